What follows belongs to an exercise in optimizing a design on an open flow for small area, a short achievable clock period and few clock cycles per item; a production flow would make more cautious choices. Only simulation tests tie the RTL to the original design; equivalence was not proved. Order is by start time. A run may have started before the one above it ended, and the first run may already hold edits. The series may have gaps, and a smaller design here may also do less where the tests do not look. Power figures rest on the tool's default switching activity, not on a simulated workload.

==> flow/design.v <==
module fivmac_core (
    input  wire         clk,
    input  wire         rst,         
    input  wire         cmd_valid,
    input  wire [4:0]   cmd_op,
    input  wire [511:0] blk,         
    input  wire [159:0] h_in,        
    output wire         ready,
    output wire [159:0] h_out,       
    output wire [63:0]  blkcnt
);
    localparam [4:0] OP_INIT_MD5  = 5'h01;
    localparam [4:0] OP_COMP_MD5  = 5'h02;
    localparam [4:0] OP_WRITE_H   = 5'h04;
    localparam [4:0] OP_INIT_SHA1 = 5'h11;
    localparam [4:0] OP_COMP_SHA1 = 5'h12;
    localparam [31:0] IV0 = 32'h67452301;
    localparam [31:0] IV1 = 32'hEFCDAB89;
    localparam [31:0] IV2 = 32'h98BADCFE;
    localparam [31:0] IV3 = 32'h10325476;
    localparam [31:0] IV4 = 32'hC3D2E1F0;
    reg [31:0]  h0, h1, h2, h3, h4;      
    reg [63:0]  cnt;                     
    reg [31:0]  a, b, c, d, e;           
    reg [511:0] w;                       
    reg         busy;
    reg         is_sha;                  
    reg         add_phase;               
    reg [6:0]   t;                       
    reg [31:0] md5_kt;
    always @(*) begin
        case (t[5:0])
            6'd0:  md5_kt = 32'hD76AA478;  6'd1:  md5_kt = 32'hE8C7B756;
            6'd2:  md5_kt = 32'h242070DB;  6'd3:  md5_kt = 32'hC1BDCEEE;
            6'd4:  md5_kt = 32'hF57C0FAF;  6'd5:  md5_kt = 32'h4787C62A;
            6'd6:  md5_kt = 32'hA8304613;  6'd7:  md5_kt = 32'hFD469501;
            6'd8:  md5_kt = 32'h698098D8;  6'd9:  md5_kt = 32'h8B44F7AF;
            6'd10: md5_kt = 32'hFFFF5BB1;  6'd11: md5_kt = 32'h895CD7BE;
            6'd12: md5_kt = 32'h6B901122;  6'd13: md5_kt = 32'hFD987193;
            6'd14: md5_kt = 32'hA679438E;  6'd15: md5_kt = 32'h49B40821;
            6'd16: md5_kt = 32'hF61E2562;  6'd17: md5_kt = 32'hC040B340;
            6'd18: md5_kt = 32'h265E5A51;  6'd19: md5_kt = 32'hE9B6C7AA;
            6'd20: md5_kt = 32'hD62F105D;  6'd21: md5_kt = 32'h02441453;
            6'd22: md5_kt = 32'hD8A1E681;  6'd23: md5_kt = 32'hE7D3FBC8;
            6'd24: md5_kt = 32'h21E1CDE6;  6'd25: md5_kt = 32'hC33707D6;
            6'd26: md5_kt = 32'hF4D50D87;  6'd27: md5_kt = 32'h455A14ED;
            6'd28: md5_kt = 32'hA9E3E905;  6'd29: md5_kt = 32'hFCEFA3F8;
            6'd30: md5_kt = 32'h676F02D9;  6'd31: md5_kt = 32'h8D2A4C8A;
            6'd32: md5_kt = 32'hFFFA3942;  6'd33: md5_kt = 32'h8771F681;
            6'd34: md5_kt = 32'h6D9D6122;  6'd35: md5_kt = 32'hFDE5380C;
            6'd36: md5_kt = 32'hA4BEEA44;  6'd37: md5_kt = 32'h4BDECFA9;
            6'd38: md5_kt = 32'hF6BB4B60;  6'd39: md5_kt = 32'hBEBFBC70;
            6'd40: md5_kt = 32'h289B7EC6;  6'd41: md5_kt = 32'hEAA127FA;
            6'd42: md5_kt = 32'hD4EF3085;  6'd43: md5_kt = 32'h04881D05;
            6'd44: md5_kt = 32'hD9D4D039;  6'd45: md5_kt = 32'hE6DB99E5;
            6'd46: md5_kt = 32'h1FA27CF8;  6'd47: md5_kt = 32'hC4AC5665;
            6'd48: md5_kt = 32'hF4292244;  6'd49: md5_kt = 32'h432AFF97;
            6'd50: md5_kt = 32'hAB9423A7;  6'd51: md5_kt = 32'hFC93A039;
            6'd52: md5_kt = 32'h655B59C3;  6'd53: md5_kt = 32'h8F0CCC92;
            6'd54: md5_kt = 32'hFFEFF47D;  6'd55: md5_kt = 32'h85845DD1;
            6'd56: md5_kt = 32'h6FA87E4F;  6'd57: md5_kt = 32'hFE2CE6E0;
            6'd58: md5_kt = 32'hA3014314;  6'd59: md5_kt = 32'h4E0811A1;
            6'd60: md5_kt = 32'hF7537E82;  6'd61: md5_kt = 32'hBD3AF235;
            6'd62: md5_kt = 32'h2AD7D2BB;  default: md5_kt = 32'hEB86D391;
        endcase
    end
    reg [4:0] md5_st;
    always @(*) begin
        case ({t[5:4], t[1:0]})
            4'b00_00: md5_st = 5'd7;   4'b00_01: md5_st = 5'd12;
            4'b00_10: md5_st = 5'd17;  4'b00_11: md5_st = 5'd22;
            4'b01_00: md5_st = 5'd5;   4'b01_01: md5_st = 5'd9;
            4'b01_10: md5_st = 5'd14;  4'b01_11: md5_st = 5'd20;
            4'b10_00: md5_st = 5'd4;   4'b10_01: md5_st = 5'd11;
            4'b10_10: md5_st = 5'd16;  4'b10_11: md5_st = 5'd23;
            4'b11_00: md5_st = 5'd6;   4'b11_01: md5_st = 5'd10;
            4'b11_10: md5_st = 5'd15;  default:  md5_st = 5'd21;
        endcase
    end
    reg [3:0] md5_j;
    always @(*) begin
        case (t[5:4])
            2'd0: md5_j = t[3:0];
            2'd1: md5_j = 4'd1 + 4'd5 * t[3:0];
            2'd2: md5_j = 4'd5 + 4'd3 * t[3:0];
            default: md5_j = 4'd7 * t[3:0];
        endcase
    end
    function [31:0] rol32(input [31:0] x, input [4:0] s);
        rol32 = (x << s) | (x >> (6'd32 - {1'b0, s}));
    endfunction
    function [31:0] bswap32(input [31:0] x);
        bswap32 = {x[7:0], x[15:8], x[23:16], x[31:24]};
    endfunction
    assign ready  = ~busy;
    assign h_out  = {h4, h3, h2, h1, h0};
    assign blkcnt = cnt;
    wire accept = cmd_valid & ~busy;
    reg  [31:0] md5_f;
    always @(*) begin
        case (t[5:4])
            2'd0:    md5_f = (b & c) | (~b & d);
            2'd1:    md5_f = (b & d) | (c & ~d);
            2'd2:    md5_f = b ^ c ^ d;
            default: md5_f = c ^ (b | ~d);
        endcase
    end
    wire [31:0] md5_x   = w[{md5_j, 5'd0} +: 32];
    wire [31:0] md5_tmp = a + md5_f + md5_x + md5_kt;
    wire [31:0] md5_nb  = b + rol32(md5_tmp, md5_st);
    reg [31:0] sha_f, sha_k;
    always @(*) begin
        if (t < 7'd20) begin
            sha_f = (b & c) | (~b & d);
            sha_k = 32'h5A827999;
        end else if (t < 7'd40) begin
            sha_f = b ^ c ^ d;
            sha_k = 32'h6ED9EBA1;
        end else if (t < 7'd60) begin
            sha_f = (b & c) | (b & d) | (c & d);
            sha_k = 32'h8F1BBCDC;
        end else begin
            sha_f = b ^ c ^ d;
            sha_k = 32'hCA62C1D6;
        end
    end
    wire [31:0] sha_temp = rol32(a, 5'd5) + e + w[31:0] + sha_f + sha_k;
    wire [31:0] sha_wnew = rol32(w[13*32 +: 32] ^ w[8*32 +: 32] ^ w[2*32 +: 32] ^ w[31:0], 5'd1);
    integer j;
    always @(posedge clk) begin
        if (rst) begin
            h0 <= 32'd0; h1 <= 32'd0; h2 <= 32'd0; h3 <= 32'd0; h4 <= 32'd0;
            cnt <= 64'd0;
            busy <= 1'b0;
            is_sha <= 1'b0;
            add_phase <= 1'b0;
            t <= 7'd0;
        end else if (accept) begin
            case (cmd_op)
                OP_INIT_MD5: begin
                    h0 <= IV0; h1 <= IV1; h2 <= IV2; h3 <= IV3;
                    cnt <= 64'd0;
                end
                OP_INIT_SHA1: begin
                    h0 <= IV0; h1 <= IV1; h2 <= IV2; h3 <= IV3; h4 <= IV4;
                    cnt <= 64'd0;
                end
                OP_WRITE_H: begin
                    h0 <= h_in[31:0];    h1 <= h_in[63:32];   h2 <= h_in[95:64];
                    h3 <= h_in[127:96];  h4 <= h_in[159:128];
                end
                OP_COMP_MD5, OP_COMP_SHA1: begin
                    busy      <= 1'b1;
                    is_sha    <= (cmd_op == OP_COMP_SHA1);
                    add_phase <= 1'b0;
                    t         <= 7'd0;
                    a <= h0; b <= h1; c <= h2; d <= h3; e <= h4;
                    for (j = 0; j < 16; j = j + 1)
                        w[32*j +: 32] <= (cmd_op == OP_COMP_SHA1) ? bswap32(blk[32*j +: 32])
                                                                  : blk[32*j +: 32];
                end
                default: ;   
            endcase
        end else if (busy) begin
            if (add_phase) begin
                h0 <= h0 + a; h1 <= h1 + b; h2 <= h2 + c; h3 <= h3 + d;
                if (is_sha) h4 <= h4 + e;
                cnt <= cnt + 64'd1;
                busy <= 1'b0;
            end else if (is_sha) begin
                a <= sha_temp; b <= a; c <= rol32(b, 5'd30); d <= c; e <= d;
                w <= {sha_wnew, w[511:32]};
                t <= t + 7'd1;
                if (t == 7'd79) add_phase <= 1'b1;
            end else begin
                a <= d; b <= md5_nb; c <= b; d <= c;
                t <= t + 7'd1;
                if (t == 7'd63) add_phase <= 1'b1;
            end
        end
    end
endmodule
==> flow/run.sh <==
#!/bin/bash
# synth_recipe.tcl (not shown) runs the flow's synth.tcl, then flattens the netlist and writes it again
# the make line also repeats each setting of config.mk as NAME=value (left out here)
make -C /OpenROAD-flow-scripts/flow DESIGN_CONFIG=/design/flow/config.mk WORK_HOME=/design/flow/orfs CLKGATE_MAP_FILE= SYNTH_SCRIPT=/design/flow/synth_recipe.tcl finish
==> flow/config.mk <==
export PLATFORM = sky130hd
export DESIGN_NAME = fivmac_core
export DESIGN_NICKNAME = fivmac_core
export VERILOG_FILES = /design/flow/design.v
export SDC_FILE = /design/flow/constraint.sdc
export NUM_CORES = 4
export LEC_CHECK = 0
export CAP_MARGIN = 20
export CORE_MARGIN = 2
export CORE_UTILIZATION = 30
export SLEW_MARGIN = 40
==> flow/constraint.sdc <==
create_clock -name core_clock -period 11.5 [get_ports {clk}]
set_input_delay 2.3000 -clock core_clock [delete_from_list [all_inputs] [get_ports {clk}]]
set_output_delay 2.3000 -clock core_clock [all_outputs]
set_load 0.01 [all_outputs]
==> impl_summary.txt, run 1 <==
----------------------------------------------------
[Outcome]
  Run status ... no timing/DRC/antenna violations

[Pwr]
  Relative contribution of the clock network to total power ... 0.377
  Post-layout power ... 10.4 mW
  Comb pwr share ... 0.257
  Share of power burned in registers ... 0.365
  Switching power share of the total ... 0.318
  Peak supply drop ... around 0.13 mV
  Power per cell area ... roughly 110 nW/um2
  Internal power of the cells ... 7.12 mW
  Power dissipated by switching net loads ... ~3.3 mW
  Pleak ... 34.8 nW

[Yosys]
  Number of flops mapped to enable cells by yosys ... approximately 670
  Asr flop ratio synth ... 0
  Share of the synthesized area in the top cell type ... 0.275
  Total of warnings raised by yosys ... 1
  Number of standard cells after synthesis ... 8737
  Ys flop type ... sky130_fd_sc_hd__edfxtp_1
  Area contributors post-synth ... sky130_fd_sc_hd__edfxtp_1 27%, sky130_fd_sc_hd__nand2_1 9.2%, sky130_fd_sc_hd__dfxtp_1 7.4%
  Unique masters post-synth ... 94
  Cell type with the largest total area after synthesis ... sky130_fd_sc_hd__edfxtp_1
  Synthesized area per cell ... roughly 8.4 um2
  Register bit count reported by yosys ... around 940
  Syn Std Cell Area ... approximately 74000 um2
  Sequential fraction of the synthesis area ... 0.348

[Floorplan]
  Total number of placement rows ... between 150 and 200
  Core Footprint ... 243000 um2
  Die Y-Extent ... ~500 um
  Die Area ... about 250000 um2
  Initial cell density of the core ... 0.302
  Top-level port count ... 905
  Width of the die ... 499 um

[Worst setup path]
  Kind of critical path ... reg -> reg
  Maximum fanout encountered on the critical timing path ... 53
  Endpoint arrival time on the critical path ... roughly 11 ns
  Data required time at the worst endpoint ... approximately 12 ns
  Standard cell with the maximum stage delay on the critical path ... sky130_fd_sc_hd__dfxtp_1
  Crit. End Element ... flip-flop
  Category of the worst setup path launch point ... flip-flop
  Max incr delay on CP ... 0.57 ns

[Layout]
  Filler Cell Count ... ~25000
  Area of combinational cells with multiple inputs ... about 45000 um2
  Signed area change from the synthesized netlist to the final layout ... 25.0%
  FF/Latch Area ... ~26000 um2
  Layout Cell Area excl Fill ... between 90000 and 100000 um2
  Registers with the most flip-flops ... w: 512 flops, cnt: 64 flops
  Register bank with the most flops ... w
  Fraction of final layout cells with drive strength greater than 1 ... 0.0872
  Finished Layout Cells ... 12900
  Net count reported at finish ... 10700
  Most frequent cells in the layout ... 1804 x sky130_fd_sc_hd__nand2_1, 1061 x sky130_fd_sc_hd__nor2_1, 903 x sky130_fd_sc_hd__clkdlybuf4s50_1
  Max FFs per register ... a little over 500
  Most common cell after layout, fill and taps aside ... sky130_fd_sc_hd__nand2_1
  Utilization after layout ... 0.377

[Drt]
  Total vias in the final route ... ~75000
  DRC violations left ... 0
  Wire length reported by the detailed router ... about 410000 um
  DR iter-0 viols ... 9502
  Via/cell ratio ... 5.84
  Routed len/inst ... around 32 um
  First drt pass iteration count ... 6
  DRT antenna net count ... 0

[Global routing]
  Vias in the first global route ... 70300
  Antenna violations before repair ... 63
  Wire length of the first global-routing pass ... between 500000 and 600000 um
  Total global-route track usage ... 0.314
  Gr ovfl total ... 0
  Largest net degree at the start of global routing ... 205

[CTS]
  Clock latency on the worst-skew pair ... between 0.8 and 0.9 ns
  Clock edge transition at the registers on the reported setup and hold paths ... 0.08 ns
  Root Buffer ... sky130_fd_sc_hd__clkbuf_16
  CTS H-tree depth ... 3
  Post-cts gate resize count ... 0
  TritonCTS buffer count ... roughly 120
  Buffers from clock root to sink, at most ... 3
  Sink Count ... approximately 940
  Setup Buffers After CTS ... 0
  CTS tree ... built
  Hold bufs inserted after CTS ... 0

[STA]
  Worst-margin pin slew ... 0.963 ns
  Final hold vios ... 0
  Rel. slew slack ... 0.351
  Crit path time final ... 10.43 ns
  RSZ-0062 raised after global routing ... no
  Final number of max-transition violations ... 0
  Count of endpoints failing setup in the final report ... 0
  Portion of the clock cycle consumed by the worst path in the final layout ... 0.907
  Largest clock skew in the final design ... between 0.05 and 0.06 ns
  Aggregate negative setup slack ... 0 ns
  Maximum clock frequency ... about 0.096 GHz

[Job]
  Max Cap Violations ... 0

[Placement]
  Area after detailed placement ... about 90000 um2
  DP Cell Count ... about 13000
  RD Place Congestion ... 1.01
  Port-buffer cells ... 904
  Dpl hpwl ... ~320000 um

[Worst hold path]
  Type of the most critical hold path ... reg -> reg

----------------------------------------------------
-- cell type report --
cell class | count | share of cell area
antenna | 34 | 0.000926
clock buffer | 146 | 0.0338
clock inverter | 69 | 0.00919
inverter | 365 | 0.0149
multi-input combinational | 6858 | 0.486
sequential | 943 | 0.279
tap | 3202 | 0.0436
timing repair buffer | 1278 | 0.133
-- metrics by stage --
stage | worst slack [ns] | hold WS (ns)
2_1_floorplan | -5.75 | 0.469
3_3_place_gp | 1.18 | 0.467
3_5_place_dp | 1.23 | 0.495
4_1_cts | 1.16 | 0.503
5_1_grt | 0.331 | 0.513
6_report | 1.07 | 0.504
-- synth_stat cells (10+ instances only) --
library cell,count
sky130_fd_sc_hd__or2_2,19
sky130_fd_sc_hd__nand2_1,1809
sky130_fd_sc_hd__inv_1,356
sky130_fd_sc_hd__o311ai_0,19
sky130_fd_sc_hd__nand3_1,101
sky130_fd_sc_hd__a311oi_1,47
sky130_fd_sc_hd__mux2_2,53
sky130_fd_sc_hd__o21a_1,42
sky130_fd_sc_hd__a221oi_1,34
sky130_fd_sc_hd__nor2_1,1071
sky130_fd_sc_hd__or3_1,38
sky130_fd_sc_hd__nor3_1,94
sky130_fd_sc_hd__dfxtp_1,271
sky130_fd_sc_hd__o31ai_1,22
sky130_fd_sc_hd__a21o_1,98
sky130_fd_sc_hd__a22oi_1,20
sky130_fd_sc_hd__o21ai_0,415
sky130_fd_sc_hd__o2111ai_1,19
sky130_fd_sc_hd__a211oi_1,118
sky130_fd_sc_hd__ha_1,284
sky130_fd_sc_hd__a31oi_1,568
sky130_fd_sc_hd__a21oi_1,463
sky130_fd_sc_hd__clkbuf_1,474
sky130_fd_sc_hd__fa_1,190
sky130_fd_sc_hd__edfxtp_1,672
sky130_fd_sc_hd__mux2i_1,162
sky130_fd_sc_hd__nand2b_1,53
sky130_fd_sc_hd__o21ai_1,15
sky130_fd_sc_hd__nor4_1,19
sky130_fd_sc_hd__and3_1,45
sky130_fd_sc_hd__nand4_1,19
sky130_fd_sc_hd__buf_1,83
sky130_fd_sc_hd__xnor2_1,243
sky130_fd_sc_hd__o21bai_1,32
sky130_fd_sc_hd__o22ai_1,37
sky130_fd_sc_hd__mux4_2,142
sky130_fd_sc_hd__and2_1,39
sky130_fd_sc_hd__nor2b_1,62
sky130_fd_sc_hd__xor2_1,158
sky130_fd_sc_hd__a2111oi_0,12
sky130_fd_sc_hd__and4_1,13
sky130_fd_sc_hd__o211ai_1,55
sky130_fd_sc_hd__o221ai_1,78
sky130_fd_sc_hd__buf_2,10
sky130_fd_sc_hd__nand3b_1,10
-- logic make-up after synthesis --
group                    synth area share
AND/OR/NAND/NOR                     0.192
flip-flops                          0.348
multiplexers                       0.0739
adder cells (fa/ha/maj)             0.100
buffers and inverters              0.0482
AO/OA/AOI/OAI                       0.190
XOR/XNOR                           0.0481
-- power groups by stage --
stage	logic, mW	registers (mW)	clock network (mW)
floorplan	1.42	3.85	0
global placement	2.62	3.88	0
detailed placement	2.63	3.88	0
CTS	2.65	3.81	3.96
global route	2.89	3.81	4.06
finish	2.69	3.82	3.94
-- critical path, delay by kind of cell, from the launching register on --
kind	cells	cell delay, ns
mux	2	0.63
buf+inv	6	0.97
compound gates	17	4.36
flops	1	0.57
fa+ha+maj	5	1.79
xor+xnor	3	0.50
simple gates	8	1.28
-- metal layers --
layer	up-vias	routed length, um	track usage
li1	32900	-	-
met1	36900	156000	0.396
met2	4695	176000	0.479
met3	827	41600	0.0677
met4	30	33500	0.219
met5	-	179	0
-- final timing paths --
kind / start / endpoint / depth (start not counted) / slack (ns)
setup / recovery: t[0]$_SDFFE_PP0P_ / b[31]$_DFFE_PP_ / 41 / 1.07
setup reg to reg: t[0]$_SDFFE_PP0P_ / b[31]$_DFFE_PP_ / 41 / 1.07
hold / removal: cnt[60]$_SDFFE_PP0P_ / cnt[60]$_SDFFE_PP0P_ / 2 / 0.50
hold reg to reg: cnt[60]$_SDFFE_PP0P_ / cnt[60]$_SDFFE_PP0P_ / 2 / 0.50
Testbench counts, summed over its fixed seeds: cycles 48,110, blocks 648.
==> inputs of run 2 (changes only) <==
==> flow/design.v (replaced) <==
module fivmac_core (
    input  wire         clk,
    input  wire         rst,         
    input  wire         cmd_valid,
    input  wire [4:0]   cmd_op,
    input  wire [511:0] blk,         
    input  wire [159:0] h_in,        
    output wire         ready,
    output wire [159:0] h_out,       
    output wire [63:0]  blkcnt
);
    localparam [4:0] OP_INIT_MD5  = 5'h01;
    localparam [4:0] OP_COMP_MD5  = 5'h02;
    localparam [4:0] OP_WRITE_H   = 5'h04;
    localparam [4:0] OP_INIT_SHA1 = 5'h11;
    localparam [4:0] OP_COMP_SHA1 = 5'h12;
    localparam [31:0] IV0 = 32'h67452301;
    localparam [31:0] IV1 = 32'hEFCDAB89;
    localparam [31:0] IV2 = 32'h98BADCFE;
    localparam [31:0] IV3 = 32'h10325476;
    localparam [31:0] IV4 = 32'hC3D2E1F0;
    function [31:0] rol32(input [31:0] x, input [4:0] s);
        rol32 = (x << s) | (x >> (6'd32 - {1'b0, s}));
    endfunction
    function [31:0] bswap32(input [31:0] x);
        bswap32 = {x[7:0], x[15:8], x[23:16], x[31:24]};
    endfunction
    function [31:0] md5_k(input [5:0] i);
        case (i)
            6'd0:  md5_k = 32'hD76AA478;  6'd1:  md5_k = 32'hE8C7B756;
            6'd2:  md5_k = 32'h242070DB;  6'd3:  md5_k = 32'hC1BDCEEE;
            6'd4:  md5_k = 32'hF57C0FAF;  6'd5:  md5_k = 32'h4787C62A;
            6'd6:  md5_k = 32'hA8304613;  6'd7:  md5_k = 32'hFD469501;
            6'd8:  md5_k = 32'h698098D8;  6'd9:  md5_k = 32'h8B44F7AF;
            6'd10: md5_k = 32'hFFFF5BB1;  6'd11: md5_k = 32'h895CD7BE;
            6'd12: md5_k = 32'h6B901122;  6'd13: md5_k = 32'hFD987193;
            6'd14: md5_k = 32'hA679438E;  6'd15: md5_k = 32'h49B40821;
            6'd16: md5_k = 32'hF61E2562;  6'd17: md5_k = 32'hC040B340;
            6'd18: md5_k = 32'h265E5A51;  6'd19: md5_k = 32'hE9B6C7AA;
            6'd20: md5_k = 32'hD62F105D;  6'd21: md5_k = 32'h02441453;
            6'd22: md5_k = 32'hD8A1E681;  6'd23: md5_k = 32'hE7D3FBC8;
            6'd24: md5_k = 32'h21E1CDE6;  6'd25: md5_k = 32'hC33707D6;
            6'd26: md5_k = 32'hF4D50D87;  6'd27: md5_k = 32'h455A14ED;
            6'd28: md5_k = 32'hA9E3E905;  6'd29: md5_k = 32'hFCEFA3F8;
            6'd30: md5_k = 32'h676F02D9;  6'd31: md5_k = 32'h8D2A4C8A;
            6'd32: md5_k = 32'hFFFA3942;  6'd33: md5_k = 32'h8771F681;
            6'd34: md5_k = 32'h6D9D6122;  6'd35: md5_k = 32'hFDE5380C;
            6'd36: md5_k = 32'hA4BEEA44;  6'd37: md5_k = 32'h4BDECFA9;
            6'd38: md5_k = 32'hF6BB4B60;  6'd39: md5_k = 32'hBEBFBC70;
            6'd40: md5_k = 32'h289B7EC6;  6'd41: md5_k = 32'hEAA127FA;
            6'd42: md5_k = 32'hD4EF3085;  6'd43: md5_k = 32'h04881D05;
            6'd44: md5_k = 32'hD9D4D039;  6'd45: md5_k = 32'hE6DB99E5;
            6'd46: md5_k = 32'h1FA27CF8;  6'd47: md5_k = 32'hC4AC5665;
            6'd48: md5_k = 32'hF4292244;  6'd49: md5_k = 32'h432AFF97;
            6'd50: md5_k = 32'hAB9423A7;  6'd51: md5_k = 32'hFC93A039;
            6'd52: md5_k = 32'h655B59C3;  6'd53: md5_k = 32'h8F0CCC92;
            6'd54: md5_k = 32'hFFEFF47D;  6'd55: md5_k = 32'h85845DD1;
            6'd56: md5_k = 32'h6FA87E4F;  6'd57: md5_k = 32'hFE2CE6E0;
            6'd58: md5_k = 32'hA3014314;  6'd59: md5_k = 32'h4E0811A1;
            6'd60: md5_k = 32'hF7537E82;  6'd61: md5_k = 32'hBD3AF235;
            6'd62: md5_k = 32'h2AD7D2BB;  default: md5_k = 32'hEB86D391;
        endcase
    endfunction
    function [3:0] md5_g(input [5:0] i);
        case (i[5:4])
            2'd0:    md5_g = i[3:0];
            2'd1:    md5_g = 4'd1 + 4'd5 * i[3:0];
            2'd2:    md5_g = 4'd5 + 4'd3 * i[3:0];
            default: md5_g = 4'd7 * i[3:0];
        endcase
    endfunction
    function [1:0] sha_r(input [6:0] i);
        sha_r = (i < 7'd20) ? 2'd0 : (i < 7'd40) ? 2'd1 : (i < 7'd60) ? 2'd2 : 2'd3;
    endfunction
    function [1:0] md5_delta(input [1:0] r, input [1:0] j);
        case ({r, j})
            4'b00_00: md5_delta = 2'd3;  4'b00_01: md5_delta = 2'd3;
            4'b00_10: md5_delta = 2'd3;  4'b00_11: md5_delta = 2'd2;
            4'b01_00: md5_delta = 2'd1;  4'b01_01: md5_delta = 2'd0;
            4'b01_10: md5_delta = 2'd0;  4'b01_11: md5_delta = 2'd0;
            4'b10_00: md5_delta = 2'd0;  4'b10_01: md5_delta = 2'd2;
            4'b10_10: md5_delta = 2'd2;  4'b10_11: md5_delta = 2'd3;
            4'b11_00: md5_delta = 2'd2;  4'b11_01: md5_delta = 2'd1;
            4'b11_10: md5_delta = 2'd1;  default:  md5_delta = 2'd1;
        endcase
    endfunction
    localparam [31:0] SK0 = 32'h5A827999;
    localparam [31:0] SK1 = 32'h6ED9EBA1;
    localparam [31:0] SK2 = 32'h8F1BBCDC;
    localparam [31:0] SK3 = 32'hCA62C1D6;
    function [31:0] sha_f1(input [3:0] r, input [31:0] b, input [31:0] c, input [31:0] d);
        sha_f1 = ({32{r[0]}} & ((b & c) | (~b & d)))
               | ({32{r[1] | r[3]}} & (b ^ c ^ d))
               | ({32{r[2]}} & ((b & c) | (b & d) | (c & d)));
    endfunction
    function [31:0] sha_k1(input [3:0] r);
        sha_k1 = ({32{r[0]}} & SK0) | ({32{r[1]}} & SK1) | ({32{r[2]}} & SK2) | ({32{r[3]}} & SK3);
    endfunction
    function [3:0] onehot4(input [1:0] r);
        onehot4 = 4'b0001 << r;
    endfunction
    reg [31:0]  h0, h1, h2, h3, h4;      
    reg [63:0]  cnt;                     
    reg [31:0]  ra, rb, rc, rd, re;      
    reg [31:0]  pa;                      
    reg [31:0]  pb;                      
    reg [31:0]  qr;                      
    reg [511:0] w;                       
    reg         busy;
    reg         h0f, h1f;                
    reg         sha;                     
    reg         first;                   
    reg         last;                    
    reg [6:0]   t;                       
    reg [3:0]   xi;                      
    reg [4:0]   mf;                      
    reg [1:0]   md;                      
    reg [1:0]   mj;                      
    reg [3:0]   sr0;                     
    reg [3:0]   sr2;                     
    assign ready  = ~busy;
    wire [31:0] h0e   = h0f ? ra : h0;
    wire [31:0] h1e   = h1f ? rb : h1;
    assign h_out  = {h4, h3, h2, h1e, h0e};
    assign blkcnt = cnt;
    function [31:0] slot(input [3:0] j);
        slot = w[{j, 5'd0} +: 32];
    endfunction
    wire [5:0]  m_tn  = t[5:0] + 6'd1;
    wire [5:0]  m_tnn = t[5:0] + 6'd2;
    wire [3:0]  m_xi  = md5_g(m_tnn) - {m_tn[2:0], 1'b0};   
    wire [31:0] c1;                                      
    wire [31:0] m_bop = last ? c1 : rb;                  
    wire [31:0] m_nb;
    fm_md5_step u_md5 (.b(rb), .c(rc), .d(rd), .q(qr), .p(pa), .bop(m_bop),
                       .fsel(mf), .dl(md), .j(mj), .nb(m_nb));
    wire [31:0] s_g1  = first ? rd : last ? h0 : 32'd0;
    wire [31:0] s_g2  = first ? SK0 : 32'd0;
    wire [31:0] s_a1;                                    
    wire [31:0] s_a2;                                    
    fm_sha_pair u_sha (.q(qr), .p(pa), .a(ra), .b(rb), .c(rc), .pb(pb), .g1(s_g1), .g2(s_g2),
                       .r(sr0), .a1(s_a1), .a2(s_a2));
    wire [31:0] s_n0  = bswap32(rol32(bswap32(slot(4'd13) ^ slot(4'd8) ^ slot(4'd2) ^ slot(4'd0)), 5'd1));
    wire [31:0] s_n1  = bswap32(rol32(bswap32(slot(4'd14) ^ slot(4'd9) ^ slot(4'd3) ^ slot(4'd1)), 5'd1));
    wire [31:0] a_op1 = sha ? rol32(rb, 5'd30) : rd;
    wire [31:0] a_op2 = last ? (sha ? h3 : h0) : (sha ? sha_k1(sr2) : md5_k(m_tn));
    wire [31:0] a_op3 = last ? 32'd0 : (sha ? bswap32(slot(4'd3)) : slot(xi));
    wire [31:0] add_a;
    fm_add3 u_adda (.a(a_op1), .b(a_op2), .c(a_op3), .y(add_a));
    wire [31:0] b_op2 = last ? (sha ? h4 : h3) : sha_k1(sr2);
    wire [31:0] b_op3 = last ? 32'd0 : bswap32(slot(4'd2));
    wire [31:0] add_b;
    fm_sha_presum u_addb (.a1(s_a1), .a(ra), .b(rb), .c(rc), .k(b_op2), .w(b_op3),
                          .r(sr2 & {4{~last}}), .y(add_b));
    fm_add3 u_c1 (.a(h1), .b(sha ? qr : rb), .c(sha ? pa : 32'd0), .y(c1));
    wire [31:0] c2;
    fm_add3 u_c2 (.a(h2), .b(sha ? rol32(ra, 5'd30) : rb), .c(32'd0), .y(c2));
    wire [31:0] ch0   = (h1e & h2) | (~h1e & h3);
    wire [31:0] q_md5, q_sha;
    fm_add3 u_qmd5 (.a(ch0), .b(h0e), .c(md5_k(6'd0)), .y(q_md5));
    fm_add4 u_qsha (.a(rol32(h0e, 5'd5)), .b(ch0), .c(h4), .d(SK0), .y(q_sha));
    always @(posedge clk) begin
        if (busy & ~sha) begin
            ra <= rd; rb <= m_nb;
        end else if (busy) begin
            ra <= s_a2; rb <= s_a1;
        end else begin
            ra <= h0e; rb <= h1e;
        end
    end
    always @(posedge clk) begin
        if (!busy) begin
            rc <= h2; rd <= h3; re <= h4;
            w  <= blk;
            pa <= cmd_op[4] ? bswap32(blk[31:0]) : blk[31:0];
            pb <= bswap32(blk[63:32]);
            qr <= cmd_op[4] ? q_sha : q_md5;
            sha <= cmd_op[4];
            first <= 1'b1;
            last  <= 1'b0;
            t  <= 7'd0;
            xi <= 4'd1;
            mf <= 5'b10000;
            md <= md5_delta(2'd0, 2'd0);
            mj <= 2'd0;
            sr0 <= 4'b0001;
            sr2 <= 4'b0001;
        end else begin
            first <= 1'b0;
            last  <= sha ? (t == 7'd76) : (t == 7'd62);
            if (sha) begin
                rc <= rol32(ra, 5'd30); rd <= rol32(rb, 5'd30); re <= rc;
                qr <= rol32(s_a2, 5'd5);
                w  <= {s_n1, s_n0, w[511:64]};
                pa <= add_b;
                pb <= add_a;
                t  <= t + 7'd2;
                sr0 <= sr2;
                sr2 <= onehot4(sha_r(t + 7'd4));
            end else begin
                rc <= rb; rd <= rc;
                w  <= {w[63:0], w[511:64]};
                pa <= add_a;
                t  <= t + 7'd1;
                xi <= m_xi;
                mf <= {1'b0, onehot4(m_tn[5:4])};
                md <= md5_delta(m_tn[5:4], m_tn[1:0]);
                mj <= m_tn[1:0];
            end
        end
    end
    always @(posedge clk) begin
        if (rst) begin
            h0 <= 32'd0; h1 <= 32'd0; h2 <= 32'd0; h3 <= 32'd0; h4 <= 32'd0;
            cnt <= 64'd0;
            busy <= 1'b0;
            h0f <= 1'b0; h1f <= 1'b0;
        end else if (!busy) begin
            h0 <= h0e; h1 <= h1e;
            h0f <= 1'b0; h1f <= 1'b0;
            if (cmd_valid) begin
                case (cmd_op)
                    OP_INIT_MD5: begin
                        h0 <= IV0; h1 <= IV1; h2 <= IV2; h3 <= IV3;
                        cnt <= 64'd0;
                    end
                    OP_INIT_SHA1: begin
                        h0 <= IV0; h1 <= IV1; h2 <= IV2; h3 <= IV3; h4 <= IV4;
                        cnt <= 64'd0;
                    end
                    OP_WRITE_H: begin
                        h0 <= h_in[31:0];    h1 <= h_in[63:32];   h2 <= h_in[95:64];
                        h3 <= h_in[127:96];  h4 <= h_in[159:128];
                    end
                    OP_COMP_MD5, OP_COMP_SHA1: busy <= 1'b1;
                    default: ;   
                endcase
            end
        end else if (last) begin
            busy <= 1'b0;
            cnt  <= cnt + 64'd1;
            h0f <= sha; h1f <= ~sha;
            if (sha) begin
                h1 <= c1; h2 <= c2; h3 <= add_a; h4 <= add_b;
            end else begin
                h0 <= add_a; h2 <= c2; h3 <= add_b;
            end
        end
    end
endmodule
module fm_md5_step (
    input  wire [31:0] b, c, d, q, p, bop,
    input  wire [4:0]  fsel,
    input  wire [1:0]  dl, j,
    output wire [31:0] nb
);
    wire [31:0] f = ({32{fsel[0]}} & ((b & c) | (~b & d)))
                  | ({32{fsel[1]}} & ((b & d) | (c & ~d)))
                  | ({32{fsel[2]}} & (b ^ c ^ d))
                  | ({32{fsel[3]}} & (c ^ (b | ~d)))
                  | ({32{fsel[4]}} & q);
    wire [31:0] s = f + p;
    reg  [31:0] y, r;
    always @(*) begin
        case (dl)
            2'd0:    y = s;
            2'd1:    y = {s[30:0], s[31]};
            2'd2:    y = {s[29:0], s[31:30]};
            default: y = {s[28:0], s[31:29]};
        endcase
        case (j)
            2'd0:    r = {y[27:0], y[31:28]};
            2'd1:    r = {y[22:0], y[31:23]};
            2'd2:    r = {y[17:0], y[31:18]};
            default: r = {y[11:0], y[31:12]};
        endcase
    end
    assign nb = bop + r;
endmodule
module fm_sha_f (
    input  wire [3:0]  r,
    input  wire [31:0] b, c, d,
    output wire [31:0] f
);
    assign f = ({32{r[0]}} & ((b & c) | (~b & d)))
             | ({32{r[1] | r[3]}} & (b ^ c ^ d))
             | ({32{r[2]}} & ((b & c) | (b & d) | (c & d)));
endmodule
module fm_sha_pair (
    input  wire [31:0] q, p, a, b, c, pb, g1, g2,
    input  wire [3:0]  r,
    output wire [31:0] a1, a2
);
    wire [31:0] f;
    fm_sha_f u_f (.r(r), .b(a), .c({b[1:0], b[31:2]}), .d(c), .f(f));
    assign a1 = q + p;
    wire [31:0] s1 = f ^ pb ^ g1;
    wire [31:0] m1 = (f & pb) | (f & g1) | (pb & g1);
    wire [31:0] c1 = {m1[30:0], 1'b0};
    wire [31:0] s2 = s1 ^ c1 ^ g2;
    wire [31:0] m2 = (s1 & c1) | (s1 & g2) | (c1 & g2);
    wire [31:0] c2 = {m2[30:0], 1'b0};
    wire [31:0] x  = {a1[26:0], a1[31:27]};
    wire [31:0] s3 = s2 ^ c2 ^ x;
    wire [31:0] m3 = (s2 & c2) | (s2 & x) | (c2 & x);
    assign a2 = s3 + {m3[30:0], 1'b0};
endmodule
module fm_sha_presum (
    input  wire [31:0] a1, a, b, c, k, w,
    input  wire [3:0]  r,
    output wire [31:0] y
);
    wire [31:0] f;
    fm_sha_f u_f (.r(r), .b(a1), .c({a[1:0], a[31:2]}), .d({b[1:0], b[31:2]}), .f(f));
    wire [31:0] s1 = c ^ k ^ w;
    wire [31:0] m1 = (c & k) | (c & w) | (k & w);
    wire [31:0] c1 = {m1[30:0], 1'b0};
    wire [31:0] s2 = s1 ^ c1 ^ f;
    wire [31:0] m2 = (s1 & c1) | (s1 & f) | (c1 & f);
    assign y = s2 + {m2[30:0], 1'b0};
endmodule
module fm_add3 (input wire [31:0] a, b, c, output wire [31:0] y);
    assign y = a + b + c;
endmodule
module fm_add4 (input wire [31:0] a, b, c, d, output wire [31:0] y);
    assign y = a + b + c + d;
endmodule
--- a/flow/config.mk
+++ b/flow/config.mk
@@ -7,5 +7,8 @@
 export LEC_CHECK = 0
 export CAP_MARGIN = 20
 export CORE_MARGIN = 2
-export CORE_UTILIZATION = 30
-export SLEW_MARGIN = 40
+export CORE_UTILIZATION = 50
+export SETUP_SLACK_MARGIN = 5
+export SLEW_MARGIN = 20
+export SYNTH_HIERARCHICAL = 1
+export SYNTH_MINIMUM_KEEP_SIZE = 1200
==> impl_summary.txt, run 2 <==
----------------------------------------------------
[Layout]
  Net count reported at finish ... 11600 (+7.9%)
  Filler Cell Count ... 13300 (-46%)
  Area of combinational cells with multiple inputs ... 60200 um2 (+35%)
  Most common cell after layout, fill and taps aside ... sky130_fd_sc_hd__nand2_1
  Finished Layout Cells ... 12500 (-3.3%)
  Signed area change from the synthesized netlist to the final layout ... 26.8%
  Register bank with the most flops ... w
  FF/Latch Area ... 20800 um2 (-19%)
  Registers with the most flip-flops ... w: 512 flops, cnt: 64 flops
  Most frequent cells in the layout ... 949 x sky130_fd_sc_hd__nand2_1, 902 x sky130_fd_sc_hd__clkdlybuf4s50_1, 829 x sky130_fd_sc_hd__dfxtp_1
  Fraction of final layout cells with drive strength greater than 1 ... 0.204 (+0.117)
  Max FFs per register ... 512 (unchanged)

[Pwr]
  Share of power burned in registers ... 0.226 (-0.139)
  Power per cell area ... 174 nW/um2 (+53%)
  Pleak ... 42.3 nW (+22%)
  Relative contribution of the clock network to total power ... 0.225 (-0.152)
  Comb pwr share ... 0.549 (+0.292)
  Switching power share of the total ... 0.448 (+0.131)
  Peak supply drop ... 0.229 mV (+80%)
  Internal power of the cells ... 9.91 mW (+39%)
  Power dissipated by switching net loads ... 8.06 mW (+140%)

[STA]
  Aggregate negative setup slack ... 0 ns (unchanged)
  Worst-margin pin slew ... 1.28 ns (+0.320 ns)
  Final hold vios ... 0 (unchanged)
  Maximum clock frequency ... 0.148 GHz (+55%)
  Setup slack after layout ... 4.76 ns (+3.69 ns)
  RSZ-0062 raised after global routing ... yes
  Crit path time final ... 6.74 ns (-3.69 ns)
  Hold_ws ... 0.468 ns (-0.0365 ns)
  Portion of the clock cycle consumed by the worst path in the final layout ... 0.586 (-0.321)
  Final number of max-transition violations ... 0 (unchanged)
  Rel. slew slack ... 0.138 (-0.213)
  Count of endpoints failing setup in the final report ... 0 (unchanged)
  Largest clock skew in the final design ... 0.0774 ns (+0.0181 ns)

[Global routing]
  Total global-route track usage ... 0.509 (+0.195)
  Largest net degree at the start of global routing ... 142 (-31%)
  Wire length of the first global-routing pass ... 607000 um (+9.4%)
  Antenna violations before repair ... 61 (-3.2%)
  Vias in the first global route ... 80200 (+14%)
  Gr ovfl total ... 0 (unchanged)

[Floorplan]
  Die Y-Extent ... 408 um (-18%)
  Width of the die ... 408 um (-18%)
  Initial cell density of the core ... 0.502 (+0.200)
  Top-level port count ... 905 (unchanged)
  Total number of placement rows ... 148 (-18%)
  Core Footprint ... 162000 um2 (-33%)
  Die Area ... 166000 um2 (-33%)

[Drt]
  DRC violations left ... 0 (unchanged)
  Total vias in the final route ... 84800 (+13%)
  Via/cell ratio ... 6.80 (+16%)
  Routed len/inst ... 35.6 um (+13%)
  First drt pass iteration count ... 13 (+7)
  DRT antenna net count ... 0 (unchanged)
  DR iter-0 viols ... 13100 (+38%)
  Wire length reported by the detailed router ... 444000 um (+9.1%)

[CTS]
  Root Buffer ... sky130_fd_sc_hd__clkbuf_16
  Buffers from clock root to sink, at most ... 3 (unchanged)
  CTS tree ... built
  Sink Count ... 994 (+5.4%)
  Hold bufs inserted after CTS ... 0 (unchanged)
  CTS H-tree depth ... 3 (unchanged)
  TritonCTS buffer count ... 113 (-1.7%)
  Clock edge transition at the registers on the reported setup and hold paths ... 0.07 ns (about the same)
  Clock latency on the worst-skew pair ... 0.84 ns (about the same)

[Worst hold path]
  Worst hold path startpoint ... w[242]$_DFF_P_
  Type of the most critical hold path ... reg -> reg
  Hold Path Cell Cnt ... 1 (-1)
  Sink of the worst hold path ... w[178]$_DFF_P_

[Yosys]
  Unique masters post-synth ... 119 (+27%)
  Share of the synthesized area in the top cell type ... 0.228 (-0.0465)
  Ys flop type ... sky130_fd_sc_hd__dfxtp_1
  Asr flop ratio synth ... 0 (unchanged)
  Number of standard cells after synthesis ... 9254 (+5.9%)
  Register bit count reported by yosys ... 994 (+5.4%)
  Commonest cells in the netlist ... 971 x sky130_fd_sc_hd__nand2_1, 929 x sky130_fd_sc_hd__dfxtp_1, 680 x sky130_fd_sc_hd__nor2_1
  Most common cell in the synthesized netlist ... sky130_fd_sc_hd__nand2_1
  Number of flops mapped to enable cells by yosys ... 65 (-90%)
  Total of warnings raised by yosys ... 8 (+7)
  Sequential fraction of the synthesis area ... 0.252 (-0.0963)
  Synthesized area per cell ... 8.81 um2 (+4.7%)
  Area contributors post-synth ... sky130_fd_sc_hd__dfxtp_1 23%, sky130_fd_sc_hd__mux2_2 8.5%, sky130_fd_sc_hd__fa_1 7.9%
  Syn Std Cell Area ... 81500 um2 (+11%)
  Cell type with the largest total area after synthesis ... sky130_fd_sc_hd__dfxtp_1

[Placement]
  DP Cell Count ... 12000 (-5.5%)
  Dpl hpwl ... 339000 um (+4.7%)
  Port-buffer cells ... 904 (unchanged)
  Pre-CTS WS ... 2.54 ns (+1.31 ns)
  RD Place Congestion ... 1.10 (+9.0%)

[Worst setup path]
  Destination of the worst register-to-register timing path ... rb[31]$_DFF_P_
  Beginning of the worst register-to-register path ... sha$_DFFE_PN_
  Category of the worst setup path launch point ... flip-flop
  Reg-to-reg setup timing slack ... 4.76 ns (+3.69 ns)
  Crit. End Element ... flip-flop
  Critical path's top delay family ... compound AO/OA/AOI/OAI gates
  Endpoint arrival time on the critical path ... 7.46 ns (-3.51 ns)
  Data required time at the worst endpoint ... 12.22 ns (+0.18 ns)
  Number of cells traversed by the worst register-to-register path ... 27 (-34%)
  Depth of the critical timing path with buffers and inverters included ... 27 (-34%)
  Buffers and inverters on the worst path ... 3 (-3)
  Max incr delay on CP ... 0.54 ns (-0.03 ns)
  Standard cell with the maximum stage delay on the critical path ... sky130_fd_sc_hd__fa_1
  Kind of critical path ... reg -> reg
  Maximum fanout encountered on the critical timing path ... 52 (-1.9%)

[Job]
  Max Cap Violations ... 0 (unchanged)

[Outcome]
  Run status ... no timing/DRC/antenna violations

----------------------------------------------------
[run 2: changes by cell type after synthesis, sizes merged, moves of 106 or more]
cell	before	now
nand2	1809	971
dfxtp	271	929
edfxtp	672	65
mux2	54	620
a31oi	568	102
nor2	1072	683
a21oi	464	675
inv	359	569
xnor2	243	424
fa	190	322
ha	284	404
a21o	98	215
a211oi	118	224
[run 2: cell families after synthesis]
group | share of synthesized area
xor gates and xnor gates | 0.0638
adders and majority gates | 0.141
DFF | 0.252
buffers and inverters | 0.0538
other | 0.0000460
and+or+nand+nor | 0.130
muxes | 0.163
AOI/OAI and AO/OA | 0.196
[run 2: worst max path at each step]
| stage | from | to | slack (ns) |
|---|---|---|---|
| floorplan | sha$_DFFE_PN_ | rb[31]$_DFF_P_ | 5.03 |
| global placement | mf[3]$_SDFFE_PN0N_ | rb[28]$_DFF_P_ | 2.55 |
| detailed placement | mf[3]$_SDFFE_PN0N_ | rb[28]$_DFF_P_ | 2.54 |
| CTS | rd[5]$_DFF_P_ | rb[31]$_DFF_P_ | 4.93 |
| global route | rd[17]$_DFF_P_ | rb[31]$_DFF_P_ | 4.57 |
| finish | sha$_DFFE_PN_ | rb[31]$_DFF_P_ | 4.76 |
[run 2: final cells by class]
type	count	area share
clock buffers	159	0.0321
multi-input cells	7132	0.583
inverters	573	0.0213
flip-flops and latches	994	0.201
clock inverters	52	0.00727
diodes	49	0.00119
well taps	2175	0.0263
repair buffers	1340	0.128
[run 2: what timing repair did]
action,in CTS,in global routing
resized for setup,561,319
setup buffers,140,102
pin swaps,149,205
setup endpoints to repair,203,129
gates cloned,11,8
[run 2: per-layer routing]
layer | GRT usage | routed length [um] | vias up
met3 | 0.155 | 59300 | 1598
met5 | 0 | 137 | -
met1 | 0.610 | 154000 | 41200
met2 | 0.731 | 180000 | 6797
li1 | - | - | 35100
met4 | 0.464 | 50300 | 22
[run 2: power groups by stage]
stage / sequential, mW / clock, mW / combinational, mW
after global routing: 4.05 / 4.14 / 10.1
after CTS: 4.02 / 4.02 / 8.73
after detailed placement: 4.09 / 0 / 7.66
final: 4.06 / 4.05 / 9.86
after global placement: 4.08 / 0 / 7.60
after floorplan: 3.94 / 0 / 4.72
[run 2: per-module statistics from Yosys (local to each module, per instance)]
module	cells inside	area, um2
fivmac_core	7424	67200
fm_md5_step	1038	7370
fm_sha_pair	792	6920
[run 2: through the flow]
| stage | util | total power, mW | area, um2 |
|---|---|---|---|
| floorplan | - | 8.65 | 81600 |
| CTS | 0.620 | 16.8 | 101000 |
| global route | 0.636 | 18.3 | 103000 |
| global placement | 0.571 | 11.7 | 92800 |
| detailed placement | 0.571 | 11.8 | 92800 |
| finish | 0.637 | 18.0 | 103000 |
Testbench counts for the RTL of run 2, summed over its fixed seeds: cycles 34,782, blocks 648.
==> inputs of run 3 (changes only) <==
--- a/flow/design.v
+++ b/flow/design.v
@@ -101,10 +101,12 @@
     endfunction
     reg [31:0]  h0, h1, h2, h3, h4;      
     reg [63:0]  cnt;                     
-    reg [31:0]  ra, rb, rc, rd, re;      
+    reg [31:0]  ra, rb, rc, rd;          
+    reg [31:0]  rbm;                     
     reg [31:0]  pa;                      
     reg [31:0]  pb;                      
     reg [31:0]  qr;                      
+    reg         c32;                     
     reg [511:0] w;                       
     reg         busy;
     reg         h0f, h1f;                
@@ -113,14 +115,14 @@
     reg         last;                    
     reg [6:0]   t;                       
     reg [3:0]   xi;                      
-    reg [4:0]   mf;                      
+    reg [3:0]   mf;                      
     reg [1:0]   md;                      
     reg [1:0]   mj;                      
     reg [3:0]   sr0;                     
     reg [3:0]   sr2;                     
     assign ready  = ~busy;
     wire [31:0] h0e   = h0f ? ra : h0;
-    wire [31:0] h1e   = h1f ? rb : h1;
+    wire [31:0] h1e   = h1f ? rbm : h1;
     assign h_out  = {h4, h3, h2, h1e, h0e};
     assign blkcnt = cnt;
     function [31:0] slot(input [3:0] j);
@@ -130,15 +132,13 @@
     wire [5:0]  m_tnn = t[5:0] + 6'd2;
     wire [3:0]  m_xi  = md5_g(m_tnn) - {m_tn[2:0], 1'b0};   
     wire [31:0] c1;                                      
-    wire [31:0] m_bop = last ? c1 : rb;                  
     wire [31:0] m_nb;
-    fm_md5_step u_md5 (.b(rb), .c(rc), .d(rd), .q(qr), .p(pa), .bop(m_bop),
+    fm_md5_step u_md5 (.b(rbm), .c(rc), .d(rd), .p(pa), .hx(last ? h1 : 32'd0),
                        .fsel(mf), .dl(md), .j(mj), .nb(m_nb));
-    wire [31:0] s_g1  = first ? rd : last ? h0 : 32'd0;
-    wire [31:0] s_g2  = first ? SK0 : 32'd0;
+    wire [31:0] s_g1  = last ? h0 : 32'd0;
     wire [31:0] s_a1;                                    
     wire [31:0] s_a2;                                    
-    fm_sha_pair u_sha (.q(qr), .p(pa), .a(ra), .b(rb), .c(rc), .pb(pb), .g1(s_g1), .g2(s_g2),
+    fm_sha_pair u_sha (.q(qr), .p(pa), .a(ra), .b(rb), .c(rc), .pb(pb), .g1(s_g1),
                        .r(sr0), .a1(s_a1), .a2(s_a2));
     wire [31:0] s_n0  = bswap32(rol32(bswap32(slot(4'd13) ^ slot(4'd8) ^ slot(4'd2) ^ slot(4'd0)), 5'd1));
     wire [31:0] s_n1  = bswap32(rol32(bswap32(slot(4'd14) ^ slot(4'd9) ^ slot(4'd3) ^ slot(4'd1)), 5'd1));
@@ -152,35 +152,37 @@
     wire [31:0] add_b;
     fm_sha_presum u_addb (.a1(s_a1), .a(ra), .b(rb), .c(rc), .k(b_op2), .w(b_op3),
                           .r(sr2 & {4{~last}}), .y(add_b));
-    fm_add3 u_c1 (.a(h1), .b(sha ? qr : rb), .c(sha ? pa : 32'd0), .y(c1));
+    fm_add3 u_c1 (.a(h1), .b(qr), .c(pa), .y(c1));
     wire [31:0] c2;
-    fm_add3 u_c2 (.a(h2), .b(sha ? rol32(ra, 5'd30) : rb), .c(32'd0), .y(c2));
-    wire [31:0] ch0   = (h1e & h2) | (~h1e & h3);
-    wire [31:0] q_md5, q_sha;
-    fm_add3 u_qmd5 (.a(ch0), .b(h0e), .c(md5_k(6'd0)), .y(q_md5));
-    fm_add4 u_qsha (.a(rol32(h0e, 5'd5)), .b(ch0), .c(h4), .d(SK0), .y(q_sha));
+    fm_add3 u_c2 (.a(h2), .b(sha ? rol32(ra, 5'd30) : rbm), .c(32'd0), .y(c2));
     always @(posedge clk) begin
-        if (busy & ~sha) begin
-            ra <= rd; rb <= m_nb;
-        end else if (busy) begin
+        rbm <= (busy & ~first) ? m_nb : h1;
+        if (busy & ~first) begin
             ra <= s_a2; rb <= s_a1;
+            if (sha) begin
+                rc <= rol32(ra, 5'd30); rd <= rol32(rb, 5'd30);
+            end else begin
+                rc <= rbm; rd <= rc;
+            end
+        end else if (busy) begin
+            ra <= h0; rb <= h1; rc <= h2; rd <= h3;
         end else begin
-            ra <= h0e; rb <= h1e;
+            ra <= rol32(h2, 5'd2); rb <= rol32(h3, 5'd2); rc <= h4; rd <= h0e;
         end
     end
+    always @(posedge clk) pb <= add_a;
     always @(posedge clk) begin
         if (!busy) begin
-            rc <= h2; rd <= h3; re <= h4;
-            w  <= blk;
-            pa <= cmd_op[4] ? bswap32(blk[31:0]) : blk[31:0];
-            pb <= bswap32(blk[63:32]);
-            qr <= cmd_op[4] ? q_sha : q_md5;
+            w  <= {blk[447:0], blk[511:448]};
+            pa <= 32'd0;
+            qr <= h1e;
+            c32 <= &cnt[31:0];
             sha <= cmd_op[4];
             first <= 1'b1;
             last  <= 1'b0;
-            t  <= 7'd0;
-            xi <= 4'd1;
-            mf <= 5'b10000;
+            t  <= 7'd63;
+            xi <= 4'd2;
+            mf <= 4'b0001;
             md <= md5_delta(2'd0, 2'd0);
             mj <= 2'd0;
             sr0 <= 4'b0001;
@@ -189,21 +191,18 @@
             first <= 1'b0;
             last  <= sha ? (t == 7'd76) : (t == 7'd62);
             if (sha) begin
-                rc <= rol32(ra, 5'd30); rd <= rol32(rb, 5'd30); re <= rc;
-                qr <= rol32(s_a2, 5'd5);
-                w  <= {s_n1, s_n0, w[511:64]};
+                qr <= first ? rol32(h0, 5'd5) : rol32(s_a2, 5'd5);
+                w  <= {first ? w[63:0] : {s_n1, s_n0}, w[511:64]};
                 pa <= add_b;
-                pb <= add_a;
-                t  <= t + 7'd2;
+                t  <= first ? 7'd0 : t + 7'd2;
                 sr0 <= sr2;
-                sr2 <= onehot4(sha_r(t + 7'd4));
+                sr2 <= first ? 4'b0001 : onehot4(sha_r(t + 7'd4));
             end else begin
-                rc <= rb; rd <= rc;
                 w  <= {w[63:0], w[511:64]};
                 pa <= add_a;
-                t  <= t + 7'd1;
+                t  <= first ? 7'd0 : t + 7'd1;
                 xi <= m_xi;
-                mf <= {1'b0, onehot4(m_tn[5:4])};
+                mf <= onehot4(m_tn[5:4]);
                 md <= md5_delta(m_tn[5:4], m_tn[1:0]);
                 mj <= m_tn[1:0];
             end
@@ -238,7 +237,7 @@
             end
         end else if (last) begin
             busy <= 1'b0;
-            cnt  <= cnt + 64'd1;
+            cnt  <= {cnt[63:32] + {31'd0, c32}, cnt[31:0] + 32'd1};
             h0f <= sha; h1f <= ~sha;
             if (sha) begin
                 h1 <= c1; h2 <= c2; h3 <= add_a; h4 <= add_b;
@@ -249,33 +248,73 @@
     end
 endmodule
 module fm_md5_step (
-    input  wire [31:0] b, c, d, q, p, bop,
-    input  wire [4:0]  fsel,
+    input  wire [31:0] b, c, d, p, hx,
+    input  wire [3:0]  fsel,
     input  wire [1:0]  dl, j,
     output wire [31:0] nb
 );
-    wire [31:0] f = ({32{fsel[0]}} & ((b & c) | (~b & d)))
-                  | ({32{fsel[1]}} & ((b & d) | (c & ~d)))
-                  | ({32{fsel[2]}} & (b ^ c ^ d))
-                  | ({32{fsel[3]}} & (c ^ (b | ~d)))
-                  | ({32{fsel[4]}} & q);
-    wire [31:0] s = f + p;
-    reg  [31:0] y, r;
+    wire [31:0] x1 = ({32{fsel[0]}} & c) | ({32{fsel[1]}} & (c | d))
+                   | ({32{fsel[2]}} & ~(c ^ d)) | ({32{fsel[3]}} & ~c);
+    wire [31:0] x0 = ({32{fsel[0]}} & d) | ({32{fsel[1]}} & (c & ~d))
+                   | ({32{fsel[2]}} & (c ^ d)) | ({32{fsel[3]}} & ~(c ^ d));
+    wire [31:0] f  = (b & x1) | (~b & x0);
+    function [31:0] rot(input [1:0] dl, input [1:0] j, input [31:0] x);
+        reg [31:0] y;
+        begin
+            case (dl)
+                2'd0:    y = x;
+                2'd1:    y = {x[30:0], x[31]};
+                2'd2:    y = {x[29:0], x[31:30]};
+                default: y = {x[28:0], x[31:29]};
+            endcase
+            case (j)
+                2'd0:    rot = {y[27:0], y[31:28]};
+                2'd1:    rot = {y[22:0], y[31:23]};
+                2'd2:    rot = {y[17:0], y[31:18]};
+                default: rot = {y[11:0], y[31:12]};
+            endcase
+        end
+    endfunction
+    reg [31:0] g, t;
+    reg [32:0] cy;
+    integer k, l;
     always @(*) begin
-        case (dl)
-            2'd0:    y = s;
-            2'd1:    y = {s[30:0], s[31]};
-            2'd2:    y = {s[29:0], s[31:30]};
-            default: y = {s[28:0], s[31:29]};
-        endcase
-        case (j)
-            2'd0:    r = {y[27:0], y[31:28]};
-            2'd1:    r = {y[22:0], y[31:23]};
-            2'd2:    r = {y[17:0], y[31:18]};
-            default: r = {y[11:0], y[31:12]};
+        g = f & p;
+        t = f ^ p;
+        for (l = 1; l < 32; l = l * 2) begin
+            for (k = 31; k >= l; k = k - 1) begin
+                g[k] = g[k] | (t[k] & g[k - l]);
+                t[k] = t[k] & t[k - l];
+            end
+        end
+        cy = {g, 1'b0};
+    end
+    reg cm;
+    always @(*) begin
+        case ({j, dl})
+            4'b00_00: cm = cy[28];  4'b00_01: cm = cy[27];
+            4'b00_10: cm = cy[26];  4'b00_11: cm = cy[25];
+            4'b01_00: cm = cy[23];  4'b01_01: cm = cy[22];
+            4'b01_10: cm = cy[21];  4'b01_11: cm = cy[20];
+            4'b10_00: cm = cy[18];  4'b10_01: cm = cy[17];
+            4'b10_10: cm = cy[16];  4'b10_11: cm = cy[15];
+            4'b11_00: cm = cy[12];  4'b11_01: cm = cy[11];
+            4'b11_10: cm = cy[10];  default:  cm = cy[9];
         endcase
     end
-    assign nb = bop + r;
+    wire [31:0] hi   = rot(dl, j, 32'd1) - 32'd1;    
+    wire [31:0] corr = ({32{cy[32]}} & ~hi) | {31'd0, cm};
+    wire [31:0] rf = rot(dl, j, f);
+    wire [31:0] rp = rot(dl, j, p);
+    wire [31:0] s0 = b ^ rp ^ hx;
+    wire [31:0] m0 = (b & rp) | (b & hx) | (rp & hx);
+    wire [31:0] c0 = {m0[30:0], 1'b0};
+    wire [31:0] s1 = s0 ^ c0 ^ rf;
+    wire [31:0] m1 = (s0 & c0) | (s0 & rf) | (c0 & rf);
+    wire [31:0] c1 = {m1[30:0], 1'b0};
+    wire [31:0] s2 = s1 ^ c1 ^ corr;
+    wire [31:0] m2 = (s1 & c1) | (s1 & corr) | (c1 & corr);
+    assign nb = s2 + {m2[30:0], 1'b0};
 endmodule
 module fm_sha_f (
     input  wire [3:0]  r,
@@ -287,19 +326,16 @@
              | ({32{r[2]}} & ((b & c) | (b & d) | (c & d)));
 endmodule
 module fm_sha_pair (
-    input  wire [31:0] q, p, a, b, c, pb, g1, g2,
+    input  wire [31:0] q, p, a, b, c, pb, g1,
     input  wire [3:0]  r,
     output wire [31:0] a1, a2
 );
     wire [31:0] f;
     fm_sha_f u_f (.r(r), .b(a), .c({b[1:0], b[31:2]}), .d(c), .f(f));
     assign a1 = q + p;
-    wire [31:0] s1 = f ^ pb ^ g1;
+    wire [31:0] s2 = f ^ pb ^ g1;
     wire [31:0] m1 = (f & pb) | (f & g1) | (pb & g1);
-    wire [31:0] c1 = {m1[30:0], 1'b0};
-    wire [31:0] s2 = s1 ^ c1 ^ g2;
-    wire [31:0] m2 = (s1 & c1) | (s1 & g2) | (c1 & g2);
-    wire [31:0] c2 = {m2[30:0], 1'b0};
+    wire [31:0] c2 = {m1[30:0], 1'b0};
     wire [31:0] x  = {a1[26:0], a1[31:27]};
     wire [31:0] s3 = s2 ^ c2 ^ x;
     wire [31:0] m3 = (s2 & c2) | (s2 & x) | (c2 & x);
@@ -322,6 +358,3 @@
 module fm_add3 (input wire [31:0] a, b, c, output wire [31:0] y);
     assign y = a + b + c;
 endmodule
-module fm_add4 (input wire [31:0] a, b, c, d, output wire [31:0] y);
-    assign y = a + b + c + d;
-endmodule
==> flow/flow/run.sh (new file) <==
#!/bin/bash
# The standard layout (standard.sh, standard synthesis included),
# with one change: the buffers that placement puts on every input and output
# port are buf_2 cells instead of the delay cells the resizer picks by
# default. Clock period, constraints and the rest of the flow are unchanged.
set -e
cfg="${FLOW_CONFIG:-config.mk}"
echo "export BUFFER_PORTS_ARGS = -buffer_cell sky130_fd_sc_hd__buf_2" >> "$cfg"
bash standard.sh > standard.log 2>&1
==> flow/standard.sh (new file) <==
#!/bin/bash
# synth_recipe.tcl (not shown) runs the flow's synth.tcl, then flattens the netlist and writes it again
# the make line also repeats each setting of config.mk as NAME=value (left out here)
make -C /OpenROAD-flow-scripts/flow DESIGN_CONFIG=/design/flow/config.mk WORK_HOME=/design/flow/orfs CLKGATE_MAP_FILE= SYNTH_SCRIPT=/design/flow/synth_recipe.tcl "${@:-finish}"
--- a/flow/config.mk
+++ b/flow/config.mk
@@ -7,8 +7,9 @@
 export LEC_CHECK = 0
 export CAP_MARGIN = 20
 export CORE_MARGIN = 2
-export CORE_UTILIZATION = 50
+export CORE_UTILIZATION = 40
 export SETUP_SLACK_MARGIN = 5
 export SLEW_MARGIN = 20
 export SYNTH_HIERARCHICAL = 1
 export SYNTH_MINIMUM_KEEP_SIZE = 1200
+export BUFFER_PORTS_ARGS = -buffer_cell sky130_fd_sc_hd__buf_2
removed: flow/run.sh
==> impl_summary.txt, run 3 <==
----------------------------------------------------
[Outcome]
  Run status ... no timing/DRC/antenna violations

[STA]
  Maximum clock frequency ... 0.150 GHz (+0.79%)
  Rel. slew slack ... 0.193 (+0.0550)
  Final hold vios ... 0 (unchanged)
  Aggregate negative setup slack ... 0 ns (unchanged)
  Crit path time final ... 6.69 ns (-0.0529 ns)
  RSZ-0062 raised after global routing ... yes
  Worst-margin pin slew ... 1.20 ns (-0.0799 ns)
  Final number of max-transition violations ... 0 (unchanged)
  Count of endpoints failing setup in the final report ... 0 (unchanged)
  Largest clock skew in the final design ... 0.0742 ns (-0.00321 ns)
  Hold_ws ... 0.467 ns (-0.000541 ns)
  Portion of the clock cycle consumed by the worst path in the final layout ... 0.581 (-0.00460)

[Layout]
  Utilization after layout ... 0.482 (-0.154)
  Register bank with the most flops ... w
  Max FFs per register ... 512 (unchanged)
  Most frequent cells in the layout ... 908 x sky130_fd_sc_hd__dfxtp_1, 903 x sky130_fd_sc_hd__buf_2, 720 x sky130_fd_sc_hd__mux2_2
  Fraction of final layout cells with drive strength greater than 1 ... 0.301 (+0.0974)
  Net count reported at finish ... 10700 (-7.8%)
  Layout Cell Area excl Fill ... 94100 um2 (-9.0%)
  Registers with the most flip-flops ... w: 512 flops, cnt: 64 flops
  Signed area change from the synthesized netlist to the final layout ... 19.7%
  Most common cell after layout, fill and taps aside ... sky130_fd_sc_hd__dfxtp_1

[CTS]
  Hold bufs inserted after CTS ... 0 (unchanged)
  Root Buffer ... sky130_fd_sc_hd__clkbuf_16
  Buffers from clock root to sink, at most ... 3 (unchanged)
  CTS H-tree depth ... 3 (unchanged)
  TritonCTS buffer count ... 120 (+6.2%)
  CTS tree ... built
  Sink Count ... 1026 (+3.2%)
  Clock latency on the worst-skew pair ... 0.82 ns (-0.02 ns)
  Clock edge transition at the registers on the reported setup and hold paths ... 0.07 ns (about the same)

[Global routing]
  Vias in the first global route ... 72100 (-10%)
  Gr ovfl total ... 0 (unchanged)
  Wire length of the first global-routing pass ... 553000 um (-9.0%)
  Largest net degree at the start of global routing ... 142 (unchanged)
  Antenna violations before repair ... 63 (+3.3%)
  Total global-route track usage ... 0.390 (-0.119)

[Placement]
  Area after detailed placement ... 85600 um2 (-7.7%)
  Port-buffer cells ... 904 (unchanged)
  Dpl hpwl ... 316000 um (-6.9%)
  RD Place Congestion ... 1.05 (-4.4%)

[Yosys]
  Asr flop ratio synth ... 0 (unchanged)
  Commonest cells in the netlist ... 992 x sky130_fd_sc_hd__dfxtp_1, 722 x sky130_fd_sc_hd__mux2_2, 658 x sky130_fd_sc_hd__nor2_1
  Area contributors post-synth ... sky130_fd_sc_hd__dfxtp_1 25%, sky130_fd_sc_hd__mux2_2 10%, sky130_fd_sc_hd__fa_1 8.8%
  Syn Std Cell Area ... 78600 um2 (-3.6%)
  Unique masters post-synth ... 117 (-1.7%)
  Number of flops mapped to enable cells by yosys ... 34 (-48%)
  Ys flop type ... sky130_fd_sc_hd__dfxtp_1
  Register bit count reported by yosys ... 1026 (+3.2%)
  Number of standard cells after synthesis ... 8489 (-8.3%)
  Sequential fraction of the synthesis area ... 0.266 (+0.0137)
  Cell type with the largest total area after synthesis ... sky130_fd_sc_hd__dfxtp_1
  Most common cell in the synthesized netlist ... sky130_fd_sc_hd__dfxtp_1
  Total of warnings raised by yosys ... 8 (unchanged)
  Share of the synthesized area in the top cell type ... 0.253 (+0.0247)
  Synthesized area per cell ... 9.26 um2 (+5.0%)

[Pwr]
  Power per cell area ... 128 nW/um2 (-26%)
  Peak supply drop ... 0.138 mV (-40%)
  Pleak ... 40.5 nW (-4.1%)

[Worst setup path]
  Crit. End Element ... flip-flop
  Kind of critical path ... reg -> reg
  Critical path's top delay family ... compound AO/OA/AOI/OAI gates
  Data required time at the worst endpoint ... 12.20 ns (-0.02 ns)
  Endpoint arrival time on the critical path ... 7.38 ns (-0.08 ns)
  Maximum fanout encountered on the critical timing path ... 6 (-88%)
  Category of the worst setup path launch point ... flip-flop
  Buffers and inverters on the worst path ... 5 (+2)
  Standard cell with the maximum stage delay on the critical path ... sky130_fd_sc_hd__a2111oi_2
  Max incr delay on CP ... 0.46 ns (-0.08 ns)

[Drt]
  Via/cell ratio ... 6.21 (-8.5%)
  DRC violations left ... 0 (unchanged)
  Routed len/inst ... 33.7 um (-5.5%)
  DR iter-0 viols ... 8776 (-33%)
  DRT antenna net count ... 0 (unchanged)
  First drt pass iteration count ... 10 (-3)
  Total vias in the final route ... 74800 (-12%)
  Wire length reported by the detailed router ... 405000 um (-8.7%)

[Floorplan]
  Initial cell density of the core ... 0.403 (-0.0992)
  Width of the die ... 447 um (+9.7%)
  Top-level port count ... 905 (unchanged)
  Die Area ... 200000 um2 (+20%)
  Core Footprint ... 195000 um2 (+20%)
  Total number of placement rows ... 162 (+9.5%)
  Die Y-Extent ... 447 um (+9.7%)

[Job]
  Max Cap Violations ... 0 (unchanged)

[Worst hold path]
  Type of the most critical hold path ... reg -> reg

----------------------------------------------------
-- run 3: final timing paths --
path                  startpoint               to  slack, ns  depth (start not counted)
setup / recovery   rc[2]$_DFF_P_  rbm[28]$_DFF_P_       4.81                         31
hold / removal    w[146]$_DFF_P_    w[82]$_DFF_P_       0.47                          1
setup reg to reg   rc[2]$_DFF_P_  rbm[28]$_DFF_P_       4.81                         31
hold reg to reg   w[146]$_DFF_P_    w[82]$_DFF_P_       0.47                          1
-- run 3: timing repair --
action	CTS	global route
pin swaps	75	64
resized for setup	351	241
cloned	3	4
setup buffers	95	73
setup endpoints to repair	189	94
-- run 3: per-layer routing --
metal / part of all wire / track usage / up-vias
met2: 0.44 / 0.601 / 4594
met3: 0.091 / 0.0761 / 1196
met1: 0.36 / 0.464 / 36900
met5: 0.00062 / 0 / -
li1: - / - / 32100
met4: 0.11 / 0.342 / 44
-- run 3: cell type report --
class                   instances  area, um2
fillers                     18400     101000
multi-input cells            6378      56000
flip-flops and latches       1026      21100
repair buffers               1218       7400
clock buffers                 168       3490
well taps                    2624       3280
inverters                     544       2080
clock inverters                51        668
diodes                         31       77.6
-- run 3: power by group --
| group | leakage, nW | internal [mW] | switching [mW] | total (mW) |
|---|---|---|---|---|
| registers | 8.67 | 3.81 | 0.295 | 4.10 |
| logic | 29.9 | 1.48 | 2.31 | 3.79 |
| clock network | 2.01 | 2.36 | 1.76 | 4.12 |
-- run 3: modules after synthesis (local to each module, per instance) --
module,cells inside,cell area (um2)
fivmac_core,6360,61400
fm_md5_step,1452,11200
fm_sha_pair,677,6020
-- run 3: stage by stage --
step           setup slack (ns)  instances  total power [mW]
2_1_floorplan              5.01       8489              6.26
3_3_place_gp               3.47      11600              7.54
3_5_place_dp               3.34      11600              7.57
4_1_cts                    4.92      11900              11.8
5_1_grt                    4.66      12000              12.4
6_report                   4.81      12000              12.0
-- run 3: cells by family after synthesis --
group | share of synthesized area
compound gates | 0.171
simple gates | 0.108
mux | 0.206
buf+inv | 0.0531
flops | 0.266
fa+ha+maj | 0.143
xor+xnor | 0.0538
Testbench counts for the RTL of run 3, summed over its fixed seeds: cycles 35,430, blocks 648.
==> inputs of run 4 (changes only) <==
--- a/flow/design.v
+++ b/flow/design.v
@@ -112,6 +112,7 @@
     reg         h0f, h1f;                
     reg         sha;                     
     reg         first;                   
+    reg         run;                     
     reg         last;                    
     reg [6:0]   t;                       
     reg [3:0]   xi;                      
@@ -156,29 +157,23 @@
     wire [31:0] c2;
     fm_add3 u_c2 (.a(h2), .b(sha ? rol32(ra, 5'd30) : rbm), .c(32'd0), .y(c2));
     always @(posedge clk) begin
-        rbm <= (busy & ~first) ? m_nb : h1;
-        if (busy & ~first) begin
-            ra <= s_a2; rb <= s_a1;
-            if (sha) begin
-                rc <= rol32(ra, 5'd30); rd <= rol32(rb, 5'd30);
-            end else begin
-                rc <= rbm; rd <= rc;
-            end
-        end else if (busy) begin
-            ra <= h0; rb <= h1; rc <= h2; rd <= h3;
-        end else begin
-            ra <= rol32(h2, 5'd2); rb <= rol32(h3, 5'd2); rc <= h4; rd <= h0e;
-        end
+        rbm <= run ? m_nb : h1;
+        ra  <= run ? s_a2 : busy ? h0 : rol32(h2, 5'd2);
+        rb  <= run ? s_a1 : busy ? h1 : rol32(h3, 5'd2);
+        qr  <= run ? rol32(s_a2, 5'd5) : busy ? rol32(h0, 5'd5) : h1e;
+        rc  <= run ? (sha ? rol32(ra, 5'd30) : rbm) : busy ? h2 : h4;
+        rd  <= run ? (sha ? rol32(rb, 5'd30) : rc) : busy ? h3 : h0e;
+        pa  <= (busy & sha) ? add_b : busy ? add_a : 32'd0;
+        pb  <= add_a;
+        w   <= !busy ? {blk[447:0], blk[511:448]}
+                     : {(run & sha) ? {s_n1, s_n0} : w[63:0], w[511:64]};
     end
-    always @(posedge clk) pb <= add_a;
     always @(posedge clk) begin
-        if (!busy) begin
-            w  <= {blk[447:0], blk[511:448]};
-            pa <= 32'd0;
-            qr <= h1e;
+        if (rst | !busy) begin
             c32 <= &cnt[31:0];
             sha <= cmd_op[4];
             first <= 1'b1;
+            run   <= 1'b0;
             last  <= 1'b0;
             t  <= 7'd63;
             xi <= 4'd2;
@@ -189,17 +184,13 @@
             sr2 <= 4'b0001;
         end else begin
             first <= 1'b0;
+            run   <= ~last;
             last  <= sha ? (t == 7'd76) : (t == 7'd62);
             if (sha) begin
-                qr <= first ? rol32(h0, 5'd5) : rol32(s_a2, 5'd5);
-                w  <= {first ? w[63:0] : {s_n1, s_n0}, w[511:64]};
-                pa <= add_b;
                 t  <= first ? 7'd0 : t + 7'd2;
                 sr0 <= sr2;
                 sr2 <= first ? 4'b0001 : onehot4(sha_r(t + 7'd4));
             end else begin
-                w  <= {w[63:0], w[511:64]};
-                pa <= add_a;
                 t  <= first ? 7'd0 : t + 7'd1;
                 xi <= m_xi;
                 mf <= onehot4(m_tn[5:4]);
--- a/flow/config.mk
+++ b/flow/config.mk
@@ -10,6 +10,4 @@
 export CORE_UTILIZATION = 40
 export SETUP_SLACK_MARGIN = 5
 export SLEW_MARGIN = 20
-export SYNTH_HIERARCHICAL = 1
-export SYNTH_MINIMUM_KEEP_SIZE = 1200
 export BUFFER_PORTS_ARGS = -buffer_cell sky130_fd_sc_hd__buf_2
==> impl_summary.txt, run 4 <==
----------------------------------------------------
[Global routing]
  Largest net degree at the start of global routing ... 169 (+19%)
  Vias in the first global route ... 75200 (+4.3%)
  Wire length of the first global-routing pass ... 618000 um (+12%)
  Gr ovfl total ... 0 (unchanged)
  Total global-route track usage ... 0.446 (+0.0558)
  Antenna violations before repair ... 130 (+110%)

[Yosys]
  Simple-gate share of the synthesized area ... 0.117 (+0.00994)
  Unique masters post-synth ... 94 (-20%)
  Adder-cell share of the synthesized area ... 0.144 (+0.00114)
  Xor-xnor portion of the synthesized cell area ... 0.0517 (-0.00203)
  Area contributors post-synth ... sky130_fd_sc_hd__dfxtp_1 26%, sky130_fd_sc_hd__fa_1 8.9%, sky130_fd_sc_hd__mux2_2 8.1%
  Area fraction in compound gates after synthesis ... 0.185 (+0.0142)
  Share of the synthesized area in the top cell type ... 0.262 (+0.00956)
  Total of warnings raised by yosys ... 2 (-6)
  Sequential fraction of the synthesis area ... 0.263 (-0.00267)
  Number of standard cells after synthesis ... 8692 (+2.4%)
  Syn Std Cell Area ... 78200 um2 (-0.44%)
  Cell type with the largest total area after synthesis ... sky130_fd_sc_hd__dfxtp_1
  Proportion of synthesized area in mux cells ... 0.182 (-0.0233)
  Most common cell in the synthesized netlist ... sky130_fd_sc_hd__dfxtp_1
  Synthesized area per cell ... 9.00 um2 (-2.8%)
  Ys flop type ... sky130_fd_sc_hd__dfxtp_1
  Number of flops mapped to enable cells by yosys ... 2 (-94%)
  Dominant combinational cell family by area after synthesis ... compound AO/OA/AOI/OAI gates
  Register bit count reported by yosys ... 1027 (+0.097%)
  Commonest cells in the netlist ... 1025 x sky130_fd_sc_hd__dfxtp_1, 693 x sky130_fd_sc_hd__nand2_1, 621 x sky130_fd_sc_hd__nor2_1
  Asr flop ratio synth ... 0 (unchanged)

[CTS]
  TritonCTS buffer count ... 120 (unchanged)
  CTS tree ... built
  CTS H-tree depth ... 3 (unchanged)
  Clock edge transition at the registers on the reported setup and hold paths ... 0.06 ns (about the same)
  Clock latency on the worst-skew pair ... 0.84 ns (+0.02 ns)
  Root Buffer ... sky130_fd_sc_hd__clkbuf_16
  Hold bufs inserted after CTS ... 0 (unchanged)
  Buffers from clock root to sink, at most ... 3 (unchanged)
  Sink Count ... 1027 (+0.097%)

[Floorplan]
  Initial cell density of the core ... 0.402 (-0.000935)
  Top-level port count ... 905 (unchanged)
  Core Footprint ... 195000 um2 (-0.21%)
  Die Y-Extent ... 446 um (-0.22%)
  Total number of placement rows ... 162 (unchanged)
  Die Area ... 199000 um2 (-0.44%)
  Width of the die ... 446 um (-0.22%)

[Layout]
  Register bank with the most flops ... w
  Registers with the most flip-flops ... w: 512 flops, cnt: 64 flops
  Signed area change from the synthesized netlist to the final layout ... 20.1%
  Fraction of final layout cells with drive strength greater than 1 ... 0.279 (-0.0218)
  Filler Cell Count ... 18700 (+1.5%)
  FF/Latch Area ... 20700 um2 (-1.7%)
  Area of combinational cells with multiple inputs ... 55700 um2 (-0.57%)
  Net count reported at finish ... 10900 (+2.1%)
  Most common cell after layout, fill and taps aside ... sky130_fd_sc_hd__dfxtp_1
  Max FFs per register ... 512 (unchanged)
  Most frequent cells in the layout ... 957 x sky130_fd_sc_hd__dfxtp_1, 905 x sky130_fd_sc_hd__buf_2, 682 x sky130_fd_sc_hd__nand2_1

[Worst hold path]
  Type of the most critical hold path ... reg -> reg

[Placement]
  RD Place Congestion ... 1.07 (+1.6%)
  Pre-CTS WS ... 3.13 ns (-0.208 ns)
  Dpl hpwl ... 359000 um (+14%)
  Port-buffer cells ... 904 (unchanged)

[Drt]
  Via/cell ratio ... 6.40 (+2.9%)
  Total vias in the final route ... 78200 (+4.5%)
  DRC violations left ... 0 (unchanged)
  First drt pass iteration count ... 10 (unchanged)
  Wire length reported by the detailed router ... 460000 um (+13%)
  DR iter-0 viols ... 9728 (+11%)
  Routed len/inst ... 37.6 um (+12%)
  DRT antenna net count ... 0 (unchanged)

[STA]
  Count of endpoints failing setup in the final report ... 0 (unchanged)
  Maximum clock frequency ... 0.151 GHz (+0.94%)
  Portion of the clock cycle consumed by the worst path in the final layout ... 0.576 (-0.00540)
  Setup slack after layout ... 4.88 ns (+0.0621 ns)
  Largest clock skew in the final design ... 0.0592 ns (-0.0150 ns)
  Final number of max-transition violations ... 0 (unchanged)
  Rel. slew slack ... 0.128 (-0.0650)
  Final hold vios ... 0 (unchanged)
  Worst-margin pin slew ... 1.30 ns (+0.0968 ns)
  Crit path time final ... 6.62 ns (-0.0621 ns)
  RSZ-0062 raised after global routing ... yes
  Aggregate negative setup slack ... 0 ns (unchanged)

[Outcome]
  Run status ... no timing/DRC/antenna violations

[Pwr]
  Relative contribution of the clock network to total power ... 0.350 (+0.007)
  Share of power burned in registers ... 0.342 (about the same)
  Comb pwr share ... 0.307 (-0.008)
  Internal power of the cells ... 7.53 mW (-1.6%)
  Switching power share of the total ... 0.370 (+0.00664)
  Peak supply drop ... 0.143 mV (+4.1%)
  Pleak ... 39.8 nW (-1.9%)
  Power dissipated by switching net loads ... 4.42 mW (+1.3%)
  Power per cell area ... 127 nW/um2 (-0.38%)

[Worst setup path]
  Data required time at the worst endpoint ... 12.21 ns (about the same)
  Maximum fanout encountered on the critical timing path ... 20 (+14)
  Kind of critical path ... reg -> reg
  Endpoint arrival time on the critical path ... 7.33 ns (-0.05 ns)
  Category of the worst setup path launch point ... flip-flop
  Crit. End Element ... flip-flop

[Job]
  Max Cap Violations ... 0 (unchanged)

----------------------------------------------------
==> run 4: changes by cell type after synthesis, moves of 35 or more <==
cell / change
sky130_fd_sc_hd__mux2_2: -159
sky130_fd_sc_hd__nand2_1: +147
sky130_fd_sc_hd__a21o_1: +118
sky130_fd_sc_hd__a211oi_1: +89
sky130_fd_sc_hd__o21ai_0: +89
sky130_fd_sc_hd__clkbuf_1: +65
sky130_fd_sc_hd__inv_1: +61
sky130_fd_sc_hd__a21oi_1: -54
sky130_fd_sc_hd__o21a_1: -50
sky130_fd_sc_hd__buf_2: -40
sky130_fd_sc_hd__a22oi_1: -39
sky130_fd_sc_hd__nor2_1: -37
sky130_fd_sc_hd__nor2b_1: +35
==> run 4: worst max-delay path, cell delays in order (launching register included) <==
cell,delay (ns)
sky130_fd_sc_hd__dfxtp_4,0.41
sky130_fd_sc_hd__bufbuf_16,0.34
sky130_fd_sc_hd__a221oi_1,0.47
sky130_fd_sc_hd__nand2_1,0.29
sky130_fd_sc_hd__nand3_1,0.27
sky130_fd_sc_hd__mux2i_2,0.18
sky130_fd_sc_hd__mux2i_1,0.44
sky130_fd_sc_hd__o21ai_0,0.13
sky130_fd_sc_hd__o21ai_0,0.78
sky130_fd_sc_hd__fa_1,0.54
sky130_fd_sc_hd__inv_1,0.09
sky130_fd_sc_hd__fa_1,0.43
sky130_fd_sc_hd__ha_1,0.39
sky130_fd_sc_hd__nor2_1,0.06
sky130_fd_sc_hd__nor2_1,0.16
sky130_fd_sc_hd__nand4_1,0.21
sky130_fd_sc_hd__a21oi_2,0.29
sky130_fd_sc_hd__nor2_4,0.11
sky130_fd_sc_hd__o21a_1,0.18
sky130_fd_sc_hd__nor2_1,0.19
sky130_fd_sc_hd__a31oi_1,0.14
sky130_fd_sc_hd__xnor2_1,0.14
sky130_fd_sc_hd__mux2_2,0.27
==> run 4: metal layers <==
metal  track usage  wire length [um]  share of wire
met3         0.114             46100           0.10
met1         0.514            163000           0.35
met2         0.669            196000           0.43
met5      0.000977               602         0.0013
met4         0.428             54000           0.12
==> run 4: cell type report <==
class	count	area share
Tap cell	2542	0.0339
Sequential cell	1027	0.221
Timing Repair Buffer	1239	0.0809
Multi-Input combinational cell	6506	0.593
Inverter	609	0.0252
Clock inverter	51	0.00776
Antenna cell	75	0.00200
Clock buffer	171	0.0371
==> run 4: cell families (layout without fill, tap and decap cells) <==
family	after synthesis	count (layout)
adders and majority gates	694	694
muxes	1108	1108
other	0	75
and+or+nand+nor	2028	2028
AOI/OAI and AO/OA	2217	2217
buffers and inverters	1159	2070
DFF	1027	1027
xor gates and xnor gates	459	459
==> run 4: timing repair <==
action / in CTS / in global routing
resized for setup: 313 / 273
pin swaps: 52 / 93
setup endpoints to repair: 192 / 122
cloned: 4 / 0
setup buffers: 55 / 63
==> run 4: worst paths after layout <==
path	end	startpoint	slack (ns)	cells after the start
worst min-delay path	w[447]$_DFF_P_	w[511]$_DFF_P_	0.47	1
worst max-delay path	rbm[31]$_DFF_P_	mf[1]$_SDFFE_PP0N_	4.88	22
worst max register to register	rbm[31]$_DFF_P_	mf[1]$_SDFFE_PP0N_	4.88	22
worst min register to register	w[447]$_DFF_P_	w[511]$_DFF_P_	0.47	1
==> run 4: stage by stage <==
step	cell area [um2]	util	cells	hold slack, ns	power (mW)
CTS	92000	0.473	12100	0.459	11.7
floorplan	78300	-	8692	0.451	6.00
global route	93900	0.482	12200	0.473	12.3
finish	93900	0.483	12200	0.465	12.0
global placement	85800	0.441	11800	0.458	7.42
detailed placement	85900	0.441	11800	0.463	7.43
==> run 4: power by group through the flow <==
stage          registers, mW  logic [mW]  clock network [mW]
2_1_floorplan           4.02        1.97                   0
3_3_place_gp            4.15        3.27                   0
6_report                4.09        3.67                4.19
4_1_cts                 4.07        3.43                4.19
3_5_place_dp            4.15        3.27                   0
5_1_grt                 4.10        3.84                4.33
Testbench counts for the RTL of run 4, summed over its fixed seeds: cycles 35,430, blocks 648.
==> inputs of run 5 (changes only) <==
--- a/flow/config.mk
+++ b/flow/config.mk
@@ -8,6 +8,7 @@
 export CAP_MARGIN = 20
 export CORE_MARGIN = 2
 export CORE_UTILIZATION = 40
+export PLACE_DENSITY = 0.75
 export SETUP_SLACK_MARGIN = 5
 export SLEW_MARGIN = 20
 export BUFFER_PORTS_ARGS = -buffer_cell sky130_fd_sc_hd__buf_2
==> impl_summary.txt, run 5 <==
----------------------------------------------------
[Floorplan]
  Total number of placement rows ... 162 (unchanged)
  Width of the die ... 446 um (unchanged)
  Top-level port count ... 905 (unchanged)
  Core Footprint ... 195000 um2 (unchanged)
  Die Y-Extent ... 446 um (unchanged)
  Die Area ... 199000 um2 (unchanged)
  Initial cell density of the core ... 0.402 (unchanged)

[Drt]
  DRT antenna net count ... 0 (unchanged)
  Total vias in the final route ... 78100 (-0.11%)
  Routed len/inst ... 35.3 um (-6.1%)
  Wire length reported by the detailed router ... 429000 um (-6.7%)
  DRC violations left ... 0 (unchanged)
  DR iter-0 viols ... 10100 (+4.3%)
  First drt pass iteration count ... 9 (-1)
  Via/cell ratio ... 6.43 (+0.53%)

[Worst hold path]
  Worst hold path startpoint ... w[248]$_DFF_P_
  Type of the most critical hold path ... reg -> reg

[STA]
  Portion of the clock cycle consumed by the worst path in the final layout ... 0.578 (+0.00230)
  Setup slack after layout ... 4.85 ns (-0.0264 ns)
  Final number of max-transition violations ... 0 (unchanged)
  Largest clock skew in the final design ... 0.0986 ns (+0.0395 ns)
  Crit path time final ... 6.65 ns (+0.0264 ns)
  Final hold vios ... 0 (unchanged)
  RSZ-0062 raised after global routing ... yes
  Count of endpoints failing setup in the final report ... 0 (unchanged)
  Aggregate negative setup slack ... 0 ns (unchanged)
  Worst-margin pin slew ... 1.40 ns (+0.0979 ns)
  Rel. slew slack ... 0.0619 (-0.0662)
  Maximum clock frequency ... 0.150 GHz (-0.40%)

[Placement]
  Port-buffer cells ... 904 (unchanged)
  Dpl hpwl ... 336000 um (-6.2%)
  Pre-CTS WS ... 3.26 ns (+0.129 ns)
  RD Place Congestion ... 1.08 (+0.57%)

[Layout]
  Most common cell after layout, fill and taps aside ... sky130_fd_sc_hd__dfxtp_1
  Net count reported at finish ... 10800 (-0.58%)
  Signed area change from the synthesized netlist to the final layout ... 18.8%
  Filler Cell Count ... 18400 (-2.0%)
  Fraction of final layout cells with drive strength greater than 1 ... 0.270 (-0.00907)
  Register bank with the most flops ... w
  Registers with the most flip-flops ... w: 512 flops, cnt: 64 flops
  Most frequent cells in the layout ... 949 x sky130_fd_sc_hd__dfxtp_1, 904 x sky130_fd_sc_hd__buf_2, 686 x sky130_fd_sc_hd__nand2_1
  Max FFs per register ... 512 (unchanged)
  Utilization after layout ... 0.478 (-0.00505)

[Global routing]
  Antenna violations before repair ... 79 (-39%)
  Gr ovfl total ... 0 (unchanged)
  Largest net degree at the start of global routing ... 161 (-4.7%)
  Vias in the first global route ... 74500 (-0.89%)
  Wire length of the first global-routing pass ... 579000 um (-6.3%)
  Total global-route track usage ... 0.411 (-0.0347)

[Yosys]
  Unique masters post-synth ... 94 (unchanged)
  Cell type with the largest total area after synthesis ... sky130_fd_sc_hd__dfxtp_1
  Commonest cells in the netlist ... 1025 x sky130_fd_sc_hd__dfxtp_1, 693 x sky130_fd_sc_hd__nand2_1, 621 x sky130_fd_sc_hd__nor2_1
  Asr flop ratio synth ... 0 (unchanged)
  Ys flop type ... sky130_fd_sc_hd__dfxtp_1
  Share of the synthesized area in the top cell type ... 0.262 (unchanged)
  Number of flops mapped to enable cells by yosys ... 2 (unchanged)
  Total of warnings raised by yosys ... 2 (unchanged)
  Register bit count reported by yosys ... 1027 (unchanged)
  Syn Std Cell Area ... 78200 um2 (unchanged)
  Most common cell in the synthesized netlist ... sky130_fd_sc_hd__dfxtp_1
  Sequential fraction of the synthesis area ... 0.263 (unchanged)
  Synthesized area per cell ... 9.00 um2 (unchanged)
  Number of standard cells after synthesis ... 8692 (unchanged)
  Area contributors post-synth ... sky130_fd_sc_hd__dfxtp_1 26%, sky130_fd_sc_hd__fa_1 8.9%, sky130_fd_sc_hd__mux2_2 8.1%

[Outcome]
  Run status ... no timing/DRC/antenna violations

[Pwr]
  Pleak ... 39.4 nW (-0.87%)
  Peak supply drop ... 0.142 mV (-1.0%)
  Post-layout power ... 11.7 mW (-1.7%)
  Power per cell area ... 126 nW/um2 (-0.68%)

[CTS]
  CTS H-tree depth ... 3 (unchanged)
  Clock edge transition at the registers on the reported setup and hold paths ... 0.07 ns (about the same)
  Root Buffer ... sky130_fd_sc_hd__clkbuf_16
  Buffers from clock root to sink, at most ... 3 (unchanged)
  TritonCTS buffer count ... 117 (-2.5%)
  Hold bufs inserted after CTS ... 0 (unchanged)
  CTS tree ... built
  Sink Count ... 1027 (unchanged)
  Clock latency on the worst-skew pair ... 0.83 ns (about the same)

[Worst setup path]
  Category of the worst setup path launch point ... flip-flop
  Endpoint arrival time on the critical path ... 7.33 ns (about the same)
  Crit. End Element ... flip-flop
  Data required time at the worst endpoint ... 12.18 ns (-0.03 ns)
  Beginning of the worst register-to-register path ... sha$_DFFE_PP_
  Kind of critical path ... reg -> reg
  Launch point of the worst path ... sha$_DFFE_PP_
  Maximum fanout encountered on the critical timing path ... 93 (+370%)

[Job]
  Max Cap Violations ... 0 (unchanged)

----------------------------------------------------
run 5: cell counts after synthesis:
Identical to the previous run, type by type.
run 5: path summary, 6_finish.rpt:
path | slack (ns) | endpoint | depth (start not counted)
max | 4.85 | h3[8]$_SDFFE_PP0P_ | 15
min | 0.46 | w[184]$_DFF_P_ | 1
max reg2reg | 4.85 | h3[8]$_SDFFE_PP0P_ | 15
min reg2reg | 0.46 | w[184]$_DFF_P_ | 1
run 5: cell type report:
class                      instances  area, um2  share of cell area
multi-input combinational       6506      55300               0.594
sequential                      1027      20800               0.223
timing repair buffer            1179       7030              0.0756
clock buffer                     168       3480              0.0374
tap                             2542       3180              0.0342
inverter                         609       2350              0.0253
clock inverter                    55        759             0.00817
antenna                           56        140             0.00151
run 5: stage by stage:
stage                     instances  hold WS [ns]  area [um2]
final                         12100         0.458       93000
after global routing          12100         0.466       92900
after CTS                     12000         0.456       90900
after detailed placement      11800         0.449       85400
after global placement        11700         0.444       85400
after floorplan                8692         0.451       78300
run 5: kinds of logic after synthesis:
logic type	count (synthesis)	share of synthesized area
fa+ha+maj	694	0.144
xor+xnor	459	0.0517
simple gates	2028	0.117
buf+inv	1159	0.0558
mux	1108	0.182
flops	1027	0.263
compound gates	2217	0.185
run 5: repair_timing:
action,in CTS,in global routing
setup buffers,44,62
resized for setup,251,300
pin swaps,37,92
setup endpoints to repair,190,120
gates cloned,0,6
run 5: power breakdown:
| group | switching (mW) | leakage (nW) | internal, mW |
|---|---|---|---|
| logic | 2.17 | 28.8 | 1.32 |
| registers | 0.310 | 8.55 | 3.79 |
| clock network | 1.76 | 2.04 | 2.38 |
| total | 4.25 | 39.4 | 7.50 |
run 5: metal layers:
metal	vias up	track usage	wire length, um
met2	5554	0.600	178000
met4	48	0.401	51600
met5	-	0.00342	406
met1	38300	0.480	151000
li1	32700	-	-
met3	1546	0.113	48200
run 5: worst max-delay path, stage by stage, from the launching register on:
cell and delay (ns):
sky130_fd_sc_hd__edfxtp_1 0.38, sky130_fd_sc_hd__buf_12 0.45, sky130_fd_sc_hd__buf_4 0.81, sky130_fd_sc_hd__mux2i_1 0.17, sky130_fd_sc_hd__a21oi_1 0.30, sky130_fd_sc_hd__fa_1 0.48
sky130_fd_sc_hd__fa_1 0.50, sky130_fd_sc_hd__ha_1 0.30, sky130_fd_sc_hd__a21o_1 0.10, sky130_fd_sc_hd__a21oi_1 0.09, sky130_fd_sc_hd__nor2b_1 0.27, sky130_fd_sc_hd__o22ai_2 0.26
sky130_fd_sc_hd__xnor2_1 1.14, sky130_fd_sc_hd__o21ai_0 0.68, sky130_fd_sc_hd__a21oi_1 0.28, sky130_fd_sc_hd__nor2_1 0.08
==> inputs of run 6 (changes only) <==
--- a/flow/design.v
+++ b/flow/design.v
@@ -199,42 +199,36 @@
             end
         end
     end
+    wire        i_init = ~busy & cmd_valid & ((cmd_op == OP_INIT_MD5) | (cmd_op == OP_INIT_SHA1));
+    wire        i_sha  = cmd_op == OP_INIT_SHA1;
+    wire        i_wr   = ~busy & cmd_valid & (cmd_op == OP_WRITE_H);
+    wire        i_comp = ~busy & cmd_valid & ((cmd_op == OP_COMP_MD5) | (cmd_op == OP_COMP_SHA1));
+    wire        fin    = busy & last & ~rst;           
+    wire [31:0] h0o = i_init ? IV0 : i_wr ? h_in[31:0]    : h0e;
+    wire [31:0] h1o = i_init ? IV1 : i_wr ? h_in[63:32]   : h1e;
+    wire [31:0] h2o = i_init ? IV2 : i_wr ? h_in[95:64]   : h2;
+    wire [31:0] h3o = i_init ? IV3 : i_wr ? h_in[127:96]  : h3;
+    wire [31:0] h4o = (i_init & i_sha) ? IV4 : i_wr ? h_in[159:128] : h4;
+    always @(posedge clk) begin
+        h0 <= (fin & ~sha) ? add_a : rst ? 32'd0 : h0o;
+        h1 <= (fin & sha) ? c1 : rst ? 32'd0 : h1o;
+        h2 <= fin ? c2 : rst ? 32'd0 : h2o;
+        h3 <= fin ? (sha ? add_a : add_b) : rst ? 32'd0 : h3o;
+        h4 <= (fin & sha) ? add_b : rst ? 32'd0 : h4o;
+    end
     always @(posedge clk) begin
         if (rst) begin
-            h0 <= 32'd0; h1 <= 32'd0; h2 <= 32'd0; h3 <= 32'd0; h4 <= 32'd0;
             cnt <= 64'd0;
             busy <= 1'b0;
             h0f <= 1'b0; h1f <= 1'b0;
         end else if (!busy) begin
-            h0 <= h0e; h1 <= h1e;
             h0f <= 1'b0; h1f <= 1'b0;
-            if (cmd_valid) begin
-                case (cmd_op)
-                    OP_INIT_MD5: begin
-                        h0 <= IV0; h1 <= IV1; h2 <= IV2; h3 <= IV3;
-                        cnt <= 64'd0;
-                    end
-                    OP_INIT_SHA1: begin
-                        h0 <= IV0; h1 <= IV1; h2 <= IV2; h3 <= IV3; h4 <= IV4;
-                        cnt <= 64'd0;
-                    end
-                    OP_WRITE_H: begin
-                        h0 <= h_in[31:0];    h1 <= h_in[63:32];   h2 <= h_in[95:64];
-                        h3 <= h_in[127:96];  h4 <= h_in[159:128];
-                    end
-                    OP_COMP_MD5, OP_COMP_SHA1: busy <= 1'b1;
-                    default: ;   
-                endcase
-            end
+            if (i_init) cnt <= 64'd0;
+            if (i_comp) busy <= 1'b1;
         end else if (last) begin
             busy <= 1'b0;
             cnt  <= {cnt[63:32] + {31'd0, c32}, cnt[31:0] + 32'd1};
             h0f <= sha; h1f <= ~sha;
-            if (sha) begin
-                h1 <= c1; h2 <= c2; h3 <= add_a; h4 <= add_b;
-            end else begin
-                h0 <= add_a; h2 <= c2; h3 <= add_b;
-            end
         end
     end
 endmodule
==> impl_summary.txt, run 6 <==
----------------------------------------------------
[Global routing]
  Largest net degree at the start of global routing ... 134 (-17%)
  Vias in the first global route ... 73500 (-1.4%)
  Antenna violations before repair ... 85 (+7.6%)
  Met3 global-route usage ... 0.108 (-0.00557)
  Met2 usage ... 0.612 (+0.0122)
  Total global-route track usage ... 0.408 (-0.00261)
  Wire length of the first global-routing pass ... 569000 um (-1.8%)
  Global routing met1 resource utilization ... 0.479 (-0.00172)
  Most used routing layer in global routing ... met2
  Gr ovfl total ... 0 (unchanged)

[Worst setup path]
  Endpoint arrival time on the critical path ... 7.73 ns (+0.40 ns)
  Critical path's top delay family ... compound AO/OA/AOI/OAI gates
  Category of the worst setup path launch point ... flip-flop
  Buffers and inverters on the worst path ... 2 (unchanged)
  Data required time at the worst endpoint ... 12.23 ns (+0.05 ns)
  Maximum fanout encountered on the critical timing path ... 6 (-94%)
  Crit. End Element ... flip-flop
  Destination of the worst register-to-register timing path ... rbm[31]$_DFF_P_
  CP endpoint ... rbm[31]$_DFF_P_
  Reg-to-reg setup timing slack ... 4.50 ns (-0.35 ns)
  Standard cell with the maximum stage delay on the critical path ... sky130_fd_sc_hd__dfxtp_1
  Number of cells traversed by the worst register-to-register path ... 30 (+15)
  Launch point of the worst path ... rc[23]$_DFF_P_
  Max incr delay on CP ... 0.70 ns (-0.44 ns)
  Beginning of the worst register-to-register path ... rc[23]$_DFF_P_
  Kind of critical path ... reg -> reg
  Depth of the critical timing path with buffers and inverters included ... 30 (+15)

[Layout]
  Most frequent cells in the layout ... 905 x sky130_fd_sc_hd__buf_2, 857 x sky130_fd_sc_hd__dfxtp_1, 787 x sky130_fd_sc_hd__nand2_1
  Finished Layout Cells ... 11900 (-1.7%)
  Max FFs per register ... 512 (unchanged)
  Signed area change from the synthesized netlist to the final layout ... 21.1%
  Net count reported at finish ... 10600 (-1.7%)
  Registers with the most flip-flops ... w: 512 flops, cnt: 64 flops
  Most common cell after layout, fill and taps aside ... sky130_fd_sc_hd__buf_2
  Fraction of final layout cells with drive strength greater than 1 ... 0.286 (+0.0160)
  Register bank with the most flops ... w

[Yosys]
  Register bit count reported by yosys ... 1027 (unchanged)
  Ys flop type ... sky130_fd_sc_hd__dfxtp_1
  Share of the synthesized area in the top cell type ... 0.241 (-0.0211)
  Sequential fraction of the synthesis area ... 0.279 (+0.0163)
  Commonest cells in the netlist ... 929 x sky130_fd_sc_hd__dfxtp_1, 800 x sky130_fd_sc_hd__nand2_1, 616 x sky130_fd_sc_hd__o21ai_0
  Number of standard cells after synthesis ... 8400 (-3.4%)
  Synthesized area per cell ... 9.18 um2 (+2.0%)
  Proportion of synthesized area in mux cells ... 0.183 (about the same)
  Area contributors post-synth ... sky130_fd_sc_hd__dfxtp_1 24%, sky130_fd_sc_hd__fa_1 9.0%, sky130_fd_sc_hd__mux2_2 8.3%
  Unique masters post-synth ... 97 (+3.2%)
  Simple-gate share of the synthesized area ... 0.105 (-0.0120)
  Syn Std Cell Area ... 77100 um2 (-1.4%)
  Number of flops mapped to enable cells by yosys ... 98 (+96)
  Adder-cell share of the synthesized area ... 0.146 (+0.00211)
  Asr flop ratio synth ... 0 (unchanged)
  Area fraction in compound gates after synthesis ... 0.176 (-0.00946)
  Total of warnings raised by yosys ... 2 (unchanged)
  Dominant combinational cell family by area after synthesis ... multiplexers
  Cell type with the largest total area after synthesis ... sky130_fd_sc_hd__dfxtp_1
  Xor-xnor portion of the synthesized cell area ... 0.0549 (+0.00321)
  Most common cell in the synthesized netlist ... sky130_fd_sc_hd__dfxtp_1

[Floorplan]
  Width of the die ... 443 um (-0.72%)
  Die Area ... 196000 um2 (-1.4%)
  Total number of placement rows ... 161 (-0.62%)
  Initial cell density of the core ... 0.402 (-0.000417)
  Top-level port count ... 905 (unchanged)
  Die Y-Extent ... 443 um (-0.72%)
  Core Footprint ... 192000 um2 (-1.3%)

[STA]
  Count of endpoints failing setup in the final report ... 0 (unchanged)
  Maximum clock frequency ... 0.143 GHz (-5.0%)
  RSZ-0062 raised after global routing ... yes
  Worst-margin pin slew ... 1.35 ns (-0.0495 ns)
  Rel. slew slack ... 0.0993 (+0.0375)
  Portion of the clock cycle consumed by the worst path in the final layout ... 0.609 (+0.0306)
  Final number of max-transition violations ... 0 (unchanged)
  Largest clock skew in the final design ... 0.0951 ns (-0.00352 ns)
  Crit path time final ... 7.00 ns (+0.352 ns)
  Hold_ws ... 0.433 ns (-0.0241 ns)
  Setup slack after layout ... 4.50 ns (-0.352 ns)
  Aggregate negative setup slack ... 0 ns (unchanged)
  Final hold vios ... 0 (unchanged)

[Worst hold path]
  Type of the most critical hold path ... reg -> reg

[Drt]
  DRT antenna net count ... 0 (unchanged)
  Total vias in the final route ... 75600 (-3.1%)
  Via/cell ratio ... 6.34 (-1.5%)
  Routed len/inst ... 35.1 um (-0.66%)
  DR iter-0 viols ... 9474 (-6.6%)
  First drt pass iteration count ... 12 (+3)
  DRC violations left ... 0 (unchanged)
  Wire length reported by the detailed router ... 419000 um (-2.3%)

[Pwr]
  Peak supply drop ... 0.156 mV (+9.8%)
  Power per cell area ... 144 nW/um2 (+14%)
  Pleak ... 40.8 nW (+3.5%)

[Placement]
  Port-buffer cells ... 904 (unchanged)
  DP Cell Count ... 11500 (-2.4%)
  Pre-CTS WS ... 2.66 ns (-0.596 ns)
  RD Place Congestion ... 1.09 (+1.0%)
  Dpl hpwl ... 324000 um (-3.7%)

[CTS]
  Hold bufs inserted after CTS ... 0 (unchanged)
  Root Buffer ... sky130_fd_sc_hd__clkbuf_16
  Buffers from clock root to sink, at most ... 3 (unchanged)
  Sink Count ... 1027 (unchanged)
  CTS tree ... built
  Clock latency on the worst-skew pair ... 0.85 ns (+0.02 ns)
  TritonCTS buffer count ... 119 (+1.7%)
  CTS H-tree depth ... 3 (unchanged)
  Clock edge transition at the registers on the reported setup and hold paths ... 0.06 ns (about the same)

[Job]
  Max Cap Violations ... 0 (unchanged)

[Outcome]
  Run status ... no timing/DRC/antenna violations

----------------------------------------------------
## run 6: cell types whose count changed in the layout (fill, tap and decap cells not counted), sizes merged, moves of 65 or more
cell,before,now
buf,1172,1237
dfxtp,1025,929
edfxtp,2,98
nand2,693,802
nor2,622,518
nor3,146,80
## run 6: where the power goes
| part | total (mW) | internal [mW] | switching (mW) |
|---|---|---|---|
| clock network | 4.17 | 2.40 | 1.77 |
| registers | 4.24 | 3.88 | 0.367 |
| logic | 4.98 | 1.90 | 3.08 |
## run 6: cell families after synthesis
group / count (synthesis)
buffers and inverters: 1132
muxes: 1107
xor gates and xnor gates: 482
AOI/OAI and AO/OA: 2102
DFF: 1027
adders and majority gates: 694
and+or+nand+nor: 1856
## run 6: layer usage
metal	wire [um]	vias up	part of all wire
li1	-	31600	-
met1	147000	37100	0.35
met2	178000	5392	0.42
met3	46300	1497	0.11
met4	46800	50	0.11
met5	482	-	0.0012
## run 6: timing repair
| item | CTS | global route |
|---|---|---|
| resized for setup | 398 | 243 |
| setup endpoints to repair | 201 | 100 |
| pin swaps | 101 | 113 |
| cloned | 12 | 6 |
| setup buffers | 101 | 76 |
## run 6: how the worst min path moves through the flow
stage                              start  cells past startpoint             end  slack, ns
final                     w[216]$_DFF_P_                      1  w[152]$_DFF_P_       0.43
after global routing      w[216]$_DFF_P_                      1  w[152]$_DFF_P_       0.44
after CTS                 w[216]$_DFF_P_                      1  w[152]$_DFF_P_       0.43
after detailed placement  w[192]$_DFF_P_                      1  w[128]$_DFF_P_       0.46
after global placement    w[354]$_DFF_P_                      1  w[290]$_DFF_P_       0.46
after floorplan           w[192]$_DFF_P_                      1  w[128]$_DFF_P_       0.45
## run 6: per-stage QoR
| step | area, um2 | utilization | total power [mW] |
|---|---|---|---|
| 6_report | 93400 | 0.486 | 13.4 |
| 5_1_grt | 93300 | 0.486 | 13.8 |
| 4_1_cts | 91300 | 0.476 | 13.0 |
| 3_5_place_dp | 84300 | 0.439 | 8.58 |
| 3_3_place_gp | 84300 | 0.439 | 8.54 |
| 2_1_floorplan | 77200 | - | 6.83 |
## run 6: area by class of cell
cell class | instances | area (um2)
Timing Repair Buffer | 1250 | 7880
Multi-Input combinational cell | 6244 | 53800
Antenna cell | 57 | 143
Sequential cell | 1027 | 21700
Tap cell | 2526 | 3160
Clock buffer | 163 | 3450
Inverter | 615 | 2380
Fill cell | 17900 | 98600
Clock inverter | 57 | 783
Testbench counts for the RTL of run 6, summed over its fixed seeds: cycles 35,430, blocks 648.

port drivers added, routing unchanged:
In the flow no input, the clock included, has a driving cell. The finished layouts below were timed again as built, in two steps.
Step 1 (the two cells are an assumption about what drives the block):
set clk [get_ports {clk}]
set_driving_cell -lib_cell sky130_fd_sc_hd__clkbuf_16 $clk
set_driving_cell -lib_cell sky130_fd_sc_hd__buf_2 [delete_from_list [all_inputs] $clk]
Step 2 also shifts input and output timing later by t, the mid clock arrival at the registers, as if the neighbouring blocks saw the same clock.
a / b / c = ideal / step 1 / step 2; a / b = the first two.
run | shift t [ns] | setup slack, ns | latest minus earliest clock arrival (ns)
run 1 | 0.892 | 1.074 / 1.074 / 1.074 | 0.064 / 0.064
run 2 | 0.877 | 4.761 / 4.761 / 4.679 | 0.077 / 0.077
run 3 | 0.890 | 4.814 / 4.814 / 4.814 | 0.076 / 0.076
run 4 | 0.905 | 4.876 / 4.876 / 4.876 | 0.060 / 0.060
run 5 | 0.867 | 4.849 / 4.849 / 4.849 | 0.099 / 0.099
run 6 | 0.893 | 4.497 / 4.497 / 4.497 | 0.095 / 0.096
After both steps every run listed still meets setup and hold. The setup slack of run 2, which loses most, moves by 0.000 ns with the drivers and by -0.082 ns with both steps.
